This design comes from an exercise in tuning for small area on the open sky130 flow, not from production work.
In this exercise RTL edits were held to simulation tests only and were not proved equivalent to the original.
Runs are listed by start time; runs that overlapped did not see each other's results, and the first one shown may already differ from the original design.
Some runs may be left out. An edit can pass the tests and still lose a function that they never use. No driver is modelled on the clock port, so clocking that relies on it looks cheaper here than on a real chip.

<file path="config.mk">
export PLATFORM = sky130hd
export DESIGN_NAME = modbus_responder
export DESIGN_NICKNAME = modbus_responder
export VERILOG_FILES = /design/flow/design.v
export SDC_FILE = /design/flow/constraint.sdc
export NUM_CORES = 4
export LEC_CHECK = 0
export CAP_MARGIN = 20
export CORE_MARGIN = 2
export CORE_UTILIZATION = 40
export PLACE_DENSITY = 0.6
export SLEW_MARGIN = 20
</file>
<file path="constraint.sdc">
create_clock -name core_clock -period 10.0 [get_ports {clk}]
set_input_delay 2.0000 -clock core_clock [delete_from_list [all_inputs] [get_ports {clk}]]
set_output_delay 2.0000 -clock core_clock [all_outputs]
set_load 0.01 [all_outputs]
</file>
<file path="design.v">
module modbus_responder (
    input  wire       clk,
    input  wire       rst,         
    input  wire [7:0] dev_addr,    
    input  wire       rx_valid,
    input  wire [7:0] rx_data,
    input  wire       rx_last,
    output wire       rx_ready,
    output wire       tx_valid,
    output wire [7:0] tx_data,
    output wire       tx_last,
    input  wire       tx_ready
);
    localparam integer NREG   = 13;
    localparam integer MAXLEN = 35;    
    localparam [1:0] S_RX    = 2'd0,
                     S_CHECK = 2'd1,
                     S_WRITE = 2'd2,
                     S_TX    = 2'd3;
    localparam [7:0] FN_READ   = 8'h03,
                     FN_SWRITE = 8'h06,
                     FN_MWRITE = 8'h10;
    function [15:0] crc16_byte;
        input [15:0] crc;
        input [7:0]  data;
        integer i;
        reg [15:0] c;
        begin
            c = crc ^ {8'h00, data};
            for (i = 0; i < 8; i = i + 1)
                c = c[0] ? ((c >> 1) ^ 16'hA001) : (c >> 1);
            crc16_byte = c;
        end
    endfunction
    function [15:0] bank_init;
        input integer r;
        begin
            case (r)
                0:  bank_init = 16'd1000;
                1:  bank_init = 16'd2000;
                2:  bank_init = 16'd1001;
                3:  bank_init = 16'd1999;
                4:  bank_init = 16'd2002;
                5:  bank_init = 16'd2400;
                9:  bank_init = 16'd1;
                10: bank_init = 16'd4;
                11: bank_init = 16'd5205;    
                12: bank_init = 16'd17;
                default: bank_init = 16'd0;
            endcase
        end
    endfunction
    reg [1:0]  state;
    reg [15:0] bank [0:NREG-1];
    reg [7:0]  rxbuf [0:MAXLEN-1];
    reg [5:0]  rx_len;         
    reg        rx_ovf;         
    reg [15:0] rx_crc;         
    reg [7:0]  fn;             
    reg [3:0]  r_off;          
    reg [4:0]  r_cnt;          
    reg [3:0]  widx;           
    reg [5:0]  tx_idx;         
    reg [5:0]  tx_len;         
    reg [15:0] tx_crc;         
    wire [15:0] q_off = {rxbuf[2], rxbuf[3]};
    wire [15:0] q_val = {rxbuf[4], rxbuf[5]};      
    wire [7:0]  q_bc  = rxbuf[6];
    wire        len_ok   = !rx_ovf && rx_len >= 6'd4;
    wire        crc_ok   = (rx_crc == 16'h0000);
    wire        addr_ok  = (rxbuf[0] == dev_addr);
    wire        off_ok   = (q_off <= 16'd12);
    wire        span_ok  = (q_val != 16'd0) && off_ok &&
                           ({1'b0, q_off} + {1'b0, q_val} <= 17'd13);
    wire        bc_ok    = ({9'd0, q_bc} == {q_val, 1'b0}) &&
                           ({3'b000, rx_len} == {1'b0, q_bc} + 9'd9);
    wire        is_read   = (rxbuf[1] == FN_READ)   && rx_len == 6'd8 && span_ok;
    wire        is_swrite = (rxbuf[1] == FN_SWRITE) && rx_len == 6'd8 && off_ok;
    wire        is_mwrite = (rxbuf[1] == FN_MWRITE) && rx_len >= 6'd9 && span_ok && bc_ok;
    wire        req_ok = len_ok && crc_ok && addr_ok && (is_read || is_swrite || is_mwrite);
    wire [5:0]  tx_body_len = tx_len - 6'd2;
    wire [5:0]  rd_pos      = tx_idx - 6'd3;             
    wire [3:0]  rd_reg      = r_off + rd_pos[4:1];
    wire [15:0] rd_word     = bank[rd_reg];
    reg  [7:0]  body_byte;
    always @(*) begin
        if (fn == FN_READ) begin
            case (tx_idx)
                6'd0:    body_byte = rxbuf[0];
                6'd1:    body_byte = FN_READ;
                6'd2:    body_byte = {2'b00, r_cnt, 1'b0};
                default: body_byte = rd_pos[0] ? rd_word[7:0] : rd_word[15:8];
            endcase
        end else begin
            body_byte = rxbuf[tx_idx];
        end
    end
    assign rx_ready = (state == S_RX);
    assign tx_valid = (state == S_TX);
    assign tx_data  = (tx_idx < tx_body_len)  ? body_byte :
                      (tx_idx == tx_body_len) ? tx_crc[7:0] : tx_crc[15:8];
    assign tx_last  = (tx_idx == tx_len - 6'd1);
    integer i;
    always @(posedge clk) begin
        if (rst) begin
            state  <= S_RX;
            rx_len <= 6'd0;
            rx_ovf <= 1'b0;
            rx_crc <= 16'hFFFF;
            fn     <= 8'h00;
            r_off  <= 4'd0;
            r_cnt  <= 5'd0;
            widx   <= 4'd0;
            tx_idx <= 6'd0;
            tx_len <= 6'd0;
            tx_crc <= 16'hFFFF;
            for (i = 0; i < NREG; i = i + 1)
                bank[i] <= bank_init(i);
        end else begin
            case (state)
                S_RX: begin
                    if (rx_valid) begin
                        rx_crc <= crc16_byte(rx_crc, rx_data);
                        if (rx_len < MAXLEN) begin
                            rxbuf[rx_len] <= rx_data;
                            rx_len        <= rx_len + 6'd1;
                        end else begin
                            rx_ovf <= 1'b1;
                        end
                        if (rx_last)
                            state <= S_CHECK;
                    end
                end
                S_CHECK: begin
                    fn     <= rxbuf[1];
                    r_off  <= q_off[3:0];
                    r_cnt  <= q_val[4:0];
                    tx_idx <= 6'd0;
                    tx_crc <= 16'hFFFF;
                    widx   <= 4'd0;
                    if (!req_ok) begin
                        state <= S_RX;
                    end else if (is_read) begin
                        tx_len <= 6'd5 + {q_val[4:0], 1'b0};
                        state  <= S_TX;
                    end else if (is_swrite) begin
                        bank[q_off[3:0]] <= q_val;
                        tx_len <= 6'd8;
                        state  <= S_TX;
                    end else begin
                        tx_len <= 6'd8;
                        state  <= S_WRITE;
                    end
                    rx_len <= 6'd0;
                    rx_ovf <= 1'b0;
                    rx_crc <= 16'hFFFF;
                end
                S_WRITE: begin
                    bank[r_off + widx] <= {rxbuf[7 + 2*widx], rxbuf[8 + 2*widx]};
                    widx <= widx + 4'd1;
                    if ({1'b0, widx} == r_cnt - 5'd1)
                        state <= S_TX;
                end
                S_TX: begin
                    if (tx_ready) begin
                        if (tx_idx < tx_body_len)
                            tx_crc <= crc16_byte(tx_crc, body_byte);
                        tx_idx <= tx_idx + 6'd1;
                        if (tx_last)
                            state <= S_RX;
                    end
                end
            endcase
        end
    end
endmodule
</file>
<file path="run.sh">
#!/bin/bash
# synth_recipe.tcl (not shown) runs the flow's synth.tcl, then flattens the netlist and writes it again
# the make line also repeats each setting of config.mk as NAME=value (left out here)
make -C /OpenROAD-flow-scripts/flow DESIGN_CONFIG=/design/flow/config.mk WORK_HOME=/design/flow/orfs CLKGATE_MAP_FILE= SYNTH_SCRIPT=/design/flow/synth_recipe.tcl finish
</file>
==> summary.md, run 1 <==
| Metric | Value |
|---|---|
| Longest individual stage delay on the worst path | `1040 ps` |
| Count of hold buffers inserted by post-cts repair | `0` |
| Highest-delay cell along the critical path | `sky130_fd_sc_hd__fa_2` |
| Worst setup startpoint | `tx_idx[0]$_SDFFE_PP0P_` |
| CP most frequent cell | `sky130_fd_sc_hd__mux4_2` |
| Clock tree from TritonCTS | `done` |
| Maximum operating frequency | `128.2 MHz` |
| Max-slew violation count | `0` |
| Cell type group with the largest total delay on the critical path | `adder cells` |
| Part of the Yosys area used for sequential elements | `0.5855` |
| Post-synthesis cell count | `2132` |
| Initial standard-cell utilization of the core | `0.4027` |
| Critical path type | `reg2out` |
| Minimum period implied by the final worst setup slack | `7800 ps` |
| Top-area cell type share of the netlist area | `0.5359` |
| Biggest area contributors in the synthesized netlist | `sky130_fd_sc_hd__edfxtp_1, sky130_fd_sc_hd__mux4_2, sky130_fd_sc_hd__dfxtp_1` |
| Critical path data required time | `8000 ps` |
| Root buffer cell | `sky130_fd_sc_hd__clkbuf_16` |
| Maximum buffer depth of the clock tree | `3` |
| Number of gates resized after cts | `0` |
| Width of the die | `288.1 µm` |
| TritonCTS sink count | `656` |
| Post-detailed-placement half-perimeter wirelength | `64.69 mm` |
| Number of enable flip-flop cells after synthesis | `576` |
| Utilization of the core after routing | `0.4538` |
| Reg-to-reg startpoint | `tx_idx[0]$_SDFFE_PP0P_` |
| Vertical extent of the die | `288.1 µm` |
| Global-route wire length before repair | `138.9 mm` |
| Max-Cap Viols | `0` |
| Slew margin rel. | `0.2625` |
| CP Cell Sequence | `inv_1 > ha_1 > ha_4 > fa_2 > buf_4 > mux4_2 > mux4_2 > a22oi_1 > a31oi_1 > nand2_1 > o21ai_0 > clkdlybuf4s50_1` |
| Detailed-router iteration count before antenna repair | `5` |
| Data arrival at the endpoint of the critical path | `5800 ps` |
| Clock-pin slew reported for the worst setup and hold paths after clock tree synthesis | `60 ps` |
| Grt ovf | `0` |
| Synth top cells by count | `sky130_fd_sc_hd__edfxtp_1, sky130_fd_sc_hd__nor2_1, sky130_fd_sc_hd__mux4_2, sky130_fd_sc_hd__nand2_1, sky130_fd_sc_hd__clkbuf_1` |
| Wirelength, routed | `96.03 mm` |
| Fillers | `7077` |
| Count of buffers from port buffering | `31` |
| Layout-stage area growth over the synthesis result | `12.69%` |
| Antenna violations before repair | `4` |
| GR Util All Layers | `0.2332` |
| Number of antenna-violating nets in the routed design | `0` |
| Htree depth | `3` |
| Most repeated cell in the gate-level netlist after synthesis | `sky130_fd_sc_hd__edfxtp_1` |
| Starting DRC count in detailed routing | `2445` |
| Setup repair after global routing missed its margin | `no` |
| I/O Pins | `32` |
| Remaining DRCs | `0` |
| Per-cell routed wire length | `29.02 µm` |
| Ratio of routed vias to standard cells | `6.068` |
| Most common flop cell mapped by yosys | `sky130_fd_sc_hd__edfxtp_1` |
| Min-delay worst type | `reg2reg` |
| Core area | `0.08016 mm²` |
| Post-Syn Area per Cell | `15.14 µm²` |
| Number of placement rows | `104` |
| Fraction of layout cells with a size suffix above 1 | `0.2122` |
| Total via count in the routed design | `20079` |
| Summed negative setup slack over all endpoints | `0 ps` |
| Synth warnings | `1` |
| Via count of the first global-routing pass | `19704` |
| Net count, final | `2263` |
| Result of the run | `complete, no violations` |
| Final count of hold timing violations | `0` |
| Fin Clk Skew | `47.10 ps` |
| Number of flip-flops and latches in the synthesized netlist | `656` |
| Critical Path Sink Type | `primary output` |
| Top cell type by total area after synthesis | `sky130_fd_sc_hd__edfxtp_1` |
| Number of distinct library cells after synthesis | `83` |
| Source-to-sink clock delay at the later pin of the worst-skew pair | `650 ps` |
| Hold wc startpoint | `fn[0]$_SDFFE_PP0P_` |
| Die area | `0.08298 mm²` |
| Final setup violating endpoints | `0` |
| Sum of buffers and inverters on the critical path | `3` |
| Ys async rst share | `0` |
| Fraction of the cycle the final worst path needs | `0.7800` |
| Startpoint types | `flop` |
| Pin count of the biggest net entering global routing | `60` |
| Largest driver fanout on the critical path | `24` |
| Slew at the pin with the worst max-slew slack | `1106 ps` |
| Post-synthesis cell area | `0.03228 mm²` |
| Post-CTS setup buffer count | `0` |
| Clock buffers created by TritonCTS | `75` |
| Placer's final routability congestion estimate | `0.9014` |
[sequential cells by signal, summed over array words and instances (netlist names), named ones only]
name / cells
r_off: 4
rx_crc: 16
state: 1
widx: 4
rx_ovf: 1
tx_crc: 16
r_cnt: 5
tx_len: 6
bank: 256
tx_idx: 6
fn: 8
rx_len: 6
rxbuf: 320
[final cells by class]
cell class / instances / area (µm²) / area share
antenna: 1 / 2.502 / 0.00006879
clock buffer: 100 / 2042 / 0.05613
clock inverter: 38 / 534.3 / 0.01469
inverter: 47 / 176.4 / 0.004850
multi-input combinational: 1316 / 12640 / 0.3475
sequential: 656 / 18910 / 0.5198
tap: 1060 / 1326 / 0.03646
timing repair buffer: 91 / 745.7 / 0.02050
[cell usage in the layout, fill, tap and decap left out, types with 9 or more instances in the layout]
master and n:
sky130_fd_sc_hd__clkbuf_1 19, sky130_fd_sc_hd__nor3_1 27, sky130_fd_sc_hd__clkbuf_16 76, sky130_fd_sc_hd__nor2b_1 9, sky130_fd_sc_hd__xnor2_1 48, sky130_fd_sc_hd__buf_4 60
sky130_fd_sc_hd__nand4_1 13, sky130_fd_sc_hd__mux4_1 13, sky130_fd_sc_hd__conb_1 32, sky130_fd_sc_hd__inv_1 46, sky130_fd_sc_hd__nor2_1 296, sky130_fd_sc_hd__ha_1 50
sky130_fd_sc_hd__o21ai_0 27, sky130_fd_sc_hd__and2_1 12, sky130_fd_sc_hd__nand3_1 20, sky130_fd_sc_hd__mux4_2 257, sky130_fd_sc_hd__xor2_1 40, sky130_fd_sc_hd__nand2b_1 51
sky130_fd_sc_hd__a22oi_1 12, sky130_fd_sc_hd__bufinv_16 10, sky130_fd_sc_hd__edfxtp_1 576, sky130_fd_sc_hd__nor4_1 17, sky130_fd_sc_hd__mux2i_1 62, sky130_fd_sc_hd__nand2_1 118
sky130_fd_sc_hd__clkdlybuf4s50_1 28, sky130_fd_sc_hd__clkinv_1 12, sky130_fd_sc_hd__a21oi_1 53, sky130_fd_sc_hd__dfxtp_1 75, sky130_fd_sc_hd__o22ai_1 22
[path summary, 6_finish.rpt]
check / end / slack (ps) / depth (start not counted)
hold reg to reg: fn[0]$_SDFFE_PP0P_ / 500 / 2
setup / recovery: tx_data[7] / 2200 / 12
hold / removal: fn[0]$_SDFFE_PP0P_ / 500 / 2
setup reg to reg: tx_crc[0]$_SDFFE_PP1P_ / 3930 / 16
[logic make-up (layout without fill, tap and decap cells)]
group	count (synthesis)	after routing	share of synthesized area
AOI/OAI and AO/OA	188	188	0.03748
xor gates and xnor gates	99	99	0.03047
adders and majority gates	55	55	0.02202
buffers and inverters	191	276	0.02830
DFF	656	656	0.5855
muxes	337	337	0.2109
other	1	33	0.0001162
and+or+nand+nor	605	605	0.08528
[worst min-delay path: stages (launching register included)]
cell and delay, ps:
sky130_fd_sc_hd__dfxtp_1 320, sky130_fd_sc_hd__mux2i_1 60, sky130_fd_sc_hd__nor2_1 80
[per-layer routing]
metal,share of wire,track usage
met5,0.00046,0
met2,0.47,0.3673
met3,0.10,0.05903
met4,0.031,0.07202
met1,0.39,0.3189
[stage by stage]
step,area [µm²],worst slack (ps),hold WS [ps],std cells
2_1_floorplan,32390,4137,451.9,2163
3_3_place_gp,33760,2964,468.8,3169
3_5_place_dp,33770,2877,478.2,3169
4_1_cts,36340,2219,491.9,3307
5_1_grt,36370,2047,521.8,3308
6_report,36380,2200,498.5,3309
Power of run 1 is not shown: the default activity estimate is doubtful for this run.
==> inputs of run 2 (changes only) <==
==> design.v (replaced) <==
module modbus_responder (
    input  wire       clk,
    input  wire       rst,         
    input  wire [7:0] dev_addr,    
    input  wire       rx_valid,
    input  wire [7:0] rx_data,
    input  wire       rx_last,
    output wire       rx_ready,
    output wire       tx_valid,
    output wire [7:0] tx_data,
    output wire       tx_last,
    input  wire       tx_ready
);
    localparam [1:0] S_INIT = 2'd0,    
                     S_RX   = 2'd1,    
                     S_LD   = 2'd2,    
                     S_TX   = 2'd3;    
    localparam [1:0] P_HDR = 2'd0, P_RUN = 2'd1, P_CLO = 2'd2, P_CHI = 2'd3;
    function [15:0] crc16_byte;
        input [15:0] crc;
        input [7:0]  data;
        integer i;
        reg [15:0] x;
        begin
            x = crc ^ {8'h00, data};
            for (i = 0; i < 8; i = i + 1)
                x = x[0] ? ((x >> 1) ^ 16'hA001) : (x >> 1);
            crc16_byte = x;
        end
    endfunction
    function [7:0] bank_init;
        input [4:0] p;
        begin
            bank_init[0] = (p[4] & p[1] & p[0]) | (p[4] & p[3] & p[0]) | (~p[4] & ~p[2] & ~p[0]) | (~p[4] & ~p[3] & p[2]);
            bank_init[1] = (~p[4] & p[3] & ~p[2] & ~p[1]) | (~p[4] & ~p[3] & ~p[0]) | (~p[4] & ~p[3] & p[2] & p[1]);
            bank_init[2] = (~p[4] & p[3] & ~p[2] & ~p[1] & ~p[0]) | (~p[3] & p[2] & p[1]) | (p[4] & p[2] & p[0]) | (~p[4] & ~p[3] & p[1] & ~p[0]);
            bank_init[3] = (p[3] & ~p[2] & p[1] & ~p[0]) | (~p[4] & ~p[3] & p[2] & p[0]) | (~p[4] & ~p[3] & ~p[1] & p[0]);
            bank_init[4] = (p[3] & ~p[2] & ~p[1] & p[0]) | (~p[4] & ~p[3] & ~p[2] & p[1] & p[0]) | (p[4] & p[2] & p[1]);
            bank_init[5] = (p[3] & ~p[2] & p[1] & p[0]) | (~p[4] & ~p[3] & ~p[1] & p[0]);
            bank_init[6] = (~p[4] & ~p[2] & p[0]) | (~p[4] & ~p[3] & p[0]) | (~p[3] & p[2] & p[1] & p[0]);
            bank_init[7] = (~p[4] & ~p[2] & ~p[1] & p[0]) | (~p[4] & ~p[3] & p[0]);
        end
    endfunction
    reg [1:0]   st;
    reg [1:0]   ph;
    reg [4:0]   pos;           
    reg [207:0] bank;          
    reg [207:0] wbuf;          
    reg [7:0]   b;             
    reg [15:0]  crc;
    reg [3:0]   idx;           
    reg [4:0]   wp;            
    reg [3:0]   off;
    reg [3:0]   c;
    reg         fsw, fmw;      
    reg         bad;
    wire [7:0] bank_tap = bank[207:200];
    wire [7:0] wbuf_tap = wbuf[207:200];
    wire       at_wp    = (pos == wp);
    wire [4:0] e        = {1'b0, off} + {1'b0, c};
    wire       run_end  = ({1'b0, wp} == {e, 1'b0});
    wire       span_bad = (c == 4'd0) || (e > 5'd13);
    wire       store    = !bad && (fsw ? (idx >= 4'd4) : (fmw && idx >= 4'd7)) && !run_end;
    wire       take     = (st == S_RX) && rx_valid && (!store || at_wp);
    wire       in_run   = (ph == P_RUN) && !run_end;
    wire       ld_go    = (st == S_LD) && (!in_run || at_wp);
    wire       commit   = (st == S_LD) && in_run && at_wp && (fsw || fmw);
    wire [7:0] bank_in  = (st == S_INIT) ? bank_init(pos) : commit ? wbuf_tap : bank_tap;
    wire [7:0] wbuf_in  = (take && store) ? rx_data : wbuf_tap;
    reg  [7:0] hdr;
    always @(*) begin
        case (idx[2:0])
            3'd0:    hdr = dev_addr;
            3'd1:    hdr = fsw ? 8'h06 : fmw ? 8'h10 : 8'h03;
            3'd2:    hdr = (fsw || fmw) ? 8'h00 : {3'b000, c, 1'b0};
            3'd3:    hdr = {4'h0, off};
            3'd5:    hdr = {4'h0, c};
            default: hdr = 8'h00;
        endcase
    end
    wire [7:0]  ld_byte  = (ph == P_HDR) ? hdr : in_run ? bank_in : crc[7:0];
    wire [7:0]  cbyte    = (st == S_RX) ? rx_data : ld_byte;
    wire [15:0] crc_next = crc16_byte(crc, cbyte);
    wire [3:0]  idx_inc  = idx + {3'd0, ~&idx};
    wire        rx_ok    = !bad && (crc_next == 16'h0000) && (idx == (fmw ? 4'd8 : 4'd7));
    wire [2:0]  hdr_last = fsw ? 3'd3 : fmw ? 3'd5 : 3'd2;
    assign rx_ready = (st == S_RX) && (!store || at_wp);
    assign tx_valid = (st == S_TX);
    assign tx_data  = b;
    assign tx_last  = (ph == P_CHI);
    always @(posedge clk) begin
        bank <= {bank[199:0], bank_in};
        wbuf <= {wbuf[199:0], wbuf_in};
    end
    always @(posedge clk) begin
        if (rst) begin
            st  <= S_INIT;
            pos <= 5'd0;
            ph  <= P_HDR;
            crc <= 16'hFFFF;
            idx <= 4'd0;
            bad <= 1'b0;
        end else begin
            pos <= (pos == 5'd25) ? 5'd0 : pos + 5'd1;
            case (st)
                S_INIT: begin
                    if (pos == 5'd25)
                        st <= S_RX;
                end
                S_RX: begin
                    if (take) begin
                        crc <= crc_next;
                        if (!(fmw && store))
                            idx <= idx_inc;
                        if (store)
                            wp <= wp + 5'd1;
                        case (idx)
                            4'd0: if (rx_data != dev_addr) bad <= 1'b1;
                            4'd1: begin
                                fsw <= (rx_data == 8'h06);
                                fmw <= (rx_data == 8'h10);
                                c   <= 4'd1;
                                if (rx_data != 8'h03 && rx_data != 8'h06 && rx_data != 8'h10)
                                    bad <= 1'b1;
                            end
                            4'd2: if (rx_data != 8'h00) bad <= 1'b1;
                            4'd3: begin
                                off <= rx_data[3:0];
                                wp  <= {rx_data[3:0], 1'b0};
                                if (rx_data > 8'd12) bad <= 1'b1;
                            end
                            4'd4: if (!fsw && rx_data != 8'h00) bad <= 1'b1;
                            4'd5: if (!fsw) begin
                                c <= rx_data[3:0];
                                if (rx_data[7:4] != 4'h0) bad <= 1'b1;
                            end
                            4'd6: if (span_bad || (fmw && rx_data != {3'b000, c, 1'b0}))
                                bad <= 1'b1;
                            default: ;
                        endcase
                        if (rx_last) begin
                            crc <= 16'hFFFF;
                            idx <= 4'd0;
                            bad <= 1'b0;
                            wp  <= {off, 1'b0};
                            ph  <= P_HDR;
                            if (rx_ok)
                                st <= S_LD;
                        end
                    end
                end
                S_LD: begin
                    if (ld_go) begin
                        b <= ld_byte;
                        if (!(in_run && fmw))
                            crc <= crc_next;    
                        if (in_run) begin
                            wp <= wp + 5'd1;
                            if (!fmw)
                                st <= S_TX;
                        end else begin
                            st <= S_TX;
                            if (ph == P_RUN)
                                ph <= P_CLO;
                        end
                    end
                end
                S_TX: begin
                    if (tx_ready) begin
                        st <= S_LD;
                        case (ph)
                            P_HDR: begin
                                idx <= idx_inc;
                                if (idx[2:0] == hdr_last)
                                    ph <= P_RUN;
                            end
                            P_RUN: ;
                            P_CLO: ph <= P_CHI;
                            default: begin
                                ph  <= P_HDR;
                                st  <= S_RX;
                                idx <= 4'd0;
                                crc <= 16'hFFFF;
                            end
                        endcase
                    end
                end
            endcase
        end
    end
endmodule
--- a/config.mk
+++ b/config.mk
@@ -7,6 +7,8 @@
 export LEC_CHECK = 0
+export ABC_AREA = 1
 export CAP_MARGIN = 20
 export CORE_MARGIN = 2
-export CORE_UTILIZATION = 40
-export PLACE_DENSITY = 0.6
+export CORE_UTILIZATION = 85
+export CTS_CLUSTER_SIZE = 25
+export PLACE_DENSITY = 0.92
 export SLEW_MARGIN = 20
==> summary.md, run 2 <==
| Metric | Value |
|---|---|
| Synth warnings | `1` |
| Area post-placement | `0.01333 mm²` |
| Number of enable flip-flop cells after synthesis | `23` |
| Post-synthesis cell count | `1119` |
| Post-synthesis cell area | `0.01289 mm²` |
| Number of placement rows | `45` |
| Width of the die | `127.1 µm` |
| Count of hold buffers inserted by post-cts repair | `0` |
| Stop Error | `[ERROR DPL-0033] detailed placement checks failed during check placement.` |
| Number of distinct library cells after synthesis | `50` |
| Number of gates resized after cts | `0` |
| Top-area cell type share of the netlist area | `0.6929` |
| Maximum buffer depth of the clock tree | `3` |
| Htree depth | `2` |
| Ys async rst share | `0` |
| Biggest area contributors in the synthesized netlist | `sky130_fd_sc_hd__dfxtp_1, sky130_fd_sc_hd__nand2_1, sky130_fd_sc_hd__edfxtp_1` |
| Most repeated cell in the gate-level netlist after synthesis | `sky130_fd_sc_hd__dfxtp_1` |
| Initial standard-cell utilization of the core | `0.8572` |
| Placer's final routability congestion estimate | `1.014` |
| Top cell type by total area after synthesis | `sky130_fd_sc_hd__dfxtp_1` |
| Synth top cells by count | `sky130_fd_sc_hd__dfxtp_1, sky130_fd_sc_hd__nand2_1, sky130_fd_sc_hd__inv_1, sky130_fd_sc_hd__nand3_1, sky130_fd_sc_hd__nor2_1` |
| Count of buffers from port buffering | `31` |
| Part of the Yosys area used for sequential elements | `0.7465` |
| Most common flop cell mapped by yosys | `sky130_fd_sc_hd__dfxtp_1` |
| TritonCTS sink count | `469` |
| Clock buffers created by TritonCTS | `40` |
| Root buffer cell | `sky130_fd_sc_hd__clkbuf_16` |
| I/O Pins | `32` |
| Halt point of the flow | `clock tree synthesis (4_1_cts)` |
| Number of flip-flops and latches in the synthesized netlist | `469` |
| Post-detailed-placement half-perimeter wirelength | `22.75 mm` |
| Result of the run | `aborted with a tool error` |
| Vertical extent of the die | `127.1 µm` |
| Post-CTS setup buffer count | `0` |
| Post-Syn Area per Cell | `11.52 µm²` |
==> run 2: how the worst max path moves through the flow <==
| stage | to | cells after the start | slack [ps] |
|---|---|---|---|
| after floorplan | st[0]$_SDFFE_PP0P_ | 24 | 5720 |
| after global placement | st[0]$_SDFFE_PP0P_ | 24 | 4980 |
| after detailed placement | st[0]$_SDFFE_PP0P_ | 33 | 4450 |
==> run 2: logic make-up after synthesis <==
kind of cell	after synthesis	synth area share
xor+xnor	15	0.01136
compound gates	128	0.06001
buf+inv	117	0.03670
flops	469	0.7465
simple gates	373	0.1286
mux	2	0.001748
fa+ha+maj	15	0.01515
==> run 2: through the flow <==
step / hold slack, ps / setup WS, ps / std cells / utilization
after floorplan: 309.6 / 5721 / 1119 / -
after detailed placement: 312.1 / 4447 / 1318 / 0.8864
after global placement: 309.6 / 4982 / 1318 / 0.8864
==> inputs of run 3 (changes only) <==
==> flow/run.sh (new file) <==
#!/bin/bash
# Own flow: the standard synthesis, then its combinational logic is mapped
# again for area (registers, their names and cell types are left as they
# are), then the standard layout steps on that netlist.
set -euo pipefail
HERE=$PWD
R=$HERE/orfs/results/sky130hd/modbus_responder/base
LIB=$FLOW_HOME/platforms/sky130hd/lib/sky130_fd_sc_hd__tt_025C_1v80.lib
YOSYS=${YOSYS_EXE:-yosys}
command -v "$YOSYS" > /dev/null || YOSYS=$FLOW_HOME/../tools/install/yosys/bin/yosys

# 1. standard synthesis
bash standard.sh synth > 1_standard_synth.log 2>&1
cp $R/1_2_yosys.v $HERE/1_2_yosys_standard.v

# 2. combinational cell models from the library (sequential cells stay black boxes)
"$YOSYS" -p "read_liberty -ignore_miss_func $LIB; write_verilog -noattr $HERE/cell_models.v" > 2_models.log 2>&1
awk '/^module /{buf=""; seq=0} {buf=buf $0 "\n"} /always/{seq=1} /^endmodule/{if(!seq) printf "%s", buf; buf=""}' \
    $HERE/cell_models.v > $HERE/comb_models.v

# 3. map the combinational logic again with an area-oriented ABC script
DU=$(sed -n '/DONT_USE_CELLS/,/^#/p' $FLOW_HOME/platforms/sky130hd/config.mk | grep -o "sky130_fd_sc_hd__[a-z0-9_]*" | sed 's/^/-dont_use /' | tr '\n' ' ')
printf 'strash\ndch\nmap -a\ntopo\n' > $HERE/abc_area_map.script
"$YOSYS" -p "read_liberty -lib $LIB; read_verilog -overwrite $HERE/comb_models.v; read_verilog $HERE/1_2_yosys_standard.v; \
  hierarchy -top modbus_responder; flatten; techmap; opt -purge; \
  abc -script $HERE/abc_area_map.script -liberty $LIB $DU; opt_clean -purge; \
  read_liberty -lib -ignore_redef $LIB; hierarchy -top modbus_responder; \
  hilomap -singleton -hicell sky130_fd_sc_hd__conb_1 HI -locell sky130_fd_sc_hd__conb_1 LO; \
  insbuf -buf sky130_fd_sc_hd__buf_4 A X; check -assert -mapped; \
  stat -liberty $LIB; write_verilog -noattr -nohex -nodec $HERE/1_2_yosys_area.v" > 3_resynth.log 2>&1
cp $HERE/1_2_yosys_area.v $R/1_2_yosys.v
rm -f $R/1_synth.odb

# 4. the standard layout on the new netlist
bash standard.sh > 4_standard_layout.log 2>&1
==> standard.sh (new file) <==
#!/bin/bash
# synth_recipe.tcl (not shown) runs the flow's synth.tcl, then flattens the netlist and writes it again
# the make line also repeats each setting of config.mk as NAME=value (left out here)
make -C /OpenROAD-flow-scripts/flow DESIGN_CONFIG=/design/flow/config.mk WORK_HOME=/design/flow/orfs CLKGATE_MAP_FILE= SYNTH_SCRIPT=/design/flow/synth_recipe.tcl "${@:-finish}"
removed: run.sh
==> summary.md, run 3 <==
| Metric | Value |
|---|---|
| Maximum buffer depth of the clock tree | `3` |
| Initial standard-cell utilization of the core | `0.8676` |
| Root buffer cell | `sky130_fd_sc_hd__clkbuf_16` |
| I/O Pins | `32` |
| Width of the die | `123.0 µm` |
| Synth warnings | `1` |
| Stop Error | `[ERROR DPL-0038] Utilization greater than 100%, impossible to legalize` |
| Post-synthesis cell count | `960` |
| Number of placement rows | `43` |
| Post-synthesis cell area | `0.01204 mm²` |
| Halt point of the flow | `clock tree synthesis (4_1_cts)` |
| Result of the run | `aborted with a tool error` |
| Count of buffers from port buffering | `31` |
| Placer's final routability congestion estimate | `1.021` |
| Post-Syn Area per Cell | `12.54 µm²` |
| Post-detailed-placement half-perimeter wirelength | `22.15 mm` |
| Clock buffers created by TritonCTS | `40` |
| Htree depth | `2` |
| Vertical extent of the die | `123.0 µm` |
run 3: how the worst min path moves through the flow:
stage | from | to | slack (ps) | depth (start not counted)
3_3_place_gp | bank[4]$_DFF_P_ | bank[12]$_DFF_P_ | 310 | 0
2_1_floorplan | bank[92]$_DFF_P_ | bank[100]$_DFF_P_ | 310 | 0
3_5_place_dp | wbuf[197]$_DFF_P_ | wbuf[205]$_DFF_P_ | 310 | 0
run 3: per-stage QoR:
stage | setup WS (ps) | std cells | cell area [µm²]
detailed placement | 1946 | 1172 | 12590
floorplan | 4138 | 960 | 12040
global placement | 3369 | 1172 | 12590
==> inputs of run 4 (changes only) <==
==> run.sh (new file) <==
#!/bin/bash
# synth_recipe.tcl (not shown) runs the flow's synth.tcl, then flattens the netlist and writes it again
# the make line also repeats each setting of config.mk as NAME=value (left out here)
make -C /OpenROAD-flow-scripts/flow DESIGN_CONFIG=/design/flow/config.mk WORK_HOME=/design/flow/orfs CLKGATE_MAP_FILE= SYNTH_SCRIPT=/design/flow/synth_recipe.tcl finish
--- a/config.mk
+++ b/config.mk
@@ -10,5 +10,5 @@
 export CORE_MARGIN = 2
-export CORE_UTILIZATION = 85
+export CORE_UTILIZATION = 72
 export CTS_CLUSTER_SIZE = 25
-export PLACE_DENSITY = 0.92
+export PLACE_DENSITY = 0.82
 export SLEW_MARGIN = 20
removed: flow/run.sh
removed: standard.sh
==> summary.md, run 4 <==
| Metric | Value |
|---|---|
| Post-synthesis cell area | `0.01289 mm²` |
| Synth warnings | `1` |
| TritonCTS sink count | `469` |
| Slew at the pin with the worst max-slew slack | `970.3 ps` |
| Fin Clk Skew | `25.58 ps` |
| Count of antenna diodes in the layout | `0` |
| Initial standard-cell utilization of the core | `0.7399` |
| Pin count of the biggest net entering global routing | `28` |
| Width of the die | `137.8 µm` |
| Final setup violating endpoints | `0` |
| Longest individual stage delay on the worst path | `570 ps` |
| Synth top cells by count | `sky130_fd_sc_hd__dfxtp_1, sky130_fd_sc_hd__nand2_1, sky130_fd_sc_hd__inv_1, sky130_fd_sc_hd__nand3_1, sky130_fd_sc_hd__nor2_1` |
| Count of buffers from port buffering | `31` |
| Critical path type | `reg2out` |
| Number of placement rows | `48` |
| Detailed-router iteration count before antenna repair | `6` |
| Top cell type by total area after synthesis | `sky130_fd_sc_hd__dfxtp_1` |
| Per-cell routed wire length | `21.97 µm` |
| Number of enable flip-flop cells after synthesis | `23` |
| Number of flip-flops and latches in the synthesized netlist | `469` |
| Post-Syn Area per Cell | `11.52 µm²` |
| Htree depth | `2` |
| Net count, final | `1209` |
| Reg-to-reg startpoint | `c[0]$_SDFFCE_PN1P_` |
| Commonest non-fill, non-tap cell in the layout | `sky130_fd_sc_hd__dfxtp_1` |
| Post-CTS setup buffer count | `0` |
| Hold path endpoint | `wbuf[56]$_DFF_P_` |
| Ys async rst share | `0` |
| Global-route wire length before repair | `49.11 mm` |
| Summed negative setup slack over all endpoints | `0 ps` |
| Highest-delay cell along the critical path | `sky130_fd_sc_hd__fa_1` |
| Root buffer cell | `sky130_fd_sc_hd__clkbuf_16` |
| I/O Pins | `32` |
| Fraction of layout cells with a size suffix above 1 | `0.1004` |
| GR Util All Layers | `0.3476` |
| Registers with the most flip-flops | `bank (208), wbuf (208), crc (16)` |
| Die area | `0.01898 mm²` |
| Source-to-sink clock delay at the later pin of the worst-skew pair | `550 ps` |
| Worst Hold Path Cells | `0` |
| Min-delay worst type | `reg2reg` |
| Most repeated cell in the gate-level netlist after synthesis | `sky130_fd_sc_hd__dfxtp_1` |
| Max-slew violation count | `0` |
| Via count of the first global-routing pass | `8684` |
| Result of the run | `complete, no violations` |
| Startpoint types | `flop` |
| Starting DRC count in detailed routing | `1104` |
| Number of gates resized after cts | `0` |
| Hold wc startpoint | `wbuf[48]$_DFF_P_` |
| Max-Cap Viols | `0` |
| Top-area cell type share of the netlist area | `0.6929` |
| Critical Path Sink Type | `primary output` |
| Reg2reg setup slack | `4400 ps` |
| Layout-stage area growth over the synthesis result | `14.60%` |
| Placer's final routability congestion estimate | `0.9738` |
| Number of antenna-violating nets in the routed design | `0` |
| Antenna violations before repair | `0` |
| Clock buffers created by TritonCTS | `40` |
| Ratio of routed vias to standard cells | `5.898` |
| Wirelength, routed | `31.42 mm` |
| Core area | `0.01742 mm²` |
| Clock tree from TritonCTS | `done` |
| Critical path data required time | `8000 ps` |
| Number of cells on the worst reg-to-reg path | `32` |
| Data arrival at the endpoint of the critical path | `3900 ps` |
| Commonest non-fill, non-tap cells in the layout | `sky130_fd_sc_hd__dfxtp_1, sky130_fd_sc_hd__nand2_1, sky130_fd_sc_hd__inv_1` |
| Post-synthesis cell count | `1119` |
| Clock-pin slew reported for the worst setup and hold paths after clock tree synthesis | `70 ps` |
| Part of the Yosys area used for sequential elements | `0.7465` |
| Post-detailed-placement half-perimeter wirelength | `16.56 mm` |
| Slew margin rel. | `0.3508` |
| Final count of hold timing violations | `0` |
| Count of hold buffers inserted by post-cts repair | `0` |
| Largest driver fanout on the critical path | `11` |
| Endpoint of the worst register-to-register path | `st[0]$_SDFFE_PP0P_` |
| Total via count in the routed design | `8434` |
| Number of distinct library cells after synthesis | `50` |
| Fraction of the cycle the final worst path needs | `0.5904` |
| Setup repair after global routing missed its margin | `no` |
| Maximum operating frequency | `169.4 MHz` |
| Most common flop cell mapped by yosys | `sky130_fd_sc_hd__dfxtp_1` |
| Vertical extent of the die | `137.8 µm` |
| Maximum buffer depth of the clock tree | `3` |
| Grt ovf | `0` |
| CP Cell Sequence | `ha_1 > inv_1 > fa_1 > xor2_1 > nand3_1 > nor2_2 > nand2_2 > nand3_1 > inv_2 > nand2_1 > nand2_1 > inv_1 > clkdlybuf4s50_1` |
| Minimum period implied by the final worst setup slack | `5904 ps` |
| Biggest area contributors in the synthesized netlist | `sky130_fd_sc_hd__dfxtp_1, sky130_fd_sc_hd__nand2_1, sky130_fd_sc_hd__edfxtp_1` |
| Remaining DRCs | `0` |
## run 4: worst max-delay path, delay by kind of cell (launching register included)
kind / cells / cell delay (ps)
xor gates and xnor gates: 1 / 260
adders and majority gates: 2 / 870
buffers and inverters: 4 / 770
DFF: 1 / 510
and+or+nand+nor: 6 / 960
## run 4: how the worst max path moves through the flow
| stage | from | to | slack (ps) |
|---|---|---|---|
| finish | c[0]$_SDFFCE_PN1P_ | rx_ready | 4100 |
| CTS | c[0]$_SDFFCE_PN1P_ | rx_ready | 4230 |
| detailed placement | dev_addr[4] | st[0]$_SDFFE_PP0P_ | 4870 |
| global route | c[0]$_SDFFCE_PN1P_ | rx_ready | 4030 |
| floorplan | dev_addr[4] | st[0]$_SDFFE_PP0P_ | 5720 |
| global placement | dev_addr[4] | st[0]$_SDFFE_PP0P_ | 4960 |
## run 4: per-layer routing
metal,up-vias,track usage,part of all wire
li1,3740,-,-
met1,3904,0.4343,0.38
met2,629,0.5614,0.46
met3,161,0.08683,0.098
met4,0,0.1814,0.058
met5,-,0,0
## run 4: layout make-up
type / instances / area, µm²
Multi-Input combinational cell: 533 / 2794
Inverter: 97 / 366.6
Tap cell: 225 / 281.5
Clock buffer: 50 / 1120
Clock inverter: 24 / 269.0
Fill cell: 793 / 2649
Sequential cell: 469 / 9619
Timing Repair Buffer: 32 / 317.8
## run 4: logic make-up after synthesis
| kind of cell | after synthesis | share of synthesized area |
|---|---|---|
| adder cells (fa/ha/maj) | 15 | 0.01515 |
| AND/OR/NAND/NOR | 373 | 0.1286 |
| XOR/XNOR | 15 | 0.01136 |
| AO/OA/AOI/OAI | 128 | 0.06001 |
| buffers and inverters | 117 | 0.03670 |
| flip-flops | 469 | 0.7465 |
| multiplexers | 2 | 0.001748 |
## run 4: through the flow
step           instances  setup slack [ps]  cell area [µm²]  utilization  hold WS [ps]
2_1_floorplan       1119              5721            12890            -         309.6
3_3_place_gp        1356              4958            13380       0.7682         309.5
3_5_place_dp        1356              4868            13380       0.7682         312.1
4_1_cts             1430              4233            14770       0.8479         301.8
5_1_grt             1430              4025            14770       0.8479         311.3
6_report            1430              4096            14770       0.8479         308.2
Power of run 4 is not shown: the default activity estimate is doubtful for this run.
==> inputs of run 5 (changes only) <==
==> flow/run.sh (new file) <==
#!/bin/bash
# Own flow: the standard synthesis, then its combinational logic is mapped
# again for area (registers, their names and cell types are left as they
# are), then the standard layout steps on that netlist.
set -euo pipefail
HERE=$PWD
R=$HERE/orfs/results/sky130hd/modbus_responder/base
LIB=$FLOW_HOME/platforms/sky130hd/lib/sky130_fd_sc_hd__tt_025C_1v80.lib
YOSYS=${YOSYS_EXE:-yosys}
command -v "$YOSYS" > /dev/null || YOSYS=$FLOW_HOME/../tools/install/yosys/bin/yosys

# 1. standard synthesis
bash standard.sh synth > 1_standard_synth.log 2>&1
cp $R/1_2_yosys.v $HERE/1_2_yosys_standard.v

# 2. combinational cell models from the library (sequential cells stay black boxes)
"$YOSYS" -p "read_liberty -ignore_miss_func $LIB; write_verilog -noattr $HERE/cell_models.v" > 2_models.log 2>&1
awk '/^module /{buf=""; seq=0} {buf=buf $0 "\n"} /always/{seq=1} /^endmodule/{if(!seq) printf "%s", buf; buf=""}' \
    $HERE/cell_models.v > $HERE/comb_models.v

# 3. map the combinational logic again with an area-oriented ABC script
DU=$(sed -n '/DONT_USE_CELLS/,/^#/p' $FLOW_HOME/platforms/sky130hd/config.mk | grep -o "sky130_fd_sc_hd__[a-z0-9_]*" | sed 's/^/-dont_use /' | tr '\n' ' ')
printf 'strash\ndch\nmap -a\ntopo\n' > $HERE/abc_area_map.script
"$YOSYS" -p "read_liberty -lib $LIB; read_verilog -overwrite $HERE/comb_models.v; read_verilog $HERE/1_2_yosys_standard.v; \
  hierarchy -top modbus_responder; flatten; techmap; opt -purge; \
  abc -script $HERE/abc_area_map.script -liberty $LIB $DU; opt_clean -purge; \
  read_liberty -lib -ignore_redef $LIB; hierarchy -top modbus_responder; \
  hilomap -singleton -hicell sky130_fd_sc_hd__conb_1 HI -locell sky130_fd_sc_hd__conb_1 LO; \
  insbuf -buf sky130_fd_sc_hd__buf_4 A X; check -assert -mapped; \
  stat -liberty $LIB; write_verilog -noattr -nohex -nodec $HERE/1_2_yosys_area.v" > 3_resynth.log 2>&1
cp $HERE/1_2_yosys_area.v $R/1_2_yosys.v
rm -f $R/1_synth.odb

# 4. the standard layout on the new netlist
bash standard.sh > 4_standard_layout.log 2>&1
==> standard.sh (new file) <==
#!/bin/bash
# synth_recipe.tcl (not shown) runs the flow's synth.tcl, then flattens the netlist and writes it again
# the make line also repeats each setting of config.mk as NAME=value (left out here)
make -C /OpenROAD-flow-scripts/flow DESIGN_CONFIG=/design/flow/config.mk WORK_HOME=/design/flow/orfs CLKGATE_MAP_FILE= SYNTH_SCRIPT=/design/flow/synth_recipe.tcl "${@:-finish}"
removed: run.sh
==> summary.md, run 5 <==
| Metric | Value |
|---|---|
| Pin count of the biggest net entering global routing | `18` |
| Via count of the first global-routing pass | `8061` |
| Summed negative setup slack over all endpoints | `0 ps` |
| Source-to-sink clock delay at the later pin of the worst-skew pair | `550 ps` |
| Total via count in the routed design | `7875` |
| Count of buffers from port buffering | `31` |
| Met1 Track Usage GR | `0.4447` |
| Critical path data required time | `10430 ps` |
| Global-route wire length before repair | `48.17 mm` |
| CP most frequent cell | `sky130_fd_sc_hd__nor2_1` |
| Wirelength, routed | `31.86 mm` |
| Slew margin rel. | `0.2601` |
| Core area | `0.01647 mm²` |
| Cell type group with the largest total delay on the critical path | `simple AND/OR/NAND/NOR gates` |
| Sum of buffers and inverters on the critical path | `5` |
| Final count of hold timing violations | `0` |
| Reg-to-reg startpoint | `c[1]$_SDFFCE_PN0P_` |
| Area taken by multi-input logic gates | `0.002123 mm²` |
| Minimum period implied by the final worst setup slack | `8427 ps` |
| Hold path endpoint | `bank[131]$_DFF_P_` |
| Clock-pin slew reported for the worst setup and hold paths after clock tree synthesis | `70 ps` |
| Maximum operating frequency | `118.7 MHz` |
| Fraction of layout cells with a size suffix above 1 | `0.06567` |
| Worst setup margin | `1573 ps` |
| Slew at the pin with the worst max-slew slack | `1082 ps` |
| Post-detailed-placement half-perimeter wirelength | `16.56 mm` |
| Post-Syn Area per Cell | `12.54 µm²` |
| Ratio of routed vias to standard cells | `6.124` |
| I/O Pins | `32` |
| Per-cell routed wire length | `24.77 µm` |
| Max-slew violation count | `0` |
| Synth warnings | `1` |
| Endpoint of the worst register-to-register path | `st[1]$_SDFFE_PP0P_` |
| Clock tree from TritonCTS | `done` |
| Commonest non-fill, non-tap cells in the layout | `sky130_fd_sc_hd__dfxtp_1, sky130_fd_sc_hd__nor2_1, sky130_fd_sc_hd__clkinv_1` |
| Width of the die | `133.3 µm` |
| Critical path type | `reg2reg` |
| Min-delay worst type | `reg2reg` |
| Number of placement rows | `47` |
| Worst Hold Path Cells | `0` |
| Reg2reg setup slack | `1570 ps` |
| Most Used Layer, Global Route | `met2` |
| Largest driver fanout on the critical path | `15` |
| Pre-CTS setup slack | `2909 ps` |
| Layout-stage area growth over the synthesis result | `16.65%` |
| Starting DRC count in detailed routing | `1109` |
| Max-Cap Viols | `0` |
| Highest-delay cell along the critical path | `sky130_fd_sc_hd__nor2_1` |
| Met2 Resource Use GR | `0.6028` |
| Longest individual stage delay on the worst path | `530 ps` |
| Critical Path Sink Type | `flop` |
| Net count, final | `1055` |
| Maximum buffer depth of the clock tree | `3` |
| Number of cells on the worst reg-to-reg path | `35` |
| GR Util All Layers | `0.3664` |
| Fin Clk Skew | `20.32 ps` |
| Vertical extent of the die | `133.3 µm` |
| Count of placed standard cells including taps | `1212` |
| Remaining DRCs | `0` |
| Startpoint types | `flop` |
| Die area | `0.01778 mm²` |
| Hold wc startpoint | `bank[123]$_DFF_P_` |
| Routing usage on met3 | `0.07915` |
| Number of antenna-violating nets in the routed design | `0` |
| Post-synthesis cell area | `0.01204 mm²` |
| Antenna violations before repair | `0` |
| Detailed-router iteration count before antenna repair | `7` |
| Count of antenna diodes in the layout | `0` |
| Final cell count without fillers | `1286` |
| TritonCTS sink count | `469` |
| Number of gates resized after cts | `0` |
| Utilization of the core after routing | `0.8532` |
| Grt ovf | `0` |
| Placer's final routability congestion estimate | `0.9669` |
| Fillers | `690` |
| Registers with the most flip-flops | `bank (208), wbuf (208), crc (16)` |
| Setup repair after global routing missed its margin | `no` |
| Clock buffers created by TritonCTS | `40` |
| Fraction of the cycle the final worst path needs | `0.8427` |
| Post-CTS setup buffer count | `0` |
| Count of hold buffers inserted by post-cts repair | `0` |
| Htree depth | `2` |
| Commonest non-fill, non-tap cell in the layout | `sky130_fd_sc_hd__dfxtp_1` |
| Result of the run | `complete, no violations` |
| Root buffer cell | `sky130_fd_sc_hd__clkbuf_16` |
| Post-synthesis cell count | `960` |
| Flip-flop and latch area | `0.009619 mm²` |
| Final setup violating endpoints | `0` |
| Data arrival at the endpoint of the critical path | `8860 ps` |
| Initial standard-cell utilization of the core | `0.7314` |
## run 5: cell types whose count changed in the layout (fill, tap and decap cells not counted), sizes merged, moves of 19 or more
| cell | previous run | this run |
|---|---|---|
| nor3 | 6 | 26 |
| clkinv | 17 | 87 |
| inv | 98 | 3 |
| xor2 | 9 | 28 |
| nor2 | 68 | 112 |
| nand3 | 68 | 17 |
| nand2 | 203 | 76 |
## run 5: how the worst max path moves through the flow
stage / cells after the start / slack (ps) / endpoint / startpoint
after global routing: 35 / 1300 / st[1]$_SDFFE_PP0P_ / c[1]$_SDFFCE_PN0P_
after detailed placement: 35 / 2910 / st[1]$_SDFFE_PP0P_ / c[1]$_SDFFCE_PN0P_
after CTS: 35 / 2110 / st[1]$_SDFFE_PP0P_ / c[1]$_SDFFCE_PN0P_
after floorplan: 35 / 4140 / st[1]$_SDFFE_PP0P_ / c[1]$_SDFFCE_PN0P_
final: 35 / 1570 / st[1]$_SDFFE_PP0P_ / c[1]$_SDFFCE_PN0P_
after global placement: 35 / 3300 / st[1]$_SDFFE_PP0P_ / c[1]$_SDFFCE_PN0P_
## run 5: area by class of cell
| class | instances | area share |
|---|---|---|
| Inverter | 80 | 0.02138 |
| Clock buffer | 60 | 0.08595 |
| Multi-Input combinational cell | 411 | 0.1511 |
| Clock inverter | 14 | 0.01461 |
| Tap cell | 220 | 0.01959 |
| Sequential cell | 469 | 0.6847 |
| Timing Repair Buffer | 32 | 0.02262 |
## run 5: through the flow
stage	hold WS, ps	area (µm²)
5_1_grt	321.0	14050
6_report	321.5	14050
3_5_place_dp	312.1	12640
3_3_place_gp	310.0	12640
4_1_cts	320.6	14050
2_1_floorplan	309.6	12040
## run 5: per-layer routing
| metal | vias up | share of wire |
|---|---|---|
| li1 | 3312 | - |
| met1 | 3633 | 0.36 |
| met2 | 715 | 0.47 |
| met3 | 215 | 0.099 |
| met4 | 0 | 0.076 |
| met5 | - | 0 |
Power of run 5 is not shown: the default activity estimate is doubtful for this run.
==> inputs of run 6 (changes only) <==
--- a/flow/run.sh
+++ b/flow/run.sh
@@ -3,3 +3,4 @@
 # again for area (registers, their names and cell types are left as they
-# are), then the standard layout steps on that netlist.
+# are), then the standard layout steps on that netlist, with larger CTS
+# sink clusters.
 set -euo pipefail
@@ -33,3 +34,5 @@
 
-# 4. the standard layout on the new netlist
+# 4. the standard layout on the new netlist; CTS with larger sink clusters
+#    (about 30 flip-flops per leaf buffer) and no dummy loads
+export CTS_ARGS="-sink_clustering_enable -repair_clock_nets -sink_clustering_size 30 -sink_clustering_max_diameter 150 -dont_use_dummy_load"
 bash standard.sh > 4_standard_layout.log 2>&1
--- a/config.mk
+++ b/config.mk
@@ -11,3 +11,2 @@
 export CORE_UTILIZATION = 72
-export CTS_CLUSTER_SIZE = 25
 export PLACE_DENSITY = 0.82
==> summary.md, run 6 <==
| Metric | Value |
|---|---|
| Result of the run | `complete, no violations` |
| Number of gates resized after cts | `0` |
| Remaining DRCs | `0` |
| Count of antenna diodes in the layout | `0` |
| Layout-stage area growth over the synthesis result | `8.873%` |
| Fin area | `0.01311 mm²` |
| Critical path data required time | `10420 ps` |
| Fillers | `904` |
| Post-Syn Area per Cell | `12.54 µm²` |
| Longest individual stage delay on the worst path | `480 ps` |
| Post-CTS setup buffer count | `0` |
| Max-slew violation count | `0` |
| Post-synthesis cell area | `0.01204 mm²` |
| Slew at the pin with the worst max-slew slack | `1010 ps` |
| Detailed-router iteration count before antenna repair | `6` |
| Per-cell routed wire length | `21.54 µm` |
| TritonCTS sink count | `469` |
| Die area | `0.01778 mm²` |
| Clock buffers created by TritonCTS | `19` |
| Fin Clk Skew | `39.20 ps` |
| Pin count of the biggest net entering global routing | `31` |
| Critical path type | `reg2reg` |
| Minimum period implied by the final worst setup slack | `7432 ps` |
| Registers with the most flip-flops | `bank (208), wbuf (208), crc (16)` |
| Fraction of the cycle the final worst path needs | `0.7432` |
| Core area | `0.01647 mm²` |
| Post-synthesis cell count | `960` |
| CP most frequent cell | `sky130_fd_sc_hd__nor2_1` |
| Ratio of routed vias to standard cells | `5.754` |
| Clock tree from TritonCTS | `done` |
| Placer's final routability congestion estimate | `0.9669` |
| Initial standard-cell utilization of the core | `0.7314` |
| Slew margin rel. | `0.3091` |
| Number of antenna-violating nets in the routed design | `0` |
| Total via count in the routed design | `7083` |
| Fraction of layout cells with a size suffix above 1 | `0.02275` |
| Vertical extent of the die | `133.3 µm` |
| Width of the die | `133.3 µm` |
| GR Util All Layers | `0.3016` |
| Min-delay worst type | `reg2reg` |
| Final count of hold timing violations | `0` |
| Number of placement rows | `47` |
| Largest driver fanout on the critical path | `15` |
| Area post-placement | `0.01264 mm²` |
| Max-Cap Viols | `0` |
| Count of hold buffers inserted by post-cts repair | `0` |
| Antenna violations before repair | `0` |
| Final setup violating endpoints | `0` |
| Synth warnings | `1` |
| Count of buffers from port buffering | `31` |
| Source-to-sink clock delay at the later pin of the worst-skew pair | `520 ps` |
| Grt ovf | `0` |
| Starting DRC count in detailed routing | `903` |
| Critical Path Sink Type | `flop` |
| Maximum operating frequency | `134.6 MHz` |
| Clock-pin slew reported for the worst setup and hold paths after clock tree synthesis | `100 ps` |
| Net count, final | `1034` |
| Post-detailed-placement half-perimeter wirelength | `16.56 mm` |
| Root buffer cell | `sky130_fd_sc_hd__clkbuf_16` |
| Commonest non-fill, non-tap cells in the layout | `sky130_fd_sc_hd__dfxtp_1, sky130_fd_sc_hd__nor2_1, sky130_fd_sc_hd__clkinv_1` |
| Data arrival at the endpoint of the critical path | `7850 ps` |
| Highest-delay cell along the critical path | `sky130_fd_sc_hd__edfxtp_1` |
| Maximum buffer depth of the clock tree | `3` |
| Setup repair after global routing missed its margin | `no` |
| Via count of the first global-routing pass | `7110` |
| Startpoint types | `flop` |
| I/O Pins | `32` |
| Global-route wire length before repair | `40.39 mm` |
| Wirelength, routed | `26.52 mm` |
| Commonest non-fill, non-tap cell in the layout | `sky130_fd_sc_hd__dfxtp_1` |
| Htree depth | `1` |
| Summed negative setup slack over all endpoints | `0 ps` |
[run 6: path summary, 6_finish.rpt]
path / start / end / slack (ps) / depth (start not counted)
min reg2reg: wbuf[27]$_DFF_P_ / wbuf[35]$_DFF_P_ / 320 / 0
min: wbuf[27]$_DFF_P_ / wbuf[35]$_DFF_P_ / 320 / 0
max reg2reg: c[1]$_SDFFCE_PN0P_ / st[1]$_SDFFE_PP0P_ / 2570 / 35
max: c[1]$_SDFFCE_PN0P_ / st[1]$_SDFFE_PP0P_ / 2570 / 35
[run 6: metal layers]
layer / global-route usage / vias to the layer above / wire length [µm]
met5: 0 / - / 0
met4: 0.1288 / 0 / 1249
met3: 0.03919 / 106 / 1828
met2: 0.5152 / 416 / 12990
met1: 0.3912 / 3313 / 10460
li1: - / 3248 / -
[run 6: worst max-delay path: cells and delay by family, from the launching register on]
kind / cells / cell delay [ps]
flip-flops: 1 / 480
AO/OA/AOI/OAI: 7 / 1260
buffers and inverters: 5 / 1220
XOR/XNOR: 7 / 1410
AND/OR/NAND/NOR: 16 / 2990
[run 6: final cells by class]
cell class	count	area [µm²]	share of cell area
multi-input combinational	411	2123	0.1619
clock buffer	19	475.5	0.03626
inverter	80	300.3	0.02290
timing repair buffer	32	317.8	0.02424
sequential	469	9619	0.7337
tap	220	275.3	0.02099
[run 6: stage by stage]
stage | cells | utilization | hold WS (ps) | setup WS, ps
finish | 1231 | 0.7963 | 319.4 | 2568
global route | 1231 | 0.7963 | 321.6 | 1929
CTS | 1231 | 0.7963 | 309.9 | 2704
detailed placement | 1212 | 0.7674 | 312.1 | 2909
global placement | 1212 | 0.7674 | 310.0 | 3304
floorplan | 960 | - | 309.6 | 4138
Power of run 6 is not shown: the default activity estimate is doubtful for this run.
==> inputs of run 7 (changes only) <==
--- a/flow/run.sh
+++ b/flow/run.sh
@@ -23,3 +23,3 @@
 DU=$(sed -n '/DONT_USE_CELLS/,/^#/p' $FLOW_HOME/platforms/sky130hd/config.mk | grep -o "sky130_fd_sc_hd__[a-z0-9_]*" | sed 's/^/-dont_use /' | tr '\n' ' ')
-printf 'strash\ndch\nmap -a\ntopo\n' > $HERE/abc_area_map.script
+printf 'strash\ndch\nmap -a\nstrash\ndch\namap\ntopo\n' > $HERE/abc_area_map.script
 "$YOSYS" -p "read_liberty -lib $LIB; read_verilog -overwrite $HERE/comb_models.v; read_verilog $HERE/1_2_yosys_standard.v; \
@@ -35,4 +35,6 @@
 # 4. the standard layout on the new netlist; CTS with larger sink clusters
-#    (about 30 flip-flops per leaf buffer) and no dummy loads
-export CTS_ARGS="-sink_clustering_enable -repair_clock_nets -sink_clustering_size 30 -sink_clustering_max_diameter 150 -dont_use_dummy_load"
+#    (about 28 flip-flops per leaf buffer) and no dummy loads
+#    Ports get the smallest buffer cell.
+export BUFFER_PORTS_ARGS="-buffer_cell sky130_fd_sc_hd__buf_1"
+export CTS_ARGS="-sink_clustering_enable -repair_clock_nets -sink_clustering_size 28 -sink_clustering_max_diameter 130 -dont_use_dummy_load"
 bash standard.sh > 4_standard_layout.log 2>&1
==> summary.md, run 7 <==
| Metric | Value |
|---|---|
| Result of the run | `complete, no violations` |
| Area taken by multi-input logic gates | `0.002008 mm²` |
| Count of placed standard cells including taps | `1184` |
| Maximum operating frequency | `139.0 MHz` |
| Final setup violating endpoints | `0` |
| Htree depth | `1` |
| Met2 layer wire length in the routed design | `12.67 mm` |
| Post-CTS setup buffer count | `0` |
| Detailed-routed wire length on met3 | `2.376 mm` |
| Maximum buffer depth of the clock tree | `3` |
| Starting DRC count in detailed routing | `1024` |
| Reg-to-reg startpoint | `c[0]$_SDFFCE_PN1P_` |
| Commonest non-fill, non-tap cells in the layout | `sky130_fd_sc_hd__dfxtp_1, sky130_fd_sc_hd__nor2_1, sky130_fd_sc_hd__clkinv_1` |
| Data arrival at the endpoint of the critical path | `7650 ps` |
| Fin Clk Skew | `47.92 ps` |
| Initial standard-cell utilization of the core | `0.7270` |
| Net count, final | `1007` |
| Number of gates resized after cts | `0` |
| Fraction of the cycle the final worst path needs | `0.7195` |
| Final cell count without fillers | `1204` |
| Registers with the most flip-flops | `bank (208), wbuf (208), crc (16)` |
| GR Util All Layers | `0.3074` |
| Grt ovf | `0` |
| Source-to-sink clock delay at the later pin of the worst-skew pair | `530 ps` |
| Setup repair after global routing missed its margin | `no` |
| Fillers | `887` |
| Commonest non-fill, non-tap cell in the layout | `sky130_fd_sc_hd__dfxtp_1` |
| Fraction of layout cells with a size suffix above 1 | `0.02236` |
| Worst setup startpoint | `c[0]$_SDFFCE_PN1P_` |
| Antenna violations before repair | `0` |
| Slew margin rel. | `0.2795` |
| Number of antenna-violating nets in the routed design | `0` |
| Final count of hold timing violations | `0` |
| Count of buffers from port buffering | `31` |
| Reg2reg setup slack | `2800 ps` |
| Post-synthesis cell count | `932` |
| Count of hold buffers inserted by post-cts repair | `0` |
| Max-slew violation count | `0` |
| Via count of the first global-routing pass | `7215` |
| Hold path endpoint | `wbuf[9]$_DFF_P_` |
| Number of placement rows | `47` |
| Detailed-route wire length on metal 1 | `10.12 mm` |
| I/O Pins | `32` |
| Min-delay worst type | `reg2reg` |
| Max-Cap Viols | `0` |
| Pin count of the biggest net entering global routing | `29` |
| Synth warnings | `1` |
| Wirelength, routed | `26.79 mm` |
| Summed negative setup slack over all endpoints | `0 ps` |
| Number of cells on the worst reg-to-reg path | `32` |
| Uppermost routed layer | `met4` |
| Post-synthesis cell area | `0.01193 mm²` |
| Width of the die | `132.7 µm` |
| Layout-stage area growth over the synthesis result | `7.574%` |
| Total via count in the routed design | `7239` |
| Detailed-router iteration count before antenna repair | `8` |
| Placer's final routability congestion estimate | `0.9669` |
| Count of antenna diodes in the layout | `0` |
| Clock buffers created by TritonCTS | `20` |
| Ratio of routed vias to standard cells | `6.012` |
| Critical path type | `reg2reg` |
| Critical Path Sink Type | `flop` |
| Remaining DRCs | `0` |
| Slew at the pin with the worst max-slew slack | `1071 ps` |
| Highest-delay cell along the critical path | `sky130_fd_sc_hd__nor3_1` |
| Worst Hold Path Cells | `0` |
| Hold wc startpoint | `wbuf[1]$_DFF_P_` |
| Critical path data required time | `10450 ps` |
| Flip-flop and latch area | `0.009619 mm²` |
| Endpoint of the worst register-to-register path | `st[0]$_SDFFE_PP0P_` |
| Root buffer cell | `sky130_fd_sc_hd__clkbuf_16` |
| Minimum period implied by the final worst setup slack | `7195 ps` |
| Die area | `0.01761 mm²` |
| Per-cell routed wire length | `22.25 µm` |
| Longest individual stage delay on the worst path | `660 ps` |
| Post-Syn Area per Cell | `12.80 µm²` |
| Post-detailed-placement half-perimeter wirelength | `16.25 mm` |
| Clock tree from TritonCTS | `done` |
| TritonCTS sink count | `469` |
| Startpoint types | `flop` |
| Clock-pin slew reported for the worst setup and hold paths after clock tree synthesis | `110 ps` |
| Largest driver fanout on the critical path | `10` |
| Global-route wire length before repair | `40.88 mm` |
| Core area | `0.01641 mm²` |
| Vertical extent of the die | `132.7 µm` |
[run 7: how the worst max path moves through the flow]
| stage | end | cells after the start |
|---|---|---|
| floorplan | crc[0]$_SDFFE_PP1P_ | 31 |
| global placement | st[0]$_SDFFE_PP0P_ | 32 |
| detailed placement | st[0]$_SDFFE_PP0P_ | 32 |
| CTS | st[0]$_SDFFE_PP0P_ | 32 |
| global route | st[0]$_SDFFE_PP0P_ | 32 |
| finish | st[0]$_SDFFE_PP0P_ | 32 |
[run 7: through the flow]
stage                     worst slack (ps)  hold slack (ps)  area [µm²]  utilization
after CTS                             3134            313.5       12830       0.7818
after floorplan                       4769            309.6       11930            -
after global routing                  2387            312.3       12830       0.7820
after detailed placement              3603            312.1       12330       0.7513
final                                 2805            307.8       12830       0.7820
after global placement                4054            309.8       12330       0.7513
[run 7: worst max-delay path: cells and delay by family (launching register included)]
family / cells / cell delay (ps)
buf+inv: 6 / 1330
compound gates: 14 / 3150
simple gates: 12 / 2160
flops: 1 / 460
[run 7: cell type report]
| class | count | area share |
|---|---|---|
| clock buffers | 20 | 0.03901 |
| repair buffers | 32 | 0.009654 |
| well taps | 220 | 0.02145 |
| flip-flops and latches | 469 | 0.7497 |
| inverters | 81 | 0.02370 |
| multi-input cells | 382 | 0.1565 |
[run 7: layer usage]
metal	up-vias	track usage
met2	497	0.5178
met1	3345	0.3892
met3	150	0.05939
met5	-	0
met4	0	0.1380
li1	3247	-
Power of run 7 is not shown: the default activity estimate is doubtful for this run.
==> inputs of run 8 (changes only) <==
--- a/flow/run.sh
+++ b/flow/run.sh
@@ -22,4 +22,5 @@
 # 3. map the combinational logic again with an area-oriented ABC script
+#    (deep AIG synthesis for at most 300 s, then area mapping)
 DU=$(sed -n '/DONT_USE_CELLS/,/^#/p' $FLOW_HOME/platforms/sky130hd/config.mk | grep -o "sky130_fd_sc_hd__[a-z0-9_]*" | sed 's/^/-dont_use /' | tr '\n' ' ')
-printf 'strash\ndch\nmap -a\nstrash\ndch\namap\ntopo\n' > $HERE/abc_area_map.script
+printf 'strash\n&get -n\n&deepsyn -T 300 -S 7\n&put\ndch\nmap -a\nstrash\ndch\namap\ntopo\n' > $HERE/abc_area_map.script
 "$YOSYS" -p "read_liberty -lib $LIB; read_verilog -overwrite $HERE/comb_models.v; read_verilog $HERE/1_2_yosys_standard.v; \
==> summary.md, run 8 <==
| Metric | Value |
|---|---|
| CP most frequent cell | `sky130_fd_sc_hd__nor2_1` |
| Detailed-router iteration count before antenna repair | `6` |
| Wirelength, routed | `28.93 mm` |
| Ratio of routed vias to standard cells | `6.282` |
| Via count of the first global-routing pass | `7253` |
| Post-synthesis cell count | `886` |
| Sum of buffers and inverters on the critical path | `4` |
| Summed negative setup slack over all endpoints | `0 ps` |
| Htree depth | `1` |
| Post-synthesis cell area | `0.01178 mm²` |
| Count of antenna diodes in the layout | `0` |
| Per-cell routed wire length | `25.07 µm` |
| Post-detailed-placement half-perimeter wirelength | `17.82 mm` |
| Source-to-sink clock delay at the later pin of the worst-skew pair | `540 ps` |
| Largest driver fanout on the critical path | `7` |
| Root buffer cell | `sky130_fd_sc_hd__clkbuf_16` |
| Cell type group with the largest total delay on the critical path | `compound AO/OA/AOI/OAI gates` |
| Minimum period implied by the final worst setup slack | `7392 ps` |
| Highest-delay cell along the critical path | `sky130_fd_sc_hd__nor3_1` |
| Longest individual stage delay on the worst path | `560 ps` |
| Utilization of the core after routing | `0.7948` |
| I/O Pins | `32` |
| Data arrival at the endpoint of the critical path | `7810 ps` |
| Vertical extent of the die | `131.9 µm` |
| Max-Cap Viols | `0` |
| Commonest non-fill, non-tap cell in the layout | `sky130_fd_sc_hd__dfxtp_1` |
| Post-Syn Area per Cell | `13.29 µm²` |
| Fraction of layout cells with a size suffix above 1 | `0.02239` |
| Global-route wire length before repair | `43.97 mm` |
| Critical Path Sink Type | `flop` |
| Registers with the most flip-flops | `bank (208), wbuf (208), crc (16)` |
| Fin Clk Skew | `42.15 ps` |
| Pin count of the biggest net entering global routing | `29` |
| Total via count in the routed design | `7250` |
| Remaining DRCs | `0` |
| Critical path type | `reg2reg` |
| Maximum buffer depth of the clock tree | `3` |
| Clock-pin slew reported for the worst setup and hold paths after clock tree synthesis | `110 ps` |
| Post-CTS setup buffer count | `0` |
| Antenna violations before repair | `1` |
| Core area | `0.01594 mm²` |
| Number of antenna-violating nets in the routed design | `0` |
| Fraction of the cycle the final worst path needs | `0.7392` |
| Number of gates resized after cts | `0` |
| Layout-stage area growth over the synthesis result | `7.597%` |
| Number of placement rows | `46` |
| Slew at the pin with the worst max-slew slack | `1040 ps` |
| TritonCTS sink count | `469` |
| Net count, final | `961` |
| Count of buffers from port buffering | `31` |
| Commonest non-fill, non-tap cells in the layout | `sky130_fd_sc_hd__dfxtp_1, sky130_fd_sc_hd__nor2_1, sky130_fd_sc_hd__clkinv_1` |
| Placer's final routability congestion estimate | `1.006` |
| Die area | `0.01740 mm²` |
| Count of hold buffers inserted by post-cts repair | `0` |
| Final count of hold timing violations | `0` |
| Max-slew violation count | `0` |
| Result of the run | `complete, no violations` |
| Grt ovf | `0` |
| GR Util All Layers | `0.3350` |
| Initial standard-cell utilization of the core | `0.7387` |
| Maximum operating frequency | `135.3 MHz` |
| Clock tree from TritonCTS | `done` |
| Critical path data required time | `10420 ps` |
| Startpoint types | `flop` |
| Starting DRC count in detailed routing | `966` |
| Synth warnings | `1` |
| Slew margin rel. | `0.3000` |
| Setup repair after global routing missed its margin | `no` |
| Clock buffers created by TritonCTS | `20` |
| Min-delay worst type | `reg2reg` |
| Width of the die | `131.9 µm` |
| Final setup violating endpoints | `0` |
-- run 8: routing by layer --
layer,up-vias,share of wire,track usage
met5,-,0,0
met4,0,0.076,0.2059
met3,178,0.098,0.05959
met2,594,0.47,0.5498
met1,3376,0.36,0.4159
li1,3102,-,-
-- run 8: layout make-up --
class                   count  area [µm²]
flip-flops and latches    469        9619
fillers                   794        3272
multi-input cells         334        1846
clock buffers              20       500.5
inverters                  83       311.5
well taps                 216       270.3
repair buffers             32       123.9
-- run 8: stage by stage --
stage | std cells | worst slack (ps) | area, µm² | hold WS [ps]
CTS | 1154 | 3007 | 12670 | 307.7
floorplan | 886 | 5299 | 11780 | 309.6
finish | 1154 | 2608 | 12670 | 315.1
global route | 1154 | 2284 | 12670 | 310.8
detailed placement | 1134 | 3716 | 12170 | 312.1
global placement | 1134 | 4633 | 12170 | 309.6
-- run 8: final timing paths --
check	to	from	cells past startpoint	slack, ps
max	crc[0]$_SDFFE_PP1P_	c[1]$_SDFFCE_PN0P_	28	2610
min	wbuf[127]$_DFF_P_	wbuf[119]$_DFF_P_	0	320
max reg2reg	crc[0]$_SDFFE_PP1P_	c[1]$_SDFFCE_PN0P_	28	2610
min reg2reg	wbuf[127]$_DFF_P_	wbuf[119]$_DFF_P_	0	320
Power of run 8 is not shown: the default activity estimate is doubtful for this run.
==> inputs of run 9 (changes only) <==
--- a/flow/run.sh
+++ b/flow/run.sh
@@ -30,3 +30,3 @@
   hilomap -singleton -hicell sky130_fd_sc_hd__conb_1 HI -locell sky130_fd_sc_hd__conb_1 LO; \
-  insbuf -buf sky130_fd_sc_hd__buf_4 A X; check -assert -mapped; \
+  insbuf -buf sky130_fd_sc_hd__buf_1 A X; check -assert -mapped; \
   stat -liberty $LIB; write_verilog -noattr -nohex -nodec $HERE/1_2_yosys_area.v" > 3_resynth.log 2>&1
@@ -36,6 +36,6 @@
 # 4. the standard layout on the new netlist; CTS with larger sink clusters
-#    (about 28 flip-flops per leaf buffer) and no dummy loads
+#    (up to 32 flip-flops within 100 um per leaf buffer) and no dummy loads
 #    Ports get the smallest buffer cell.
 export BUFFER_PORTS_ARGS="-buffer_cell sky130_fd_sc_hd__buf_1"
-export CTS_ARGS="-sink_clustering_enable -repair_clock_nets -sink_clustering_size 28 -sink_clustering_max_diameter 130 -dont_use_dummy_load"
+export CTS_ARGS="-sink_clustering_enable -repair_clock_nets -sink_clustering_size 32 -sink_clustering_max_diameter 100 -dont_use_dummy_load"
 bash standard.sh > 4_standard_layout.log 2>&1
==> summary.md, run 9 <==
| Metric | Value |
|---|---|
| Result of the run | `complete, no violations` |
| Net count, final | `957` |
| Maximum operating frequency | `145.2 MHz` |
| Antenna violations before repair | `0` |
| Count of antenna diodes in the layout | `0` |
| Count of placed standard cells including taps | `1132` |
| Total via count in the routed design | `7177` |
| Critical Path Sink Type | `flop` |
| Registers with the most flip-flops | `bank (208), wbuf (208), crc (16)` |
| Largest driver fanout on the critical path | `8` |
| Final setup violating endpoints | `0` |
| Commonest non-fill, non-tap cells in the layout | `sky130_fd_sc_hd__dfxtp_1, sky130_fd_sc_hd__nor2_1, sky130_fd_sc_hd__clkinv_1` |
| Reg2reg setup slack | `3110 ps` |
| CP most frequent cell | `sky130_fd_sc_hd__nor2_1` |
| Grt ovf | `0` |
| Pin count of the biggest net entering global routing | `33` |
| Slew at the pin with the worst max-slew slack | `1018 ps` |
| Post-synthesis cell area | `0.01177 mm²` |
| Final count of hold timing violations | `0` |
| Max-slew violation count | `0` |
| Fillers | `789` |
| Maximum buffer depth of the clock tree | `3` |
| Post-CTS setup buffer count | `0` |
| Number of placement rows | `46` |
| I/O Pins | `32` |
| Per-cell routed wire length | `25.02 µm` |
| Setup repair after global routing missed its margin | `no` |
| Commonest non-fill, non-tap cell in the layout | `sky130_fd_sc_hd__dfxtp_1` |
| Worst Hold Path Cells | `0` |
| Final cell count without fillers | `1150` |
| Layout-stage area growth over the synthesis result | `7.220%` |
| Cell type group with the largest total delay on the critical path | `simple AND/OR/NAND/NOR gates` |
| Clock-pin slew reported for the worst setup and hold paths after clock tree synthesis | `120 ps` |
| Post-Syn Area per Cell | `13.31 µm²` |
| Post-synthesis cell count | `884` |
| Number of cells on the worst reg-to-reg path | `27` |
| Max-Cap Viols | `0` |
| Ratio of routed vias to standard cells | `6.241` |
| Clock tree from TritonCTS | `done` |
| Detailed-router iteration count before antenna repair | `8` |
| Remaining DRCs | `0` |
| Source-to-sink clock delay at the later pin of the worst-skew pair | `540 ps` |
| Critical path data required time | `10460 ps` |
| Synth warnings | `1` |
| Hold path endpoint | `wbuf[53]$_DFF_P_` |
| Count of buffers from port buffering | `31` |
| Core area | `0.01594 mm²` |
| Utilization of the core after routing | `0.7913` |
| Critical path type | `reg2reg` |
| TritonCTS sink count | `469` |
| Die area | `0.01738 mm²` |
| Width of the die | `131.8 µm` |
| Minimum period implied by the final worst setup slack | `6888 ps` |
| Endpoint of the worst register-to-register path | `crc[0]$_SDFFE_PP1P_` |
| Hold wc startpoint | `wbuf[45]$_DFF_P_` |
| Htree depth | `1` |
| Vertical extent of the die | `131.8 µm` |
| Post-detailed-placement half-perimeter wirelength | `17.93 mm` |
| Fraction of the cycle the final worst path needs | `0.6888` |
| Slew margin rel. | `0.3160` |
| Wirelength, routed | `28.77 mm` |
| Min-delay worst type | `reg2reg` |
| Sum of buffers and inverters on the critical path | `3` |
| Highest-delay cell along the critical path | `sky130_fd_sc_hd__nor3_1` |
| Number of antenna-violating nets in the routed design | `0` |
| Clock buffers created by TritonCTS | `18` |
| Fin Clk Skew | `67.78 ps` |
| Summed negative setup slack over all endpoints | `0 ps` |
| Starting DRC count in detailed routing | `986` |
| Startpoint types | `flop` |
| Fraction of layout cells with a size suffix above 1 | `0.02141` |
| Via count of the first global-routing pass | `7295` |
| Global-route wire length before repair | `43.38 mm` |
| Initial standard-cell utilization of the core | `0.7380` |
| Longest individual stage delay on the worst path | `580 ps` |
| Count of hold buffers inserted by post-cts repair | `0` |
| Root buffer cell | `sky130_fd_sc_hd__clkbuf_16` |
| Number of gates resized after cts | `0` |
| Placer's final routability congestion estimate | `0.9298` |
| Data arrival at the endpoint of the critical path | `7350 ps` |
| GR Util All Layers | `0.3323` |
| Reg-to-reg startpoint | `c[1]$_SDFFCE_PN0P_` |
==> run 9: worst max-delay path by stage <==
stage	startpoint	endpoint	cells past startpoint
6_report	c[1]$_SDFFCE_PN0P_	crc[0]$_SDFFE_PP1P_	27
5_1_grt	c[1]$_SDFFCE_PN0P_	crc[0]$_SDFFE_PP1P_	27
4_1_cts	c[1]$_SDFFCE_PN0P_	crc[0]$_SDFFE_PP1P_	27
3_5_place_dp	c[1]$_SDFFCE_PN0P_	crc[0]$_SDFFE_PP1P_	27
3_3_place_gp	c[1]$_SDFFCE_PN0P_	crc[0]$_SDFFE_PP1P_	26
2_1_floorplan	c[1]$_SDFFCE_PN0P_	crc[0]$_SDFFE_PP1P_	27
==> run 9: stage by stage <==
step | hold slack (ps) | worst slack [ps] | cell area [µm²]
final | 305.6 | 3112 | 12620
after global routing | 310.1 | 2819 | 12620
after CTS | 296.7 | 3518 | 12620
after detailed placement | 312.1 | 3880 | 12170
after global placement | 309.9 | 4657 | 12160
after floorplan | 309.6 | 5431 | 11770
==> run 9: metal layers <==
layer,track usage,up-vias,part of all wire
li1,-,3102,-
met1,0.4034,3309,0.36
met2,0.5451,598,0.46
met3,0.07382,168,0.10
met4,0.2059,0,0.072
met5,0,-,0
==> run 9: cell type report <==
type,instances,area [µm²],share of cell area
Inverter,74,277.8,0.02202
Tap cell,216,270.3,0.02142
Multi-Input combinational cell,341,1874,0.1486
Clock buffer,18,450.4,0.03570
Timing Repair Buffer,32,123.9,0.009819
Sequential cell,469,9619,0.7625
==> run 9: worst reg2reg max path: cells and delay by family, from the launching register on <==
family,cells,cell delay (ps)
AOI/OAI and AO/OA,12,2880
buffers and inverters,3,470
DFF,1,430
and+or+nand+nor,12,3030
Power of run 9 is not shown: the default activity estimate is doubtful for this run.
==> inputs of run 10 (changes only) <==
--- a/flow/run.sh
+++ b/flow/run.sh
@@ -36,6 +36,6 @@
 # 4. the standard layout on the new netlist; CTS with larger sink clusters
-#    (up to 32 flip-flops within 100 um per leaf buffer) and no dummy loads
+#    (up to 16 flip-flops within 50 um per clkbuf_8 leaf buffer) and no dummy loads
 #    Ports get the smallest buffer cell.
 export BUFFER_PORTS_ARGS="-buffer_cell sky130_fd_sc_hd__buf_1"
-export CTS_ARGS="-sink_clustering_enable -repair_clock_nets -sink_clustering_size 32 -sink_clustering_max_diameter 100 -dont_use_dummy_load"
+export CTS_ARGS="-sink_clustering_enable -repair_clock_nets -sink_clustering_size 16 -sink_clustering_max_diameter 50 -dont_use_dummy_load -buf_list {sky130_fd_sc_hd__clkbuf_8 sky130_fd_sc_hd__clkbuf_16} -sink_clustering_buffer sky130_fd_sc_hd__clkbuf_8"
 bash standard.sh > 4_standard_layout.log 2>&1
==> summary.md, run 10 <==
| Metric | Value |
|---|---|
| Fraction of layout cells with a size suffix above 1 | `0.03992` |
| Vertical extent of the die | `131.8 µm` |
| Count of hold buffers inserted by post-cts repair | `0` |
| GR Util All Layers | `0.3175` |
| Result of the run | `complete, no violations` |
| Starting DRC count in detailed routing | `750` |
| Htree depth | `2` |
| Startpoint types | `flop` |
| Layout-stage area growth over the synthesis result | `8.103%` |
| Initial standard-cell utilization of the core | `0.7380` |
| Grt ovf | `0` |
| Max-slew violation count | `0` |
| Placer's final routability congestion estimate | `0.9298` |
| Worst Hold Path Cells | `0` |
| Critical path data required time | `10440 ps` |
| Net count, final | `975` |
| Source-to-sink clock delay at the later pin of the worst-skew pair | `510 ps` |
| Root buffer cell | `sky130_fd_sc_hd__clkbuf_16` |
| Setup repair after global routing missed its margin | `no` |
| Registers with the most flip-flops | `bank (208), wbuf (208), crc (16)` |
| Post-detailed-placement half-perimeter wirelength | `17.93 mm` |
| Ratio of routed vias to standard cells | `6.046` |
| Fillers | `790` |
| Data arrival at the endpoint of the critical path | `6950 ps` |
| Detailed-router iteration count before antenna repair | `6` |
| Final count of hold timing violations | `0` |
| TritonCTS sink count | `469` |
| Count of buffers from port buffering | `31` |
| Clock tree from TritonCTS | `done` |
| Number of antenna-violating nets in the routed design | `0` |
| Post-CTS setup buffer count | `0` |
| Wirelength, routed | `27.77 mm` |
| Core area | `0.01594 mm²` |
| Number of gates resized after cts | `0` |
| Die area | `0.01738 mm²` |
| Commonest non-fill, non-tap cell in the layout | `sky130_fd_sc_hd__dfxtp_1` |
| Slew margin rel. | `0.3458` |
| Fin Clk Skew | `77.35 ps` |
| I/O Pins | `32` |
| Summed negative setup slack over all endpoints | `0 ps` |
| Commonest non-fill, non-tap cells in the layout | `sky130_fd_sc_hd__dfxtp_1, sky130_fd_sc_hd__nor2_1, sky130_fd_sc_hd__clkinv_1` |
| Post-synthesis cell count | `884` |
| Number of placement rows | `46` |
| Global-route wire length before repair | `41.43 mm` |
| Max-Cap Viols | `0` |
| Total via count in the routed design | `7068` |
| Post-synthesis cell area | `0.01177 mm²` |
| Per-cell routed wire length | `23.76 µm` |
| Critical Path Sink Type | `flop` |
| Pin count of the biggest net entering global routing | `18` |
| Synth warnings | `1` |
| Final setup violating endpoints | `0` |
| Largest driver fanout on the critical path | `8` |
| Maximum buffer depth of the clock tree | `3` |
| Slew at the pin with the worst max-slew slack | `973.8 ps` |
| Minimum period implied by the final worst setup slack | `6514 ps` |
| Via count of the first global-routing pass | `7099` |
| Remaining DRCs | `0` |
| Critical path type | `reg2reg` |
| Clock-pin slew reported for the worst setup and hold paths after clock tree synthesis | `90 ps` |
| Fraction of the cycle the final worst path needs | `0.6514` |
| Min-delay worst type | `reg2reg` |
| Antenna violations before repair | `1` |
| Clock buffers created by TritonCTS | `36` |
| Width of the die | `131.8 µm` |
| Post-Syn Area per Cell | `13.31 µm²` |
| Maximum operating frequency | `153.5 MHz` |
| Number of cells on the worst reg-to-reg path | `27` |
==> run 10: cell type report <==
class                      instances  area, µm²  area share
inverter                          74      277.8     0.02184
tap                              216      270.3     0.02125
timing repair buffer              32      123.9    0.009738
sequential                       469       9619      0.7562
multi-input combinational        341       1874      0.1474
clock buffer                      36      551.8     0.04338
antenna                            1      2.502   0.0001967
==> run 10: per-layer routing <==
metal  wire length, µm  global-route usage
met3              2540             0.07843
met2             13040              0.5233
met4              1826              0.1830
met1             10360              0.3837
met5                 0                   0
==> run 10: critical path: stages, from the launching register on <==
cell and delay (ps):
sky130_fd_sc_hd__edfxtp_1 410, sky130_fd_sc_hd__clkinv_1 190, sky130_fd_sc_hd__o22ai_1 240, sky130_fd_sc_hd__nor2_1 130
sky130_fd_sc_hd__nor3_1 290, sky130_fd_sc_hd__nor4_1 70, sky130_fd_sc_hd__or4_1 490, sky130_fd_sc_hd__nor3_1 540
sky130_fd_sc_hd__nand3b_1 220, sky130_fd_sc_hd__nor2_1 170, sky130_fd_sc_hd__nor2_1 570, sky130_fd_sc_hd__a22oi_1 190
sky130_fd_sc_hd__o21ai_0 230, sky130_fd_sc_hd__nor2_1 140, sky130_fd_sc_hd__a221oi_1 490, sky130_fd_sc_hd__o22ai_1 230
sky130_fd_sc_hd__a21oi_1 340, sky130_fd_sc_hd__clkinv_1 150, sky130_fd_sc_hd__o22ai_1 270, sky130_fd_sc_hd__nor2_1 70
sky130_fd_sc_hd__a21oi_1 150, sky130_fd_sc_hd__nand2_1 60, sky130_fd_sc_hd__o21ai_0 110, sky130_fd_sc_hd__clkinv_1 130
sky130_fd_sc_hd__o22ai_1 240, sky130_fd_sc_hd__nand2_1 100, sky130_fd_sc_hd__o211ai_1 100, sky130_fd_sc_hd__o21a_1 140
==> run 10: final timing paths <==
check | start | to | slack [ps]
worst max register to register | c[1]$_SDFFCE_PN0P_ | crc[0]$_SDFFE_PP1P_ | 3490
worst min-delay path | wbuf[149]$_DFF_P_ | wbuf[157]$_DFF_P_ | 320
worst max-delay path | c[1]$_SDFFCE_PN0P_ | crc[0]$_SDFFE_PP1P_ | 3490
worst min register to register | wbuf[149]$_DFF_P_ | wbuf[157]$_DFF_P_ | 320
==> run 10: metrics by stage <==
stage	utilization	instances	instance area [µm²]	setup slack [ps]	hold slack, ps
2_1_floorplan	-	884	11770	5431	309.6
3_3_place_gp	0.7628	1132	12160	4657	309.9
3_5_place_dp	0.7631	1132	12170	3880	312.1
4_1_cts	0.7977	1168	12720	3760	300.4
5_1_grt	0.7977	1168	12720	3139	308.5
6_report	0.7978	1169	12720	3487	316.7
Power of run 10 is not shown: the default activity estimate is doubtful for this run.
==> inputs of run 11 (changes only) <==
--- a/flow/run.sh
+++ b/flow/run.sh
@@ -36,6 +36,6 @@
 # 4. the standard layout on the new netlist; CTS with larger sink clusters
-#    (up to 16 flip-flops within 50 um per clkbuf_8 leaf buffer) and no dummy loads
+#    (up to 30 flip-flops within 110 um per leaf buffer) and no dummy loads
 #    Ports get the smallest buffer cell.
 export BUFFER_PORTS_ARGS="-buffer_cell sky130_fd_sc_hd__buf_1"
-export CTS_ARGS="-sink_clustering_enable -repair_clock_nets -sink_clustering_size 16 -sink_clustering_max_diameter 50 -dont_use_dummy_load -buf_list {sky130_fd_sc_hd__clkbuf_8 sky130_fd_sc_hd__clkbuf_16} -sink_clustering_buffer sky130_fd_sc_hd__clkbuf_8"
+export CTS_ARGS="-sink_clustering_enable -repair_clock_nets -sink_clustering_size 30 -sink_clustering_max_diameter 110 -dont_use_dummy_load"
 bash standard.sh > 4_standard_layout.log 2>&1
==> summary.md, run 11 <==
| Metric | Value |
|---|---|
| Per-cell routed wire length | `25.22 µm` |
| Max-slew violation count | `0` |
| Max-Cap Viols | `0` |
| Min-delay worst type | `reg2reg` |
| Post-synthesis cell count | `884` |
| Post-detailed-placement half-perimeter wirelength | `17.93 mm` |
| Number of placement rows | `46` |
| Detailed-router iteration count before antenna repair | `6` |
| Critical path type | `reg2reg` |
| Die area | `0.01738 mm²` |
| Core area | `0.01594 mm²` |
| Global-route wire length before repair | `43.85 mm` |
| Reg2reg setup slack | `3100 ps` |
| Vertical extent of the die | `131.8 µm` |
| Endpoint of the worst register-to-register path | `crc[0]$_SDFFE_PP1P_` |
| Reg-to-reg startpoint | `c[1]$_SDFFCE_PN0P_` |
| Total via count in the routed design | `7305` |
| Data arrival at the endpoint of the critical path | `7370 ps` |
| Source-to-sink clock delay at the later pin of the worst-skew pair | `540 ps` |
| Htree depth | `1` |
| CP most frequent cell | `sky130_fd_sc_hd__nor2_1` |
| Count of buffers from port buffering | `31` |
| Commonest non-fill, non-tap cell in the layout | `sky130_fd_sc_hd__dfxtp_1` |
| Placer's final routability congestion estimate | `0.9298` |
| Root buffer cell | `sky130_fd_sc_hd__clkbuf_16` |
| Fillers | `812` |
| Hold wc startpoint | `wbuf[29]$_DFF_P_` |
| Number of antenna-violating nets in the routed design | `0` |
| Grt ovf | `0` |
| Clock tree from TritonCTS | `done` |
| Fraction of layout cells with a size suffix above 1 | `0.02246` |
| Slew at the pin with the worst max-slew slack | `979.2 ps` |
| Setup repair after global routing missed its margin | `no` |
| Fin Clk Skew | `40.89 ps` |
| Longest individual stage delay on the worst path | `560 ps` |
| GR Util All Layers | `0.3357` |
| Final setup violating endpoints | `0` |
| Final count of hold timing violations | `0` |
| Fraction of the cycle the final worst path needs | `0.6899` |
| Critical path data required time | `10470 ps` |
| Highest-delay cell along the critical path | `sky130_fd_sc_hd__nor3_1` |
| Post-synthesis cell area | `0.01177 mm²` |
| Clock buffers created by TritonCTS | `19` |
| Registers with the most flip-flops | `bank (208), wbuf (208), crc (16)` |
| Maximum operating frequency | `144.9 MHz` |
| Slew margin rel. | `0.3403` |
| Remaining DRCs | `0` |
| Summed negative setup slack over all endpoints | `0 ps` |
| Synth warnings | `1` |
| Startpoint types | `flop` |
| Ratio of routed vias to standard cells | `6.347` |
| Width of the die | `131.8 µm` |
| Hold path endpoint | `wbuf[37]$_DFF_P_` |
| Initial standard-cell utilization of the core | `0.7380` |
| Commonest non-fill, non-tap cells in the layout | `sky130_fd_sc_hd__dfxtp_1, sky130_fd_sc_hd__nor2_1, sky130_fd_sc_hd__clkinv_1` |
| Minimum period implied by the final worst setup slack | `6899 ps` |
| Worst Hold Path Cells | `0` |
| Clock-pin slew reported for the worst setup and hold paths after clock tree synthesis | `110 ps` |
| Wirelength, routed | `29.03 mm` |
| Result of the run | `complete, no violations` |
| Layout-stage area growth over the synthesis result | `7.433%` |
| I/O Pins | `32` |
| Net count, final | `958` |
| Critical Path Sink Type | `flop` |
| Largest driver fanout on the critical path | `8` |
| Antenna violations before repair | `1` |
| Post-Syn Area per Cell | `13.31 µm²` |
| Number of cells on the worst reg-to-reg path | `27` |
| TritonCTS sink count | `469` |
| Via count of the first global-routing pass | `7274` |
| Starting DRC count in detailed routing | `1133` |
| Pin count of the biggest net entering global routing | `31` |
| Number of gates resized after cts | `0` |
| Maximum buffer depth of the clock tree | `3` |
| Post-CTS setup buffer count | `0` |
| Count of antenna diodes in the layout | `0` |
| Count of hold buffers inserted by post-cts repair | `0` |
## run 11: layout make-up
class                   count  area [µm²]  share of cell area
flip-flops and latches    469        9619              0.7610
multi-input cells         341        1874              0.1483
clock buffers              19       475.5             0.03761
inverters                  74       277.8             0.02197
well taps                 216       270.3             0.02138
repair buffers             32       123.9            0.009799
## run 11: through the flow
step / worst slack, ps / hold WS (ps) / cell area, µm² / cells / utilization
floorplan: 5431 / 309.6 / 11770 / 884 / -
global placement: 4657 / 309.9 / 12160 / 1132 / 0.7628
detailed placement: 3880 / 312.1 / 12170 / 1132 / 0.7631
CTS: 3465 / 314.1 / 12640 / 1151 / 0.7929
global route: 2792 / 316.4 / 12640 / 1151 / 0.7929
finish: 3101 / 317.3 / 12640 / 1151 / 0.7929
## run 11: worst max path at each step
stage          cells after the start                   to                from  slack [ps]
2_1_floorplan                     27  crc[0]$_SDFFE_PP1P_  c[1]$_SDFFCE_PN0P_        5430
3_3_place_gp                      26  crc[0]$_SDFFE_PP1P_  c[1]$_SDFFCE_PN0P_        4660
3_5_place_dp                      27  crc[0]$_SDFFE_PP1P_  c[1]$_SDFFCE_PN0P_        3880
4_1_cts                           27  crc[0]$_SDFFE_PP1P_  c[1]$_SDFFCE_PN0P_        3460
5_1_grt                           27  crc[0]$_SDFFE_PP1P_  c[1]$_SDFFCE_PN0P_        2790
6_report                          27  crc[0]$_SDFFE_PP1P_  c[1]$_SDFFCE_PN0P_        3100
## run 11: per-layer routing
| metal | up-vias | global-route usage | routed length, µm |
|---|---|---|---|
| met1 | 3334 | 0.4152 | 10250 |
| met5 | - | 0 | 13 |
| met4 | 2 | 0.2138 | 2437 |
| met2 | 644 | 0.5465 | 13200 |
| li1 | 3104 | - | - |
| met3 | 221 | 0.06498 | 3124 |
## run 11: worst max-delay path, delay by kind of cell, from the launching register on
family / cells / cell delay [ps]
simple gates: 12 / 3020
compound gates: 12 / 2820
buf+inv: 3 / 500
flops: 1 / 470
Power of run 11 is not shown: the default activity estimate is doubtful for this run.

## re-timing with driven ports
The flow's constraints put no driver on any port. The routed layouts listed below were extracted and timed again, unchanged, in two steps. Step 1, drivers: a clkbuf_16 drives clk and a buf_2 each remaining input, both assumed. Step 2 adds t to the input delays and takes it off the output delays; t is the mean of the earliest and latest rising clock arrival at the registers after step 1. Input paths then give back, and output paths get back, about the clock's delay inside the block. Three values: ideal, step 1, step 2; two values: the first two.
run | t, ns | setup WS [ns] | hold slack, ns | slew at the worst register clock pin (ns) | worst slew at a driven data input, ns
run 1 | 0.685 | 2.200 / 2.137 / 2.822 | 0.498 / 0.498 / 0.498 | 0.07 / 0.07 | 0.05
run 4 | 0.587 | 4.096 / 4.046 / 4.401 | 0.308 / 0.308 / 0.308 | 0.07 / 0.07 | 0.04
run 5 | 0.591 | 1.573 / 1.573 / 1.573 | 0.322 / 0.322 / 0.322 | 0.08 / 0.08 | 0.04
run 6 | 0.558 | 2.568 / 2.568 / 2.568 | 0.319 / 0.319 / 0.319 | 0.12 / 0.12 | 0.04
run 7 | 0.557 | 2.805 / 2.805 / 2.805 | 0.308 / 0.308 / 0.308 | 0.11 / 0.11 | 0.06
run 8 | 0.565 | 2.608 / 2.608 / 2.608 | 0.315 / 0.315 / 0.315 | 0.11 / 0.11 | 0.03
run 9 | 0.556 | 3.112 / 3.112 / 3.112 | 0.306 / 0.306 / 0.306 | 0.12 / 0.12 | 0.03
run 10 | 0.521 | 3.487 / 3.487 / 3.487 | 0.317 / 0.317 / 0.317 | 0.11 / 0.11 | 0.04
run 11 | 0.552 | 3.101 / 3.101 / 3.101 | 0.317 / 0.317 / 0.317 | 0.12 / 0.12 | 0.03
After both steps setup and hold are still met in every run listed.
